Source: an optimization exercise on an open RTL-to-GDS flow (aim: small area, a short achievable clock period and few clock cycles per item). Production flows keep margins and buffers that such runs may drop.
RTL that was checked went through simulation tests only; none was proved equivalent to the original.
Runs are listed by start time; runs that overlapped did not see each other's results, and the first one shown may already differ from the original design.
Some runs may be left out. An edit can pass the tests and still lose a function that they never use.
No functional check of the RTL was part of run 1.
Power figures rest on the tool's default switching activity, not on a simulated workload.

--- flow/run.sh ---
#!/bin/bash
# synth_recipe.tcl (not shown) runs the flow's synth.tcl, then flattens the netlist and writes it again
# the make line also repeats each setting of config.mk as NAME=value (left out here)
make -C /OpenROAD-flow-scripts/flow DESIGN_CONFIG=/design/flow/config.mk WORK_HOME=/design/flow/orfs CLKGATE_MAP_FILE= SYNTH_SCRIPT=/design/flow/synth_recipe.tcl finish
--- flow/config.mk ---
export PLATFORM = sky130hd
export DESIGN_NAME = flt_engine
export DESIGN_NICKNAME = flt_engine
export VERILOG_FILES = /design/flow/design.v
export SDC_FILE = /design/flow/constraint.sdc
export NUM_CORES = 4
export LEC_CHECK = 0
export CAP_MARGIN = 20
export CORE_MARGIN = 2
export CORE_UTILIZATION = 40
export SLEW_MARGIN = 20
--- flow/design.v ---
module fp32_add (
    input  wire [31:0] a,
    input  wire [31:0] b,
    input  wire        sub,      
    output reg  [31:0] y
);
    wire        sa = a[31];
    wire        sb = b[31] ^ sub;
    wire [7:0]  ea = a[30:23];
    wire [7:0]  eb = b[30:23];
    wire        za = (ea == 8'd0);
    wire        zb = (eb == 8'd0);
    wire [30:0] maga = za ? 31'd0 : a[30:0];
    wire [30:0] magb = zb ? 31'd0 : b[30:0];
    wire        a_big = (maga >= magb);
    wire        s_big = a_big ? sa : sb;
    wire [7:0]  e_big = a_big ? ea : eb;
    wire [7:0]  e_sml = a_big ? eb : ea;
    wire [26:0] m_big = a_big ? (za ? 27'd0 : {1'b1, a[22:0], 3'b000})
                              : (zb ? 27'd0 : {1'b1, b[22:0], 3'b000});
    wire [26:0] m_sml = a_big ? (zb ? 27'd0 : {1'b1, b[22:0], 3'b000})
                              : (za ? 27'd0 : {1'b1, a[22:0], 3'b000});
    wire [7:0]  dexp  = e_big - e_sml;
    wire [53:0] ext   = {m_sml, 27'd0} >> dexp;
    wire [26:0] m_al  = {ext[53:28], ext[27] | (|ext[26:0])};
    wire        eff_sub = sa ^ sb;
    wire [27:0] sum = eff_sub ? ({1'b0, m_big} - {1'b0, m_al})
                              : ({1'b0, m_big} + {1'b0, m_al});
    reg  [4:0]  lz;
    integer     i;
    always @* begin
        lz = 5'd27;
        for (i = 0; i <= 26; i = i + 1)
            if (sum[i]) lz = 5'd26 - i[4:0];
    end
    reg  [26:0] n;
    reg  signed [9:0] e;
    reg  [24:0] mr;
    reg         up;
    reg  signed [9:0] ef;
    always @* begin
        if (sum[27]) begin
            n = {sum[27:2], sum[1] | sum[0]};
            e = $signed({2'b00, e_big}) + 10'sd1;
        end else begin
            n = sum[26:0] << lz;
            e = $signed({2'b00, e_big}) - $signed({5'b00000, lz});
        end
        up = n[2] & (n[1] | n[0] | n[3]);
        mr = {1'b0, n[26:3]} + {24'd0, up};
        ef = mr[24] ? e + 10'sd1 : e;
        if (sum == 28'd0)
            y = {eff_sub ? 1'b0 : s_big, 31'd0};
        else if (ef <= 10'sd0)
            y = {s_big, 31'd0};
        else if (ef >= 10'sd255)
            y = {s_big, 8'hFF, 23'd0};
        else
            y = {s_big, ef[7:0], mr[24] ? mr[23:1] : mr[22:0]};
    end
endmodule
module fp32_mul (
    input  wire [31:0] a,
    input  wire [31:0] b,
    output reg  [31:0] y
);
    wire        s  = a[31] ^ b[31];
    wire [7:0]  ea = a[30:23];
    wire [7:0]  eb = b[30:23];
    wire        z  = (ea == 8'd0) | (eb == 8'd0);
    wire [47:0] p  = {1'b1, a[22:0]} * {1'b1, b[22:0]};
    reg  [23:0] m;
    reg         g, st, up;
    reg  [24:0] mr;
    reg  signed [9:0] e, ef;
    always @* begin
        if (p[47]) begin
            m  = p[47:24];
            g  = p[23];
            st = |p[22:0];
        end else begin
            m  = p[46:23];
            g  = p[22];
            st = |p[21:0];
        end
        e  = $signed({2'b00, ea}) + $signed({2'b00, eb}) - 10'sd127 + (p[47] ? 10'sd1 : 10'sd0);
        up = g & (st | m[0]);
        mr = {1'b0, m} + {24'd0, up};
        ef = mr[24] ? e + 10'sd1 : e;
        if (z || ef <= 10'sd0)
            y = {s, 31'd0};
        else if (ef >= 10'sd255)
            y = {s, 8'hFF, 23'd0};
        else
            y = {s, ef[7:0], mr[24] ? mr[23:1] : mr[22:0]};
    end
endmodule
module fp32_div (
    input  wire        clk,
    input  wire        rst,
    input  wire        start,
    input  wire [31:0] a,
    input  wire [31:0] b,
    output reg         done,
    output reg  [31:0] y
);
    reg         busy;
    reg  [4:0]  cnt;
    reg  [25:0] rem;
    reg  [23:0] dvs;
    reg  [25:0] q;
    reg         s;
    reg         za;
    reg  signed [9:0] e;
    wire [23:0] ma = {1'b1, a[22:0]};
    wire [23:0] mb = {1'b1, b[22:0]};
    wire        a_lt_b = (ma < mb);
    wire [25:0] diff = rem - {2'b00, dvs};
    wire        qbit = ~diff[25];
    wire        st  = (rem != 26'd0);
    wire        up  = q[1] & (q[0] | st | q[2]);
    wire [24:0] mr  = {1'b0, q[25:2]} + {24'd0, up};
    wire signed [9:0] ef = mr[24] ? e + 10'sd1 : e;
    always @(posedge clk) begin
        if (rst) begin
            busy <= 1'b0;
            done <= 1'b0;
            cnt  <= 5'd0;
        end else begin
            done <= 1'b0;
            if (start && !busy) begin
                busy <= 1'b1;
                cnt  <= 5'd0;
                s    <= a[31] ^ b[31];
                za   <= (a[30:23] == 8'd0);
                dvs  <= mb;
                rem  <= a_lt_b ? {1'b0, ma, 1'b0} : {2'b00, ma};
                e    <= $signed({2'b00, a[30:23]}) - $signed({2'b00, b[30:23]}) + 10'sd127
                        - (a_lt_b ? 10'sd1 : 10'sd0);
                q    <= 26'd0;
            end else if (busy) begin
                if (cnt == 5'd26) begin
                    busy <= 1'b0;
                    done <= 1'b1;
                    if (za || ef <= 10'sd0)
                        y <= {s, 31'd0};
                    else if (ef >= 10'sd255)
                        y <= {s, 8'hFF, 23'd0};
                    else
                        y <= {s, ef[7:0], mr[24] ? mr[23:1] : mr[22:0]};
                end else begin
                    q   <= {q[24:0], qbit};
                    rem <= (qbit ? diff : rem) << 1;
                    cnt <= cnt + 5'd1;
                end
            end
        end
    end
endmodule
module flt_engine (
    input  wire        clk,
    input  wire        rst,
    input  wire        cmd_valid,
    output wire        cmd_ready,
    input  wire [2:0]  cmd_op,
    input  wire [31:0] cmd_data,
    output reg         res_valid,
    output reg  [31:0] res_data
);
    localparam [2:0] OP_ALPHA = 3'd0, OP_BETA = 3'd1, OP_GAMMA = 3'd2,
                     OP_DELTA = 3'd3, OP_CUTOFF = 3'd4, OP_MODE = 3'd5,
                     OP_CLEAR = 3'd6, OP_RUN = 3'd7;
    localparam [31:0] F_ONE      = 32'h3F800000;   
    localparam [31:0] F_TWO_PI   = 32'h40C90FDB;   
    localparam [31:0] F_INV_FS   = 32'h38000000;   
    localparam [31:0] F_FILT_MIN = 32'h41A00000;   
    localparam [31:0] F_FREQ_MAX = 32'h46666666;   
    localparam [1:0] M_LP = 2'd0, M_HP = 2'd1;
    localparam [2:0] S_IDLE = 3'd0, S_RUN = 3'd1, S_CUT = 3'd2, S_DIV = 3'd3;
    reg [2:0]  state;
    reg [2:0]  step;
    reg [1:0]  mode;
    reg [31:0] alpha, beta, gamma, delta;
    reg [31:0] x1, x2, y1, y2;
    reg [31:0] xin;
    reg [31:0] t0, t1;
    assign cmd_ready = (state == S_IDLE);
    wire accept = cmd_valid & cmd_ready;
    function automatic [31:0] daz(input [31:0] v);
        daz = (v[30:23] == 8'd0) ? 32'd0 : v;
    endfunction
    function automatic flt_lt(input [31:0] p, input [31:0] q);
        reg [31:0] pp, qq;
        begin
            pp = daz(p);
            qq = daz(q);
            if (pp[31] != qq[31])
                flt_lt = pp[31] & ~qq[31];
            else if (pp[31])
                flt_lt = pp[30:0] > qq[30:0];
            else
                flt_lt = pp[30:0] < qq[30:0];
        end
    endfunction
    wire [31:0] fc_lo  = flt_lt(cmd_data, F_FILT_MIN) ? F_FILT_MIN : cmd_data;
    wire [31:0] fc_clp = flt_lt(F_FREQ_MAX, fc_lo) ? F_FREQ_MAX : fc_lo;
    reg  [31:0] add_a, add_b, mul_a, mul_b;
    reg         add_sub;
    wire [31:0] add_y, mul_y, div_y;
    wire        div_done;
    reg         div_start;
    fp32_add u_add (.a(add_a), .b(add_b), .sub(add_sub), .y(add_y));
    fp32_mul u_mul (.a(mul_a), .b(mul_b), .y(mul_y));
    fp32_div u_div (.clk(clk), .rst(rst), .start(div_start), .a(t0), .b(t1),
                    .done(div_done), .y(div_y));
    always @* begin
        add_a = t0;  add_b = t1;  add_sub = 1'b0;
        mul_a = t0;  mul_b = t1;
        div_start = 1'b0;
        case (state)
            S_RUN: begin
                if (mode == M_LP) begin
                    case (step)
                        3'd0: begin mul_a = alpha; mul_b = xin; end           
                        3'd1: begin add_a = F_ONE; add_b = alpha; add_sub = 1'b1; end  
                        3'd2: begin mul_a = t1;    mul_b = y1;  end           
                        default: begin add_a = t0; add_b = t1;  end           
                    endcase
                end else if (mode == M_HP) begin
                    case (step)
                        3'd0: begin add_a = xin; add_b = x1; add_sub = 1'b1; end  
                        3'd1: begin add_a = t0;  add_b = y1; end                  
                        default: begin mul_a = alpha; mul_b = t0; end             
                    endcase
                end else begin
                    case (step)
                        3'd0: begin add_a = xin; add_b = x2; add_sub = 1'b1; end  
                        3'd1: begin mul_a = beta;  mul_b = t0; end                
                        3'd2: begin mul_a = gamma; mul_b = y1; end                
                        3'd3: begin add_a = t0;    add_b = t1; end                
                        3'd4: begin mul_a = delta; mul_b = y2; end                
                        default: begin add_a = t0; add_b = t1; add_sub = 1'b1; end  
                    endcase
                end
            end
            S_CUT: begin
                case (step)
                    3'd0: begin mul_a = F_TWO_PI; mul_b = xin; end        
                    3'd1: begin mul_a = t0; mul_b = F_INV_FS; end         
                    3'd2: begin add_a = t0; add_b = F_ONE; end            
                    default: div_start = 1'b1;                            
                endcase
            end
            default: ;
        endcase
    end
    wire [2:0] run_last = (mode == M_LP) ? 3'd3 : (mode == M_HP) ? 3'd2 : 3'd5;
    always @(posedge clk) begin
        if (rst) begin
            state     <= S_IDLE;
            step      <= 3'd0;
            mode      <= M_LP;
            alpha     <= 32'd0;
            beta      <= 32'd0;
            gamma     <= 32'd0;
            delta     <= 32'd0;
            x1        <= 32'd0;
            x2        <= 32'd0;
            y1        <= 32'd0;
            y2        <= 32'd0;
            res_valid <= 1'b0;
            res_data  <= 32'd0;
        end else begin
            res_valid <= 1'b0;
            case (state)
                S_IDLE: begin
                    if (accept) begin
                        step <= 3'd0;
                        case (cmd_op)
                            OP_ALPHA:  alpha <= cmd_data;
                            OP_BETA:   beta  <= cmd_data;
                            OP_GAMMA:  gamma <= cmd_data;
                            OP_DELTA:  delta <= cmd_data;
                            OP_MODE:   mode  <= cmd_data[1:0];
                            OP_CLEAR: begin
                                x1 <= 32'd0; x2 <= 32'd0; y1 <= 32'd0; y2 <= 32'd0;
                            end
                            OP_CUTOFF: begin
                                xin   <= fc_clp;
                                state <= S_CUT;
                            end
                            default: begin   
                                xin   <= cmd_data;
                                state <= S_RUN;
                            end
                        endcase
                    end
                end
                S_RUN: begin
                    step <= step + 3'd1;
                    if (mode == M_LP) begin
                        case (step)
                            3'd0: t0 <= mul_y;
                            3'd1: t1 <= add_y;
                            3'd2: t1 <= mul_y;
                            default: ;
                        endcase
                    end else if (mode == M_HP) begin
                        case (step)
                            3'd0: t0 <= add_y;
                            3'd1: t0 <= add_y;
                            default: ;
                        endcase
                    end else begin
                        case (step)
                            3'd0: t0 <= add_y;
                            3'd1: t0 <= mul_y;
                            3'd2: t1 <= mul_y;
                            3'd3: t0 <= add_y;
                            3'd4: t1 <= mul_y;
                            default: ;
                        endcase
                    end
                    if (step == run_last) begin
                        res_valid <= 1'b1;
                        res_data  <= (mode == M_HP) ? mul_y : add_y;
                        y1 <= (mode == M_HP) ? mul_y : add_y;
                        if (mode != M_LP)
                            x1 <= xin;
                        if (mode != M_LP && mode != M_HP) begin
                            x2 <= x1;
                            y2 <= y1;
                        end
                        state <= S_IDLE;
                    end
                end
                S_CUT: begin
                    step <= step + 3'd1;
                    case (step)
                        3'd0: t0 <= mul_y;
                        3'd1: t0 <= mul_y;
                        3'd2: t1 <= add_y;
                        default: state <= S_DIV;
                    endcase
                end
                S_DIV: begin
                    if (div_done) begin
                        alpha <= div_y;
                        state <= S_IDLE;
                    end
                end
                default: state <= S_IDLE;
            endcase
        end
    end
endmodule
--- flow/constraint.sdc ---
create_clock -name core_clock -period 20.0 [get_ports {clk}]
set_input_delay 4.0000 -clock core_clock [delete_from_list [all_inputs] [get_ports {clk}]]
set_output_delay 4.0000 -clock core_clock [all_outputs]
set_load 0.01 [all_outputs]
==> results.tsv, run 1 <==
metric	value	unit
rsz0062_at_grt	false	
place_area	66100	um^2
synth_area	62900	um^2
tightest_slew	1220	ps
async_flop_share	0	
synth_comb_area_leader	compound AO/OA/AOI/OAI gates	
htree_levels	2	
maxCapViolCount	0	
finalHoldViolations	0	
report.final.slew_viol_count	0	
synthFlopType	dfxtp_1	
dp_hpwl	219000	um
cts_root_buffer	clkbuf_16	
grt_pass1_wl	428000	um
drt-total-wl	295000	um
max_freq	53.5	MHz
area_growth	8.67	%
yosysWarnings	4	
rows	145	
track_usage	0.357	
nets	8678	
cp_common_cell	ha_1	
port_buffers	71	
vias_per_cell	6.43	
hp-class	flip-flop to flip-flop	
clockBufferDepth	3	
dr.first_iter.drc_count	8353	
wl_per_cell	29.6	um
drc	0	
status	complete, no violations	
grt_max_degree	112	
clkTransAtPathRegs	70	ps
synth_xor_area_frac	0.0334	
setup_viol	0	
postSynthCellCount	8024	
synth_compound_area_frac	0.230	
clock_skew	51.8	ps
dieArea	160000	um^2
globalRouteOverflowTotal	0	
crit_slowest_cell	and3_1	
startpoint_type	flip-flop	
numCtsBuffers	58	
ff2ff_setup_slack	1320	ps
initial_core_util	0.402	
final_common_cell	nand2_1	
clock_latency	710	ps
postSynthAreaPerCell	7.83	um^2
routabilityCongestion	1.04	
die_y	400	um
drtPass1Iterations	7	
design_area	68300	um^2
final_cell_mix	nand2_1, inv_1, nor2_1	
first_global_vias	61000	
synth-edff-count	215	
synthAdderAreaFrac	0.221	
synth-simple-area-share	0.201	
cp_max_fo	27	
ant_nets	0	
io_pins	72	
setup_tns	0	ps
antenna_found_initial	22	
slew_headroom	0.188	
cts_tree	done	
die_w	400	um
num_vias	63900	
cp.arrival	19290	ps
synth_cell_types	124	
crit_required	20610	ps
clkSinkCount	518	
cts_hold_buffers	0	
synthMuxAreaShare	0.0356	
drive_above_1_share	0.0712	
cpPeakStageDelay	780	ps
synth-seq-cells	518	
ys_seq_area_frac	0.199	
final.period_utilization	0.934	
end_kind	flip-flop	
core_area	156000	um^2
path_class	flip-flop to flip-flop	
period_needed	18680	ps
-- registers in the layout, indices dropped and copies added (netlist names), 32 cells and up --
register / count
alpha: 32
beta: 32
delta: 32
gamma: 32
res_data: 32
t0: 32
t1: 32
u_div.y: 32
x1: 32
x2: 32
xin: 32
y1: 32
y2: 32
-- cell type report --
type | count | area, um^2
Antenna cell | 9 | 22.5
Tap cell | 2058 | 2570
Sequential cell | 518 | 12500
Multi-Input combinational cell | 6222 | 45800
Clock inverter | 38 | 479
Inverter | 724 | 2720
Timing Repair Buffer | 302 | 2530
Fill cell | 15700 | 87900
Clock buffer | 72 | 1630
-- kinds of logic after synthesis --
group	Yosys count
buf+inv	1284
compound gates	2166
mux	214
simple gates	2786
fa+ha+maj	818
xor+xnor	238
flops	518
-- what timing repair did --
item / in CTS / in global routing
endpoints found under the hold margin: 0 / 0
setup buffers: 0 / 4
setup endpoints to repair: 0 / 86
gates resized for setup: 0 / 3
-- synth_stat cells (75+ instances only) --
cell type | instances | area, um^2
a211oi_1 | 148 | 1110
a21o_1 | 112 | 841
a21oi_1 | 541 | 2710
a221oi_1 | 77 | 674
a22oi_1 | 220 | 1650
a31oi_1 | 75 | 469
and2_1 | 122 | 763
clkbuf_1 | 435 | 1630
dfxtp_1 | 303 | 6070
edfxtp_1 | 215 | 6460
fa_1 | 487 | 9750
ha_1 | 327 | 4090
inv_1 | 709 | 2660
mux2i_1 | 178 | 1780
nand2_1 | 1222 | 4590
nand3_1 | 179 | 896
nor2_1 | 647 | 2430
nor3_1 | 127 | 636
o21ai_0 | 351 | 1760
o22ai_1 | 98 | 613
xnor2_1 | 136 | 1190
xor2_1 | 100 | 876
-- worst paths after layout --
| path | from | to | depth (start not counted) |
|---|---|---|---|
| worst max-delay path | step[1]$_SDFFE_PP0P_ | res_data[25]$_SDFFE_PP0P_ | 65 |
| worst min-delay path | u_div.s$_DFFE_PP_ | u_div.y[31]$_DFFE_PP_ | 0 |
| worst max register to register | step[1]$_SDFFE_PP0P_ | res_data[25]$_SDFFE_PP0P_ | 65 |
| worst min register to register | u_div.s$_DFFE_PP_ | u_div.y[31]$_DFFE_PP_ | 0 |
-- critical path, delay by kind of cell (launching register included) --
family                   cells  cell delay [ps]
AND/OR/NAND/NOR             28             6940
multiplexers                 3             1100
XOR/XNOR                     1              210
AO/OA/AOI/OAI               21             6620
flip-flops                   1              530
buffers and inverters        6             1520
adder cells (fa/ha/maj)      6             1680
-- per-layer routing --
layer  vias to the layer above  track usage  wire, um
met5                         -            0       178
met4                        26        0.187     19000
met3                       906        0.120     37200
met2                      3970        0.512    120000
met1                     31300        0.472    119000
li1                      27700            -         -
-- metrics by stage --
step | setup slack [ps] | util | instances | hold WS, ps
after global routing | 81.5 | 0.437 | 9936 | 440
after CTS | 1020 | 0.436 | 9929 | 428
after floorplan | 3800 | - | 8024 | 400
after global placement | 1320 | 0.423 | 9819 | 406
after detailed placement | 1030 | 0.423 | 9819 | 420
final | 1320 | 0.437 | 9943 | 437
Power of run 1 is not shown: default switching activity piles up to over one toggle a cycle in this logic, so the estimate is an artifact.
==> inputs of run 2 (changes only) <==
==> flow/design.v (replaced) <==
module fp32_add (
    input  wire [31:0] a,
    input  wire [31:0] b,
    input  wire        sub,      
    output reg  [31:0] y
);
    wire        sa = a[31];
    wire        sb = b[31] ^ sub;
    wire [7:0]  ea = a[30:23];
    wire [7:0]  eb = b[30:23];
    wire        za = (ea == 8'd0);
    wire        zb = (eb == 8'd0);
    wire [30:0] maga = za ? 31'd0 : a[30:0];
    wire [30:0] magb = zb ? 31'd0 : b[30:0];
    wire        a_big = (maga >= magb);
    wire        s_big = a_big ? sa : sb;
    wire [7:0]  e_big = a_big ? ea : eb;
    wire [7:0]  e_sml = a_big ? eb : ea;
    wire [26:0] m_big = a_big ? (za ? 27'd0 : {1'b1, a[22:0], 3'b000})
                              : (zb ? 27'd0 : {1'b1, b[22:0], 3'b000});
    wire [26:0] m_sml = a_big ? (zb ? 27'd0 : {1'b1, b[22:0], 3'b000})
                              : (za ? 27'd0 : {1'b1, a[22:0], 3'b000});
    wire [7:0]  dexp  = e_big - e_sml;
    wire [53:0] ext   = {m_sml, 27'd0} >> dexp;
    wire [26:0] m_al  = {ext[53:28], ext[27] | (|ext[26:0])};
    wire        eff_sub = sa ^ sb;
    wire [27:0] sum = eff_sub ? ({1'b0, m_big} - {1'b0, m_al})
                              : ({1'b0, m_big} + {1'b0, m_al});
    reg  [4:0]  lz;
    integer     i;
    always @* begin
        lz = 5'd27;
        for (i = 0; i <= 26; i = i + 1)
            if (sum[i]) lz = 5'd26 - i[4:0];
    end
    reg  [26:0] n;
    reg  signed [9:0] e;
    reg  [24:0] mr;
    reg         up;
    reg  signed [9:0] ef;
    always @* begin
        if (sum[27]) begin
            n = {sum[27:2], sum[1] | sum[0]};
            e = $signed({2'b00, e_big}) + 10'sd1;
        end else begin
            n = sum[26:0] << lz;
            e = $signed({2'b00, e_big}) - $signed({5'b00000, lz});
        end
        up = n[2] & (n[1] | n[0] | n[3]);
        mr = {1'b0, n[26:3]} + {24'd0, up};
        ef = mr[24] ? e + 10'sd1 : e;
        if (sum == 28'd0)
            y = {eff_sub ? 1'b0 : s_big, 31'd0};
        else if (ef <= 10'sd0)
            y = {s_big, 31'd0};
        else if (ef >= 10'sd255)
            y = {s_big, 8'hFF, 23'd0};
        else
            y = {s_big, ef[7:0], mr[24] ? mr[23:1] : mr[22:0]};
    end
endmodule
module fp32_mul (
    input  wire [31:0] a,
    input  wire [31:0] b,
    output reg  [31:0] y
);
    wire        s  = a[31] ^ b[31];
    wire [7:0]  ea = a[30:23];
    wire [7:0]  eb = b[30:23];
    wire        z  = (ea == 8'd0) | (eb == 8'd0);
    wire [47:0] p  = {1'b1, a[22:0]} * {1'b1, b[22:0]};
    reg  [23:0] m;
    reg         g, st, up;
    reg  [24:0] mr;
    reg  signed [9:0] e, ef;
    always @* begin
        if (p[47]) begin
            m  = p[47:24];
            g  = p[23];
            st = |p[22:0];
        end else begin
            m  = p[46:23];
            g  = p[22];
            st = |p[21:0];
        end
        e  = $signed({2'b00, ea}) + $signed({2'b00, eb}) - 10'sd127 + (p[47] ? 10'sd1 : 10'sd0);
        up = g & (st | m[0]);
        mr = {1'b0, m} + {24'd0, up};
        ef = mr[24] ? e + 10'sd1 : e;
        if (z || ef <= 10'sd0)
            y = {s, 31'd0};
        else if (ef >= 10'sd255)
            y = {s, 8'hFF, 23'd0};
        else
            y = {s, ef[7:0], mr[24] ? mr[23:1] : mr[22:0]};
    end
endmodule
module fp32_div (
    input  wire        clk,
    input  wire        rst,
    input  wire        start,
    input  wire [31:0] a,
    input  wire [31:0] b,
    output reg         done,
    output reg  [31:0] y
);
    reg         busy;
    reg  [4:0]  cnt;
    reg  [25:0] rem;
    reg  [23:0] dvs;
    reg  [25:0] q;
    reg         s;
    reg         za;
    reg  signed [9:0] e;
    wire [23:0] ma = {1'b1, a[22:0]};
    wire [23:0] mb = {1'b1, b[22:0]};
    wire        a_lt_b = (ma < mb);
    wire [25:0] diff = rem - {2'b00, dvs};
    wire        qbit = ~diff[25];
    wire        st  = (rem != 26'd0);
    wire        up  = q[1] & (q[0] | st | q[2]);
    wire [24:0] mr  = {1'b0, q[25:2]} + {24'd0, up};
    wire signed [9:0] ef = mr[24] ? e + 10'sd1 : e;
    always @(posedge clk) begin
        if (rst) begin
            busy <= 1'b0;
            done <= 1'b0;
            cnt  <= 5'd0;
        end else begin
            done <= 1'b0;
            if (start && !busy) begin
                busy <= 1'b1;
                cnt  <= 5'd0;
                s    <= a[31] ^ b[31];
                za   <= (a[30:23] == 8'd0);
                dvs  <= mb;
                rem  <= a_lt_b ? {1'b0, ma, 1'b0} : {2'b00, ma};
                e    <= $signed({2'b00, a[30:23]}) - $signed({2'b00, b[30:23]}) + 10'sd127
                        - (a_lt_b ? 10'sd1 : 10'sd0);
                q    <= 26'd0;
            end else if (busy) begin
                if (cnt == 5'd26) begin
                    busy <= 1'b0;
                    done <= 1'b1;
                    if (za || ef <= 10'sd0)
                        y <= {s, 31'd0};
                    else if (ef >= 10'sd255)
                        y <= {s, 8'hFF, 23'd0};
                    else
                        y <= {s, ef[7:0], mr[24] ? mr[23:1] : mr[22:0]};
                end else begin
                    q   <= {q[24:0], qbit};
                    rem <= (qbit ? diff : rem) << 1;
                    cnt <= cnt + 5'd1;
                end
            end
        end
    end
endmodule
module flt_engine (
    input  wire        clk,
    input  wire        rst,
    input  wire        cmd_valid,
    output reg         cmd_ready,
    input  wire [2:0]  cmd_op,
    input  wire [31:0] cmd_data,
    output reg         res_valid,
    output wire [31:0] res_data
);
    localparam [2:0] OP_ALPHA = 3'd0, OP_BETA = 3'd1, OP_GAMMA = 3'd2,
                     OP_DELTA = 3'd3, OP_CUTOFF = 3'd4, OP_MODE = 3'd5,
                     OP_CLEAR = 3'd6, OP_RUN = 3'd7;
    localparam [31:0] F_ONE      = 32'h3F800000;   
    localparam [31:0] F_W_SCALE  = 32'h39490FDB;   
    localparam [31:0] F_FILT_MIN = 32'h41A00000;   
    localparam [31:0] F_FREQ_MAX = 32'h46666666;   
    localparam integer DK = 4;
    localparam integer DN = 7;
    localparam integer DS = DK * DN;
    reg [1:0]  mode;
    reg [31:0] alpha, beta, gamma, delta;
    reg [31:0] x1, x2, y1, y2;
    reg        v0;
    reg [2:0]  op0;
    reg [31:0] d0;
    reg [31:0] xc;              
    reg [3:0]  lp;
    reg [2:0]  hp;
    reg [5:0]  bp;
    reg [1:0]  ct;
    reg        pend;            
    reg [31:0] mr0, mr1, ar0, ar1;
    reg        dv;
    reg [2:0]  dcnt;
    reg [24:0] rem;
    reg [DS-1:0] q;
    reg [7:0]  dea;
    assign res_data = y1;
    function automatic [31:0] daz(input [31:0] v);
        daz = (v[30:23] == 8'd0) ? 32'd0 : v;
    endfunction
    function automatic flt_lt(input [31:0] p, input [31:0] r);
        reg [31:0] pp, qq;
        begin
            pp = daz(p);
            qq = daz(r);
            if (pp[31] != qq[31])
                flt_lt = pp[31] & ~qq[31];
            else if (pp[31])
                flt_lt = pp[30:0] > qq[30:0];
            else
                flt_lt = pp[30:0] < qq[30:0];
        end
    endfunction
    wire [31:0] fc_lo  = flt_lt(d0, F_FILT_MIN) ? F_FILT_MIN : d0;
    wire [31:0] fc_clp = flt_lt(F_FREQ_MAX, fc_lo) ? F_FREQ_MAX : fc_lo;
    function automatic [11:0] occ(input [3:0] l, input [2:0] h, input [5:0] b,
                                  input [1:0] c);
        reg [5:0] om, oa;
        begin
            om[0] = l[0] | l[1] | h[1] | b[1] | b[2] | b[3];
            om[1] = l[0] | h[0] | b[0] | b[1] | b[2];
            om[2] = b[0] | b[1];
            om[3] = b[0];
            om[4] = 1'b0;
            om[5] = 1'b0;
            oa[0] = l[2] | h[0] | b[3] | b[4] | c[0];
            oa[1] = l[1] | b[2] | b[3];
            oa[2] = l[0] | b[1] | b[2];
            oa[3] = b[0] | b[1];
            oa[4] = b[0];
            oa[5] = 1'b0;
            occ = {oa, om};
        end
    endfunction
    function automatic can_issue(
        input [2:0] op, input [1:0] md, input [3:0] l, input [2:0] h,
        input [5:0] b, input [1:0] c, input pd, input dlast);
        reg [5:0] om, oa;
        begin
            {oa, om} = occ(l, h, b, c);
            case (op)
                OP_ALPHA:  can_issue = ~pd & ~l[0] & ~|h[1:0];
                OP_BETA:   can_issue = ~|b[1:0];
                OP_GAMMA:  can_issue = ~|b[2:0];
                OP_DELTA:  can_issue = ~|b[3:0];
                OP_CUTOFF: can_issue = ~pd & ~om[0] & ~oa[1];
                OP_MODE:   can_issue = 1'b1;
                OP_CLEAR:  can_issue = ~|l & ~|h & ~|b;
                default: begin  
                    if (pd & ~dlast)
                        can_issue = 1'b0;
                    else if (md == 2'd0)
                        can_issue = ~l[0] & ~|h[1:0] & ~|b[4:0]
                                  & ~om[1] & ~om[2] & ~oa[0] & ~oa[3];
                    else if (md == 2'd1)
                        can_issue = ~h[0] & ~|l[2:0] & ~|b[4:0]
                                  & ~oa[0] & ~oa[1] & ~om[2];
                    else
                        can_issue = ~b[0] & ~b[1] & ~|l[2:0] & ~|h[1:0]
                                  & ~oa[0] & ~om[2] & ~om[3] & ~om[4] & ~oa[4] & ~oa[5];
                end
            endcase
        end
    endfunction
    wire dlast = dv & (dcnt == DN - 1);
    wire issue = v0 & can_issue(op0, mode, lp, hp, bp, ct, pend, dlast);
    wire acc   = cmd_valid & cmd_ready;
    wire is_run = issue & (op0 == OP_RUN);
    wire is_cut = issue & (op0 == OP_CUTOFF);
    wire        v0_n   = acc | (v0 & ~issue);
    wire [2:0]  op0_n  = acc ? cmd_op : op0;
    wire [1:0]  mode_n = (issue & (op0 == OP_MODE)) ? d0[1:0] : mode;
    wire [3:0]  lp_n   = {lp[2:0], is_run & (mode == 2'd0)};
    wire [2:0]  hp_n   = {hp[1:0], is_run & (mode == 2'd1)};
    wire [5:0]  bp_n   = {bp[4:0], is_run & mode[1]};
    wire        pend_n = is_cut | (pend & ~dlast);
    wire        dv_n   = ct[1] | (dv & ~dlast);
    wire [2:0]  dcnt_n = ct[1] ? 3'd0 : dv ? dcnt + 3'd1 : dcnt;
    wire        dlast_n = dv_n & (dcnt_n == DN - 1);
    reg [31:0] ma, mb;
    always @* begin
        ma = alpha; mb = xc;                               
        if (lp[2])      begin ma = y1;        mb = ar0; end  
        else if (hp[2]) begin ma = alpha;     mb = ar0; end  
        else if (bp[2]) begin ma = beta;      mb = ar0; end  
        else if (bp[3]) begin ma = gamma;     mb = y1;  end  
        else if (bp[4]) begin ma = delta;     mb = y2;  end  
        else if (ct[0]) begin ma = F_W_SCALE; mb = xc;  end  
    end
    wire [31:0] m_y;
    fp32_mul u_mul (.a(ma), .b(mb), .y(m_y));
    reg [31:0] aa, ab;
    reg        asub;
    always @* begin
        aa = mr0; ab = mr1; asub = 1'b0;                     
        if (lp[0])      begin aa = {~alpha[31], alpha[30:0]}; ab = F_ONE; end  
        else if (hp[0]) begin aa = xc;  ab = x1;  asub = 1'b1; end
        else if (hp[1]) begin aa = ar0; ab = y1;  end
        else if (bp[0]) begin aa = xc;  ab = x2;  asub = 1'b1; end
        else if (bp[5]) begin aa = ar1; ab = mr1; asub = 1'b1; end
        else if (ct[1]) begin aa = mr0; ab = F_ONE; end
    end
    wire [31:0] a_y;
    fp32_add u_add (.a(aa), .b(ab), .sub(asub), .y(a_y));
    wire [23:0] dvs = {1'b1, ar0[22:0]};
    reg  [24:0] rr;
    reg  [DK-1:0] qb;
    reg  [25:0] df;
    integer k;
    always @* begin
        rr = rem;
        for (k = DK - 1; k >= 0; k = k - 1) begin
            df = {1'b0, rr} - {2'b00, dvs};
            qb[k] = ~df[25];
            rr = df[25] ? rr : df[24:0];
            rr = {rr[23:0], 1'b0};
        end
    end
    wire [DS-1:0] qf = {q[DS-DK-1:0], qb};
    wire          qi = qf[DS-1];
    wire [23:0]   dm = qi ? qf[DS-1:DS-24] : qf[DS-2:DS-25];
    wire          dg = qi ? qf[DS-25] : qf[DS-26];
    wire          dsx = (qi ? |qf[DS-26:0] : |qf[DS-27:0]) | (rr != 25'd0);
    wire          dup = dg & (dsx | dm[0]);
    wire [24:0]   dmr = {1'b0, dm} + {24'd0, dup};
    wire [9:0]    dex = {2'b00, dea} - {2'b00, ar0[30:23]} + 10'd126 + {9'd0, qi} + {9'd0, dmr[24]};
    wire [31:0]   dq  = {1'b0, dex[7:0], dmr[24] ? dmr[23:1] : dmr[22:0]};
    wire done_y = lp[3] | hp[2] | bp[5];
    wire [31:0] yv = hp[2] ? m_y : a_y;
    always @(posedge clk) begin
        if (is_run | is_cut) xc <= (op0 == OP_CUTOFF) ? fc_clp : d0;
        if (lp[1] | bp[2] | ct[0]) mr0 <= m_y;
        if (lp[2] | bp[3] | bp[4]) mr1 <= m_y;
        if (lp[0] | hp[0] | hp[1] | bp[0] | ct[1]) ar0 <= a_y;
        if (bp[4]) ar1 <= a_y;
        if (ct[1]) begin
            rem <= {2'b01, mr0[22:0]};
            dea <= mr0[30:23];
        end else if (dv) begin
            rem <= rr;
            q   <= qf;
        end
        if (acc) d0 <= cmd_data;
        op0 <= op0_n;
        dcnt <= dcnt_n;
        if (rst) begin
            mode      <= 2'd0;
            alpha     <= 32'd0;
            beta      <= 32'd0;
            gamma     <= 32'd0;
            delta     <= 32'd0;
            x1        <= 32'd0;
            x2        <= 32'd0;
            y1        <= 32'd0;
            y2        <= 32'd0;
            v0        <= 1'b0;
            lp        <= 4'd0;
            hp        <= 3'd0;
            bp        <= 6'd0;
            ct        <= 2'd0;
            pend      <= 1'b0;
            dv        <= 1'b0;
            res_valid <= 1'b0;
            cmd_ready <= 1'b0;
        end else begin
            v0   <= v0_n;
            mode <= mode_n;
            lp   <= lp_n;
            hp   <= hp_n;
            bp   <= bp_n;
            ct   <= {ct[0], is_cut};
            pend <= pend_n;
            dv   <= dv_n;
            cmd_ready <= ~v0_n | can_issue(op0_n, mode_n, lp_n, hp_n, bp_n, {ct[0], is_cut}, pend_n, dlast_n);
            res_valid <= done_y;
            if (issue) begin
                case (op0)
                    OP_ALPHA: alpha <= d0;
                    OP_BETA:  beta  <= d0;
                    OP_GAMMA: gamma <= d0;
                    OP_DELTA: delta <= d0;
                    default: ;
                endcase
            end
            if (dlast) alpha <= dq;
            if (hp[0]) x1 <= xc;
            if (bp[0]) begin
                x2 <= x1;
                x1 <= xc;
            end
            if (done_y) begin
                y1 <= yv;
                if (bp[5]) y2 <= y1;
            end
            if (issue & (op0 == OP_CLEAR)) begin
                x1 <= 32'd0; x2 <= 32'd0; y1 <= 32'd0; y2 <= 32'd0;
            end
        end
    end
endmodule
==> run 2 against run 1 <==
Still clean. Global-route usage is 5.1 points lower. Register-to-register slack improved by 130 ps. Setup slack improved by 130 ps. Final cell count down 2.0%. Wire length shrank 17%. Synthesized cell count down 4.9%. Final area is 1.1% lower. Hold slack better by 19 ps. Utilization increased by 0.70 points. Via count is 8.6% lower. Critical endpoint is now ar1[15]$_DFFE_PP_.
==> results.tsv, run 2 <==
metric	value	unit	change
synth_top_area_frac	0.159		+0.00436
p_comb_frac	0.632		
wl_met2	106000	um	-12%
drt-met1-wl	104000	um	-13%
clkSinkCount	533		+2.9%
final.period_utilization	0.927		-0.00663
track_usage	0.306		-0.0510
cts_tree	done		
final_cell_mix	nand2_1, nor2_1, inv_1		
report.final.slew_viol_count	0		unchanged
crit_slowest_cell	dfxtp_2		
yosysWarnings	3		-1
clkPwrFrac	0.175		
core_area	152000	um^2	-2.6%
wl_met3	25900	um	-30%
dr.first_iter.drc_count	6869		-18%
ant_nets	0		unchanged
post_cts_buffers	0		unchanged
synth_area	61300	um^2	-2.5%
globalRouteOverflowTotal	0		unchanged
p_switching	3.19	mW	
drive_above_1_share	0.0821		+0.0108
path_delay_family	compound AO/OA/AOI/OAI gates		
tightest_slew	1100	ps	-121 ps
startpoint_type	flip-flop		
powerDensity	99.6	nW/um^2	
cp_common_cell	ha_1		
drtPass1Iterations	9		+2
hold_end	beta[9]$_SDFFE_PP0P_		
setup_viol	0		unchanged
dp.cells	9626		-2.0%
routabilityCongestion	0.995		-4.5%
synth-edff-count	247		+15%
grt_pass1_wl	364000	um	-15%
numCtsBuffers	61		+5.2%
r2r_start	hp[0]$_SDFF_PP0_		
async_flop_share	0		unchanged
first_global_vias	56300		-7.7%
drt-total-wl	245000	um	-17%
synth_cell_types	117		-5.6%
p_leak	27.3	nW	
worst_slack	1460	ps	+133 ps
ys_seq_area_frac	0.215		+0.0153
instances_no_fill	9744		-2.0%
period_needed	18540	ps	-133 ps
ff2ff_setup_slack	1460	ps	+130 ps
cpPeakStageDelay	780	ps	about the same
clock_skew	42.2	ps	-9.61 ps
postSynthAreaPerCell	8.03	um^2	+2.5%
cp.arrival	18930	ps	-360 ps
total_power	6.73	mW	
p_int	3.53	mW	
slew_headroom	0.261		+0.0727
io_pins	72		unchanged
path_class	flip-flop to flip-flop		
finalHoldViolations	0		unchanged
grt_max_degree	81		-28%
dp_hpwl	188000	um	-14%
share_seq_of_total_power	0.193		
synth-seq-cells	533		+2.9%
crit_buf_inv	6		unchanged
max_freq	53.9	MHz	+0.72%
die_y	395	um	-1.3%
initial_core_util	0.403		+0.000442
ff2ff_path_depth	65		unchanged
drc	0		unchanged
clkTransAtPathRegs	60	ps	about the same
port_buffers	71		unchanged
synthTopCellsByArea	fa_1, edfxtp_1, dfxtp_1		
hp-class	flip-flop to flip-flop		
critPathLaunch	hp[0]$_SDFF_PP0_		
yosysTopAreaCell	fa_1		
synth_common_cells	nand2_1, nor2_1, inv_1		
nets	8544		-1.5%
cts_root_buffer	clkbuf_16		
clockBufferDepth	3		unchanged
post-place-ws	-771	ps	-1800 ps
final_common_cell	nand2_1		
area_growth	10.3	%	
holdPathStages	2		+2
num_vias	58400		-8.6%
crit_required	20380	ps	-230 ps
antenna_found_initial	7		-68%
status	complete, no violations		
die_w	395	um	-1.3%
r2r-end	ar1[15]$_DFFE_PP_		
postSynthCellCount	7630		-4.9%
peakVddDrop	97.8	uV	
rsz0062_at_grt	false		
rows	143		-1.4%
cp_max_fo	28		+3.7%
top_layer_used	met5		
wl_per_cell	25.1	um	-15%
synthFlopType	dfxtp_1		
vias_per_cell	6.00		-6.7%
clock_latency	700	ps	about the same
swShare	0.475		
hold_path_startpoint	beta[9]$_SDFFE_PP0P_		
htree_levels	2		unchanged
maxCapViolCount	0		unchanged
yosysMostFrequentCell	nand2_1		
dieArea	156000	um^2	-2.5%
end_kind	flip-flop		
[run 2: cell families (layout without fill, tap and decap cells)]
kind of cell             after synthesis  count (layout)  share of synthesized area
adder cells (fa/ha/maj)              849             849                      0.233
AND/OR/NAND/NOR                     2694            2694                      0.195
multiplexers                         316             316                     0.0549
AO/OA/AOI/OAI                       1812            1812                      0.192
XOR/XNOR                             259             259                     0.0370
buffers and inverters               1167            1250                     0.0734
flip-flops                           533             533                      0.215
other                                  0               1                          0
[run 2: worst reg2reg max path, delay by kind of cell, from the launching register on]
family	cells	cell delay [ps]
and+or+nand+nor	23	6540
buffers and inverters	6	1540
AOI/OAI and AO/OA	26	6630
xor gates and xnor gates	2	610
DFF	1	780
adders and majority gates	5	1100
muxes	3	1030
[run 2: area by class of cell]
cell class | instances | area, um^2
diodes | 1 | 2.50
clock buffers | 86 | 1780
clock inverters | 30 | 307
fillers | 15400 | 84500
inverters | 758 | 2850
multi-input cells | 5930 | 43900
flip-flops and latches | 533 | 13200
well taps | 2030 | 2540
repair buffers | 376 | 3060
[run 2: worst max path at each step]
stage	to	slack, ps	cells past startpoint
2_1_floorplan	rem[6]$_DFFE_PP_	720	109
3_3_place_gp	rem[19]$_DFFE_PP_	-440	105
3_5_place_dp	rem[19]$_DFFE_PP_	-770	105
4_1_cts	rem[19]$_DFFE_PP_	4	105
5_1_grt	rem[19]$_DFFE_PP_	8	105
6_report	ar1[15]$_DFFE_PP_	1460	65
[run 2: stage by stage]
stage / util / setup TNS (ps) / cell area, um^2 / hold slack [ps]
after detailed placement: 0.430 / -15200 / 65400 / 434
final: 0.444 / 0 / 67600 / 456
after floorplan: - / 0 / 61300 / 419
after CTS: 0.444 / 0 / 67500 / 454
after global routing: 0.444 / 0 / 67600 / 471
after global placement: 0.430 / -7420 / 65400 / 427
[run 2: what timing repair did]
| item | in CTS | in global routing |
|---|---|---|
| hold endpoints to repair | 0 | 0 |
| endpoints found under the setup margin | 25 | 25 |
| hold buffers | 0 | 0 |
| pin swaps | 1 | 4 |
| gates resized for setup | 14 | 40 |
[run 2: power groups by stage]
stage	logic (mW)	clock network (mW)	registers, mW
finish	4.25	1.18	1.30
global route	4.61	1.22	1.30
CTS	4.13	1.18	1.30
detailed placement	4.10	0	1.32
global placement	4.08	0	1.32
floorplan	2.66	0	1.30
[run 2: per-layer routing]
| metal | GRT usage | vias up |
|---|---|---|
| li1 | - | 26300 |
| met1 | 0.426 | 28500 |
| met2 | 0.469 | 3111 |
| met3 | 0.0620 | 503 |
| met4 | 0.106 | 4 |
| met5 | 0 | - |
Testbench counts for the RTL of run 2, summed over its fixed seeds: cycles 52,593, items 20,202.
==> inputs of run 3 (changes only) <==
--- a/flow/design.v
+++ b/flow/design.v
@@ -10,53 +10,104 @@
     wire [7:0]  eb = b[30:23];
     wire        za = (ea == 8'd0);
     wire        zb = (eb == 8'd0);
-    wire [30:0] maga = za ? 31'd0 : a[30:0];
-    wire [30:0] magb = zb ? 31'd0 : b[30:0];
-    wire        a_big = (maga >= magb);
-    wire        s_big = a_big ? sa : sb;
-    wire [7:0]  e_big = a_big ? ea : eb;
-    wire [7:0]  e_sml = a_big ? eb : ea;
-    wire [26:0] m_big = a_big ? (za ? 27'd0 : {1'b1, a[22:0], 3'b000})
-                              : (zb ? 27'd0 : {1'b1, b[22:0], 3'b000});
-    wire [26:0] m_sml = a_big ? (zb ? 27'd0 : {1'b1, b[22:0], 3'b000})
-                              : (za ? 27'd0 : {1'b1, a[22:0], 3'b000});
-    wire [7:0]  dexp  = e_big - e_sml;
-    wire [53:0] ext   = {m_sml, 27'd0} >> dexp;
-    wire [26:0] m_al  = {ext[53:28], ext[27] | (|ext[26:0])};
     wire        eff_sub = sa ^ sb;
-    wire [27:0] sum = eff_sub ? ({1'b0, m_big} - {1'b0, m_al})
-                              : ({1'b0, m_big} + {1'b0, m_al});
-    reg  [4:0]  lz;
-    integer     i;
+    wire [23:0] fa = {1'b1, a[22:0]};
+    wire [23:0] fb = {1'b1, b[22:0]};
+    wire [8:0]  dab = {1'b0, ea} - {1'b0, eb};
+    wire [8:0]  dba = {1'b0, eb} - {1'b0, ea};
+    wire        a_ge = ~dab[8];                   
+    wire [7:0]  d    = a_ge ? dab[7:0] : dba[7:0];
+    wire        d0   = (dab[7:0] == 8'd0);
+    wire        d1   = (d == 8'd1);
+    wire        s_big = a_ge ? sa : sb;
+    wire [7:0]  e_big = a_ge ? ea : eb;
+    wire [23:0] m_big = a_ge ? fa : fb;
+    wire [23:0] m_sml = a_ge ? fb : fa;
+    wire [4:0]  sh    = (d > 8'd26) ? 5'd27 : d[4:0];
+    wire [25:0] al    = {m_sml, 2'b00} >> sh;
+    reg  [23:0] smask;
+    integer i;
     always @* begin
-        lz = 5'd27;
-        for (i = 0; i <= 26; i = i + 1)
-            if (sum[i]) lz = 5'd26 - i[4:0];
+        for (i = 0; i < 24; i = i + 1)
+            smask[i] = (i + 2 < sh);
     end
-    reg  [26:0] n;
-    reg  signed [9:0] e;
-    reg  [24:0] mr;
-    reg         up;
-    reg  signed [9:0] ef;
+    wire        stk  = |(m_sml & smask);
+    wire [27:0] sum  = eff_sub ? ({1'b0, m_big, 3'b000} - {1'b0, al, stk})
+                               : ({1'b0, m_big, 3'b000} + {1'b0, al, stk});
+    wire        up2 = sum[3] & ((|sum[2:0]) | sum[4]);
+    wire        up1 = sum[2] & ((sum[1] | sum[0]) | sum[3]);
+    wire        up0 = sum[1] & (sum[0] | sum[2]);
+    wire [22:0] fr2 = sum[26:4] + {22'd0, up2};
+    wire [22:0] fr1 = sum[25:3] + {22'd0, up1};
+    wire [22:0] fr0 = sum[24:2] + {22'd0, up0};
+    wire        c2  = up2 & (&sum[26:4]);
+    wire        c1  = up1 & (&sum[25:3]);
+    wire        c0  = up0 & (&sum[24:2]);
+    wire [8:0]  ek0 = {1'b0, e_big} - 9'd1;
+    wire [8:0]  ek1 = {1'b0, e_big};
+    wire [8:0]  ek2 = {1'b0, e_big} + 9'd1;
+    wire [8:0]  ek3 = {1'b0, e_big} + 9'd2;
+    wire        fz0 = ek0[8] | (ek0 == 9'd0);        
+    wire        fz1 = (e_big == 8'd0);
+    wire        fo1 = (e_big == 8'd255);
+    wire        fo2 = (ek2 >= 9'd255);
+    wire        fo3 = (ek3 >= 9'd255);
+    reg  [7:0]  fex;
+    reg  [22:0] ffr;
+    reg         fuf, fof;
     always @* begin
         if (sum[27]) begin
-            n = {sum[27:2], sum[1] | sum[0]};
-            e = $signed({2'b00, e_big}) + 10'sd1;
+            ffr = fr2; fex = c2 ? ek3[7:0] : ek2[7:0]; fuf = 1'b0; fof = c2 ? fo3 : fo2;
+        end else if (sum[26]) begin
+            ffr = fr1; fex = c1 ? ek2[7:0] : ek1[7:0]; fuf = c1 ? 1'b0 : fz1; fof = c1 ? fo2 : fo1;
         end else begin
-            n = sum[26:0] << lz;
-            e = $signed({2'b00, e_big}) - $signed({5'b00000, lz});
+            ffr = fr0; fex = c0 ? ek1[7:0] : ek0[7:0]; fuf = c0 ? fz1 : fz0; fof = c0 ? fo1 : 1'b0;
+        end
+    end
+    wire [31:0] far_y = fuf ? {s_big, 31'd0} :
+                        fof ? {s_big, 8'hFF, 23'd0} :
+                        {s_big, fex, ffr};
+    wire [24:0] s1 = {fa, 1'b0} - (d0 ? {fb, 1'b0} : {1'b0, fb});
+    wire [24:0] s2 = {fb, 1'b0} - (d0 ? {fa, 1'b0} : {1'b0, fa});
+    wire        s1neg = d0 & (fb > fa);
+    wire        use1  = d0 ? ~s1neg : a_ge;
+    wire [24:0] r     = use1 ? s1 : s2;
+    wire        ns    = use1 ? sa : sb;
+    function automatic [4:0] lzc32(input [31:0] v);
+        reg [15:0] h; reg [7:0] q; reg [3:0] o; reg [1:0] t;
+        reg [4:0] n;
+        begin
+            n[4] = (v[31:16] == 16'd0);
+            h    = n[4] ? v[15:0] : v[31:16];
+            n[3] = (h[15:8] == 8'd0);
+            q    = n[3] ? h[7:0] : h[15:8];
+            n[2] = (q[7:4] == 4'd0);
+            o    = n[2] ? q[3:0] : q[7:4];
+            n[1] = (o[3:2] == 2'd0);
+            t    = n[1] ? o[1:0] : o[3:2];
+            n[0] = ~t[1];
+            lzc32 = n;
         end
-        up = n[2] & (n[1] | n[0] | n[3]);
-        mr = {1'b0, n[26:3]} + {24'd0, up};
-        ef = mr[24] ? e + 10'sd1 : e;
-        if (sum == 28'd0)
-            y = {eff_sub ? 1'b0 : s_big, 31'd0};
-        else if (ef <= 10'sd0)
-            y = {s_big, 31'd0};
-        else if (ef >= 10'sd255)
-            y = {s_big, 8'hFF, 23'd0};
+    endfunction
+    wire [4:0]  nlz = lzc32({r[23:0], 8'hFF});
+    wire [23:0] nm  = r[23:0] << nlz;
+    wire [9:0]  ne  = {2'b00, e_big} - 10'd1 - {5'd0, nlz};
+    wire        nz  = (r[23:0] == 24'd0);
+    wire [31:0] near_y = nz ? 32'd0 :
+                         (ne[9] || ne == 10'd0) ? {ns, 31'd0} :
+                         {ns, ne[7:0], nm[22:0]};
+    wire        near = eff_sub & (d0 | d1) & ~r[24];
+    always @* begin
+        if (za & zb)
+            y = {sa & sb, 31'd0};
+        else if (zb)
+            y = a;
+        else if (za)
+            y = {sb, b[30:0]};
+        else if (near)
+            y = near_y;
         else
-            y = {s_big, ef[7:0], mr[24] ? mr[23:1] : mr[22:0]};
+            y = far_y;
     end
 endmodule
 module fp32_mul (
@@ -68,31 +119,78 @@
     wire [7:0]  ea = a[30:23];
     wire [7:0]  eb = b[30:23];
     wire        z  = (ea == 8'd0) | (eb == 8'd0);
-    wire [47:0] p  = {1'b1, a[22:0]} * {1'b1, b[22:0]};
-    reg  [23:0] m;
-    reg         g, st, up;
-    reg  [24:0] mr;
-    reg  signed [9:0] e, ef;
+    wire [23:0] ma = {1'b1, a[22:0]};
+    wire [25:0] mb = {2'b00, 1'b1, b[22:0]};
+    reg  [25:0] row [0:12];
+    reg  [12:0] neg;
+    integer i;
     always @* begin
-        if (p[47]) begin
-            m  = p[47:24];
-            g  = p[23];
-            st = |p[22:0];
-        end else begin
-            m  = p[46:23];
-            g  = p[22];
-            st = |p[21:0];
+        for (i = 0; i < 13; i = i + 1) begin : rows
+            reg b2, b1, b0, one, two;
+            reg [24:0] mag;
+            b2 = mb[2*i+1];
+            b1 = mb[2*i];
+            b0 = (i == 0) ? 1'b0 : mb[2*i-1];
+            neg[i] = b2 & ~(b1 & b0);
+            one = b1 ^ b0;
+            two = (b2 & ~b1 & ~b0) | (~b2 & b1 & b0);
+            mag = one ? {1'b0, ma} : two ? {ma, 1'b0} : 25'd0;
+            row[i] = {~neg[i], neg[i] ? ~mag : mag};
+        end
+    end
+    wire [47:0] p = 48'h555556000000
+        + ({22'd0, row[0]})        + ({20'd0, row[1], 2'd0})   + ({18'd0, row[2], 4'd0})
+        + ({16'd0, row[3], 6'd0})  + ({14'd0, row[4], 8'd0})   + ({12'd0, row[5], 10'd0})
+        + ({10'd0, row[6], 12'd0}) + ({8'd0, row[7], 14'd0})   + ({6'd0, row[8], 16'd0})
+        + ({4'd0, row[9], 18'd0})  + ({2'd0, row[10], 20'd0})  + ({row[11], 22'd0})
+        + ({row[12][23:0], 24'd0})
+        + {23'd0, neg[12], 1'b0, neg[11], 1'b0, neg[10], 1'b0, neg[9], 1'b0, neg[8], 1'b0,
+           neg[7], 1'b0, neg[6], 1'b0, neg[5], 1'b0, neg[4], 1'b0, neg[3], 1'b0, neg[2], 1'b0,
+           neg[1], 1'b0, neg[0]};
+    function automatic [4:0] tz24(input [23:0] v);
+        integer j;
+        begin
+            tz24 = 5'd24;
+            for (j = 23; j >= 0; j = j - 1)
+                if (v[j]) tz24 = j[4:0];
         end
-        e  = $signed({2'b00, ea}) + $signed({2'b00, eb}) - 10'sd127 + (p[47] ? 10'sd1 : 10'sd0);
-        up = g & (st | m[0]);
-        mr = {1'b0, m} + {24'd0, up};
-        ef = mr[24] ? e + 10'sd1 : e;
-        if (z || ef <= 10'sd0)
+    endfunction
+    wire [5:0]  tzs = {1'b0, tz24(ma)} + {1'b0, tz24(mb[23:0])};
+    wire        st_hi = (tzs < 6'd23);    
+    wire        st_lo = (tzs < 6'd22);    
+    wire        gh  = p[23], gl = p[22];
+    wire        uph = gh & (st_hi | p[24]);
+    wire        upl = gl & (st_lo | p[23]);
+    wire [22:0] frh = p[46:24] + {22'd0, uph};
+    wire [22:0] frl = p[45:23] + {22'd0, upl};
+    wire        ch  = uph & (&p[46:24]);
+    wire        cl  = upl & (&p[45:23]);
+    wire [9:0]  e0  = {2'b00, ea} + {2'b00, eb} - 10'd127;
+    wire [9:0]  e1  = e0 + 10'd1;
+    wire [9:0]  e2  = e0 + 10'd2;
+    wire        uf0 = e0[9] | (e0 == 10'd0);
+    wire        uf1 = e1[9] | (e1 == 10'd0);
+    wire        uf2 = e2[9] | (e2 == 10'd0);
+    wire        of0 = ~e0[9] & (e0[8:0] >= 9'd255);
+    wire        of1 = ~e1[9] & (e1[8:0] >= 9'd255);
+    wire        of2 = ~e2[9] & (e2[8:0] >= 9'd255);
+    wire        ufh = ch ? uf2 : uf1;
+    wire        ofh = ch ? of2 : of1;
+    wire [7:0]  exh = ch ? e2[7:0] : e1[7:0];
+    wire        ufl = cl ? uf1 : uf0;
+    wire        ofl = cl ? of1 : of0;
+    wire [7:0]  exl = cl ? e1[7:0] : e0[7:0];
+    wire        uf  = p[47] ? ufh : ufl;
+    wire        of  = p[47] ? ofh : ofl;
+    wire [7:0]  ex  = p[47] ? exh : exl;
+    wire [22:0] fr  = p[47] ? frh : frl;
+    always @* begin
+        if (z | uf)
             y = {s, 31'd0};
-        else if (ef >= 10'sd255)
+        else if (of)
             y = {s, 8'hFF, 23'd0};
         else
-            y = {s, ef[7:0], mr[24] ? mr[23:1] : mr[22:0]};
+            y = {s, ex, fr};
     end
 endmodule
 module fp32_div (
@@ -174,8 +272,8 @@
     localparam [31:0] F_W_SCALE  = 32'h39490FDB;   
     localparam [31:0] F_FILT_MIN = 32'h41A00000;   
     localparam [31:0] F_FREQ_MAX = 32'h46666666;   
-    localparam integer DK = 4;
-    localparam integer DN = 7;
+    localparam integer DK = 3;
+    localparam integer DN = 9;
     localparam integer DS = DK * DN;
     reg [1:0]  mode;
     reg [31:0] alpha, beta, gamma, delta;
@@ -191,7 +289,7 @@
     reg        pend;            
     reg [31:0] mr0, mr1, ar0, ar1;
     reg        dv;
-    reg [2:0]  dcnt;
+    reg  [3:0]  dcnt;
     reg [24:0] rem;
     reg [DS-1:0] q;
     reg [7:0]  dea;
@@ -276,7 +374,7 @@
     wire [5:0]  bp_n   = {bp[4:0], is_run & mode[1]};
     wire        pend_n = is_cut | (pend & ~dlast);
     wire        dv_n   = ct[1] | (dv & ~dlast);
-    wire [2:0]  dcnt_n = ct[1] ? 3'd0 : dv ? dcnt + 3'd1 : dcnt;
+    wire [3:0]  dcnt_n = ct[1] ? 4'd0 : dv ? dcnt + 4'd1 : dcnt;
     wire        dlast_n = dv_n & (dcnt_n == DN - 1);
     reg [31:0] ma, mb;
     always @* begin
--- a/flow/config.mk
+++ b/flow/config.mk
@@ -8,4 +8,6 @@
 export CAP_MARGIN = 20
 export CORE_MARGIN = 2
 export CORE_UTILIZATION = 40
+export SETUP_SLACK_MARGIN = 5
 export SLEW_MARGIN = 20
+export TNS_END_PERCENT = 100
==> run 3 against run 2 <==
Power is 37% higher. Die area is 3.0% higher. Still clean on timing, DRC and antenna. Largest power group unchanged. Critical endpoint is now y1[7]$_SDFFE_PP0N_. Non-clock buffer count is 112 lower. Via count increased by 7.2%. Synthesized cell count increased by 5.0%. Maximum frequency increased by 29%. Clock-buffer cell count fell by 12. Hold slack lost 9.0 ps. Final cell count grew 1.7%.
==> results.tsv, run 3 <==
metric	value	unit	change
postSynthAreaPerCell	7.88	um^2	-1.9%
clock_skew	46.6	ps	+4.40 ps
hp-class	flip-flop to flip-flop		
wl_per_cell	26.8	um	+6.7%
die_y	401	um	+1.5%
hold_end	dea[3]$_DFFE_PP_		
setup_tns	0	ps	unchanged
cp_common_cell	fa_1		
track_usage	0.317		+0.0117
synth_area	63100	um^2	+3.0%
end_kind	flip-flop		
io_pins	72		unchanged
globalRouteOverflowTotal	0		unchanged
ff2ff_setup_slack	5650	ps	+4200 ps
drc	0		unchanged
core_area	156000	um^2	+2.8%
path_delay_family	simple AND/OR/NAND/NOR gates		
synthFlopType	dfxtp_1		
instances_no_fill	9911		+1.7%
htree_levels	2		unchanged
p_leak	26.1	nW	-4.4%
synth-seq-cells	534		+0.19%
report.final.slew_viol_count	0		unchanged
finalHoldViolations	0		unchanged
r2r-end	y1[7]$_SDFFE_PP0N_		
async_flop_share	0		unchanged
final_common_cell	nand2_1		
holdPathStages	0		-2
antenna_cells	0		-1
synth_common_cells	nand2_1, nor2_1, a21oi_1		
powerDensity	136	nW/um^2	+36%
peakVddDrop	357	uV	+270%
postSynthCellCount	8009		+5.0%
final.period_utilization	0.717		-0.210
area_growth	7.83	%	
period_needed	14350	ps	-4200 ps
clkSinkCount	534		+0.19%
port_buffers	71		unchanged
cts_root_buffer	clkbuf_16		
worst-path-stages	41		-37%
synth_cell_types	130		+11%
dr.first_iter.drc_count	7681		+12%
first_global_vias	59400		+5.6%
path_class	flip-flop to flip-flop		
clock_latency	650	ps	-50 ps
hold_path_startpoint	mr0[26]$_DFFE_PP_		
dp.cells	9796		+1.8%
routabilityCongestion	1.03		+3.9%
tightest_slew	1280	ps	+179 ps
nets	8546		+0.023%
max_freq	69.7	MHz	+29%
grt_pass1_wl	393000	um	+7.9%
startpoint_type	flip-flop		
post-place-ws	4300	ps	+5070 ps
maxCapViolCount	0		unchanged
cp.arrival	14940	ps	-3990 ps
ys_seq_area_frac	0.209		-0.00592
synthTopCellsByArea	edfxtp_1, dfxtp_1, ha_1		
cpPeakStageDelay	710	ps	-70 ps
ff2ff_path_depth	41		-37%
drtPass1Iterations	8		-1
status	complete, no violations		
antenna_found_initial	10		+3
yosysMostFrequentCell	nand2_1		
r2r_start	hp[2]$_SDFF_PP0_		
yosysWarnings	4		+1
crit_slowest_cell	o21ai_0		
dieArea	161000	um^2	+3.0%
drt-total-wl	266000	um	+8.5%
numCtsBuffers	59		-3.3%
synth_top_area_frac	0.118		-0.0419
grt_max_degree	72		-11%
cts_hold_buffers	0		unchanged
yosysTopAreaCell	edfxtp_1		
final_cell_mix	nand2_1, nor2_1, a21oi_1		
cts_tree	done		
crit_required	20590	ps	+210 ps
num_vias	62600		+7.2%
drive_above_1_share	0.0700		-0.0120
rsz0062_at_grt	false		
vias_per_cell	6.32		+5.4%
dp_hpwl	200000	um	+6.5%
clockBufferDepth	3		unchanged
slew_headroom	0.149		-0.112
synth-edff-count	247		unchanged
die_w	401	um	+1.5%
cp_max_fo	49		+75%
setup_viol	0		unchanged
ant_nets	0		unchanged
clkTransAtPathRegs	60	ps	about the same
initial_core_util	0.403		+0.000643
rows	145		+1.4%
crit_buf_inv	4		-2
worst_slack	5650	ps	+4200 ps
==> run 3: changes by cell type after synthesis, moves of 34 or more <==
| cell | delta |
|---|---|
| fa_1 | -224 |
| a21oi_1 | +115 |
| ha_1 | +83 |
| nand2_1 | -245 |
| xnor2_1 | +276 |
| nor2_1 | -44 |
| a21boi_0 | -34 |
| clkbuf_1 | +77 |
| xor2_1 | +50 |
| nand3_1 | +51 |
| o21ai_0 | +51 |
| inv_1 | -219 |
| a21o_1 | +49 |
| a22oi_1 | +248 |
==> run 3: how the worst max path moves through the flow <==
| stage | start | endpoint |
|---|---|---|
| CTS | hp[2]$_SDFF_PP0_ | y1[22]$_SDFFE_PP0N_ |
| detailed placement | hp[2]$_SDFF_PP0_ | mr0[21]$_DFFE_PP_ |
| global placement | hp[2]$_SDFF_PP0_ | mr0[21]$_DFFE_PP_ |
| floorplan | bp[4]$_SDFF_PP0_ | y1[14]$_SDFFE_PP0N_ |
| finish | hp[2]$_SDFF_PP0_ | y1[7]$_SDFFE_PP0N_ |
| global route | bp[3]$_SDFF_PP0_ | y1[13]$_SDFFE_PP0N_ |
==> run 3: where the power goes <==
group	internal, mW	switching (mW)
clock	0.598	0.485
combinational	2.59	4.33
sequential	1.21	0.0380
total	4.40	4.85
==> run 3: through the flow <==
stage,util,instance area [um^2],hold slack [ps],total power [mW]
2_1_floorplan,-,63100,418,6.18
3_3_place_gp,0.422,65900,431,7.91
3_5_place_dp,0.422,65900,430,8.01
4_1_cts,0.434,67900,444,9.17
5_1_grt,0.435,68000,451,10.1
6_report,0.435,68000,447,9.25
==> run 3: worst reg2reg max path, delay by kind of cell (launching register included) <==
family	cells	cell delay [ps]
xor gates and xnor gates	2	440
DFF	1	460
AOI/OAI and AO/OA	12	3910
and+or+nand+nor	16	5180
adders and majority gates	7	3190
buffers and inverters	4	1120
==> run 3: what timing repair did <==
action / 4_1_cts / 5_1_grt
resized for setup: 10 / 37
setup endpoints to repair: 94 / 167
setup buffers: 1 / 3
gates cloned: 0 / 0
pin swaps: 1 / 0
==> run 3: final cells by class <==
cell class / count / area [um^2]
tap: 2058 / 2570
fill: 15900 / 88400
multi-input combinational: 6415 / 46200
inverter: 529 / 2000
clock buffer: 74 / 1570
clock inverter: 37 / 317
timing repair buffer: 264 / 2200
sequential: 534 / 13200
==> run 3: metal layers <==
metal	track usage	routed length [um]	vias up
li1	-	-	28100
met1	0.432	109000	30600
met2	0.487	115000	3350
met3	0.0544	26400	626
met4	0.151	15300	2
met5	0	12	-
==> run 3: cells by family after synthesis <==
kind of cell,Yosys count,share of synthesized area
AND/OR/NAND/NOR,2541,0.185
AO/OA/AOI/OAI,2278,0.237
buffers and inverters,1060,0.0660
adder cells (fa/ha/maj),705,0.171
XOR/XNOR,587,0.0817
flip-flops,534,0.209
multiplexers,304,0.0506
Testbench counts for the RTL of run 3, summed over its fixed seeds: cycles 53,547, items 20,202.
==> inputs of run 4 (changes only) <==
--- a/flow/design.v
+++ b/flow/design.v
@@ -372,33 +372,27 @@
     wire [3:0]  lp_n   = {lp[2:0], is_run & (mode == 2'd0)};
     wire [2:0]  hp_n   = {hp[1:0], is_run & (mode == 2'd1)};
     wire [5:0]  bp_n   = {bp[4:0], is_run & mode[1]};
+    wire [1:0]  ct_n   = {ct[0], is_cut};
     wire        pend_n = is_cut | (pend & ~dlast);
     wire        dv_n   = ct[1] | (dv & ~dlast);
     wire [3:0]  dcnt_n = ct[1] ? 4'd0 : dv ? dcnt + 4'd1 : dcnt;
     wire        dlast_n = dv_n & (dcnt_n == DN - 1);
-    reg [31:0] ma, mb;
-    always @* begin
-        ma = alpha; mb = xc;                               
-        if (lp[2])      begin ma = y1;        mb = ar0; end  
-        else if (hp[2]) begin ma = alpha;     mb = ar0; end  
-        else if (bp[2]) begin ma = beta;      mb = ar0; end  
-        else if (bp[3]) begin ma = gamma;     mb = y1;  end  
-        else if (bp[4]) begin ma = delta;     mb = y2;  end  
-        else if (ct[0]) begin ma = F_W_SCALE; mb = xc;  end  
-    end
+    reg s_ma_alpha, s_ma_y1, s_ma_beta, s_ma_gamma, s_ma_delta, s_ma_k;
+    reg s_mb_xc, s_mb_ar0, s_mb_y1, s_mb_y2;
+    wire [31:0] ma = ({32{s_ma_alpha}} & alpha) | ({32{s_ma_y1}} & y1)
+                   | ({32{s_ma_beta}} & beta)   | ({32{s_ma_gamma}} & gamma)
+                   | ({32{s_ma_delta}} & delta) | ({32{s_ma_k}} & F_W_SCALE);
+    wire [31:0] mb = ({32{s_mb_xc}} & xc) | ({32{s_mb_ar0}} & ar0)
+                   | ({32{s_mb_y1}} & y1) | ({32{s_mb_y2}} & y2);
     wire [31:0] m_y;
     fp32_mul u_mul (.a(ma), .b(mb), .y(m_y));
-    reg [31:0] aa, ab;
-    reg        asub;
-    always @* begin
-        aa = mr0; ab = mr1; asub = 1'b0;                     
-        if (lp[0])      begin aa = {~alpha[31], alpha[30:0]}; ab = F_ONE; end  
-        else if (hp[0]) begin aa = xc;  ab = x1;  asub = 1'b1; end
-        else if (hp[1]) begin aa = ar0; ab = y1;  end
-        else if (bp[0]) begin aa = xc;  ab = x2;  asub = 1'b1; end
-        else if (bp[5]) begin aa = ar1; ab = mr1; asub = 1'b1; end
-        else if (ct[1]) begin aa = mr0; ab = F_ONE; end
-    end
+    reg s_aa_nalpha, s_aa_mr0, s_aa_xc, s_aa_ar0, s_aa_ar1;
+    reg s_ab_one, s_ab_mr1, s_ab_x1, s_ab_y1, s_ab_x2, asub;
+    wire [31:0] aa = ({32{s_aa_nalpha}} & {~alpha[31], alpha[30:0]})
+                   | ({32{s_aa_mr0}} & mr0) | ({32{s_aa_xc}} & xc)
+                   | ({32{s_aa_ar0}} & ar0) | ({32{s_aa_ar1}} & ar1);
+    wire [31:0] ab = ({32{s_ab_one}} & F_ONE) | ({32{s_ab_mr1}} & mr1)
+                   | ({32{s_ab_x1}} & x1) | ({32{s_ab_y1}} & y1) | ({32{s_ab_x2}} & x2);
     wire [31:0] a_y;
     fp32_add u_add (.a(aa), .b(ab), .sub(asub), .y(a_y));
     wire [23:0] dvs = {1'b1, ar0[22:0]};
@@ -461,16 +455,41 @@
             dv        <= 1'b0;
             res_valid <= 1'b0;
             cmd_ready <= 1'b0;
+            {s_ma_alpha, s_ma_y1, s_ma_beta, s_ma_gamma, s_ma_delta, s_ma_k} <= 6'd0;
+            {s_mb_xc, s_mb_ar0, s_mb_y1, s_mb_y2} <= 4'd0;
+            {s_aa_nalpha, s_aa_mr0, s_aa_xc, s_aa_ar0, s_aa_ar1} <= 5'd0;
+            {s_ab_one, s_ab_mr1, s_ab_x1, s_ab_y1, s_ab_x2, asub} <= 6'd0;
         end else begin
+            s_ma_alpha  <= lp_n[1] | hp_n[2];
+            s_ma_y1     <= lp_n[2];
+            s_ma_beta   <= bp_n[2];
+            s_ma_gamma  <= bp_n[3];
+            s_ma_delta  <= bp_n[4];
+            s_ma_k      <= ct_n[0];
+            s_mb_xc     <= lp_n[1] | ct_n[0];
+            s_mb_ar0    <= lp_n[2] | hp_n[2] | bp_n[2];
+            s_mb_y1     <= bp_n[3];
+            s_mb_y2     <= bp_n[4];
+            s_aa_nalpha <= lp_n[0];
+            s_aa_mr0    <= lp_n[3] | bp_n[4] | ct_n[1];
+            s_aa_xc     <= hp_n[0] | bp_n[0];
+            s_aa_ar0    <= hp_n[1];
+            s_aa_ar1    <= bp_n[5];
+            s_ab_one    <= lp_n[0] | ct_n[1];
+            s_ab_mr1    <= lp_n[3] | bp_n[4] | bp_n[5];
+            s_ab_x1     <= hp_n[0];
+            s_ab_y1     <= hp_n[1];
+            s_ab_x2     <= bp_n[0];
+            asub        <= hp_n[0] | bp_n[0] | bp_n[5];
             v0   <= v0_n;
             mode <= mode_n;
             lp   <= lp_n;
             hp   <= hp_n;
             bp   <= bp_n;
-            ct   <= {ct[0], is_cut};
+            ct   <= ct_n;
             pend <= pend_n;
             dv   <= dv_n;
-            cmd_ready <= ~v0_n | can_issue(op0_n, mode_n, lp_n, hp_n, bp_n, {ct[0], is_cut}, pend_n, dlast_n);
+            cmd_ready <= ~v0_n | can_issue(op0_n, mode_n, lp_n, hp_n, bp_n, ct_n, pend_n, dlast_n);
             res_valid <= done_y;
             if (issue) begin
                 case (op0)
==> flow/flow/run.sh (new file) <==
#!/bin/bash
set -euo pipefail
bash standard.sh SETUP_SLACK_MARGIN=8 TNS_END_PERCENT=100 finish > flow_make.log 2>&1
==> flow/standard.sh (new file) <==
#!/bin/bash
# synth_recipe.tcl (not shown) runs the flow's synth.tcl, then flattens the netlist and writes it again
# the make line also repeats each setting of config.mk as NAME=value (left out here)
make -C /OpenROAD-flow-scripts/flow DESIGN_CONFIG=/design/flow/config.mk WORK_HOME=/design/flow/orfs CLKGATE_MAP_FILE= SYNTH_SCRIPT=/design/flow/synth_recipe.tcl "${@:-finish}"
--- a/flow/config.mk
+++ b/flow/config.mk
@@ -8,6 +8,4 @@
 export CAP_MARGIN = 20
 export CORE_MARGIN = 2
 export CORE_UTILIZATION = 40
-export SETUP_SLACK_MARGIN = 5
 export SLEW_MARGIN = 20
-export TNS_END_PERCENT = 100
removed: flow/run.sh
==> run 4 against run 3 <==
Still clean. Synthesized cell count decreased by 4.7%. Power is 14% lower. Maximum frequency up 23%. Combinational power fell by about 20%. Non-clock buffer count up 72. Critical path depth rose by 3. Synthesized area shrank 2.7%. Critical endpoint is now y1[19]$_SDFFE_PP0N_. Largest cell class unchanged.
==> results.tsv, run 4 <==
metric	value	unit	change
status	complete, no violations		
hp-class	flip-flop to flip-flop		
clkPwrFrac	0.146		+0.029
synth_common_cells	nand2_1, nor2_1, a21oi_1		
design_area	68300	um^2	+0.43%
routabilityCongestion	1.03		-0.46%
r2r-end	y1[19]$_SDFFE_PP0N_		
synthTopCellsByArea	edfxtp_1, dfxtp_1, ha_1		
r2r_start	hp[0]$_SDFF_PP0_		
worst-path-stages	44		+7.3%
slew_headroom	0.127		-0.0221
setup_tns	0	ps	unchanged
drc	0		unchanged
dp_hpwl	200000	um	+0.19%
synth-edff-count	247		unchanged
hold_end	beta[14]$_SDFFE_PP0P_		
total_power	7.94	mW	-14%
cp.arrival	12180	ps	-2760 ps
ff2ff_setup_slack	8330	ps	+2680 ps
async_flop_share	0		unchanged
dr.first_iter.drc_count	7974		+3.8%
end_kind	flip-flop		
synth_area	61400	um^2	-2.7%
grt_max_degree	86		+19%
final.period_utilization	0.583		-0.134
clockBufferDepth	3		unchanged
cts_root_buffer	clkbuf_16		
cp_max_fo	48		-2.0%
finalHoldViolations	0		unchanged
drive_above_1_share	0.0946		+0.0246
max_freq	85.7	MHz	+23%
io_pins	72		unchanged
fin_util	0.449		+0.0143
cts_tree	done		
yosysWarnings	4		unchanged
crit_required	20510	ps	-80 ps
ant_nets	0		unchanged
share_seq_of_total_power	0.157		+0.022
peakVddDrop	134	uV	-62%
port_buffers	71		unchanged
clkTransAtPathRegs	60	ps	about the same
track_usage	0.331		+0.0137
globalRouteOverflowTotal	0		unchanged
report.final.slew_viol_count	0		unchanged
final_cell_mix	nand2_1, nor2_1, a21oi_1		
final_common_cell	nand2_1		
htree_levels	2		unchanged
rows	143		-1.4%
crit_buf_inv	5		+1
die_w	396	um	-1.4%
ff2ff_path_depth	44		+7.3%
rsz0062_at_grt	false		
powerDensity	116	nW/um^2	-15%
crit_slowest_cell	a222oi_1		
place_area	64200	um^2	-2.6%
hold_path_startpoint	beta[14]$_SDFFE_PP0P_		
maxCapViolCount	0		unchanged
synth-seq-cells	542		+1.5%
tightest_slew	1300	ps	+19.4 ps
yosysMostFrequentCell	nand2_1		
period_needed	11670	ps	-2680 ps
antenna_found_initial	13		+3
swShare	0.523		-0.000974
area_growth	11.3	%	
cpPeakStageDelay	1080	ps	+370 ps
synthFlopType	dfxtp_1		
p_int	3.78	mW	-14%
worst_slack	8330	ps	+2680 ps
postSynthCellCount	7636		-4.7%
startpoint_type	flip-flop		
grt_pass1_wl	392000	um	-0.17%
initial_core_util	0.404		about the same
post-place-ws	4970	ps	+670 ps
clkSinkCount	542		+1.5%
core_area	152000	um^2	-2.8%
numCtsBuffers	57		-3.4%
yosysTopAreaCell	edfxtp_1		
die_y	396	um	-1.4%
nets	8282		-3.1%
path_class	flip-flop to flip-flop		
drtPass1Iterations	9		+1
clock_skew	26.3	ps	-20.2 ps
p_comb_frac	0.698		-0.050
clock_latency	640	ps	about the same
cp_common_cell	a21oi_1		
ys_seq_area_frac	0.217		+0.00846
synth_top_area_frac	0.121		+0.00330
first_global_vias	57900		-2.6%
p_leak	27.0	nW	+3.3%
path_delay_family	compound AO/OA/AOI/OAI gates		
drt-total-wl	271000	um	+2.1%
synth_cell_types	126		-3.1%
p_switching	4.15	mW	-14%
postSynthAreaPerCell	8.04	um^2	+2.0%
num_vias	61700		-1.5%
setup_viol	0		unchanged
vias_per_cell	6.41		+1.4%
dieArea	157000	um^2	-2.7%
wl_per_cell	28.2	um	+5.1%
holdPathStages	2		+2
-- run 4: worst max path at each step --
stage / startpoint / end / slack [ps]
3_5_place_dp: ar0[1]$_DFFE_PP_ / rem[2]$_DFFE_PP_ / 4970
6_report: hp[0]$_SDFF_PP0_ / y1[19]$_SDFFE_PP0N_ / 8330
3_3_place_gp: ar0[1]$_DFFE_PP_ / rem[16]$_DFFE_PP_ / 5150
5_1_grt: ar0[1]$_DFFE_PP_ / rem[16]$_DFFE_PP_ / 7730
2_1_floorplan: ar0[1]$_DFFE_PP_ / rem[16]$_DFFE_PP_ / 8020
4_1_cts: ar0[1]$_DFFE_PP_ / rem[2]$_DFFE_PP_ / 8010
-- run 4: kinds of logic after synthesis --
| logic type | synth area share |
|---|---|
| xor+xnor | 0.0889 |
| flops | 0.217 |
| simple gates | 0.177 |
| buf+inv | 0.0631 |
| fa+ha+maj | 0.176 |
| mux | 0.0364 |
| compound gates | 0.241 |
-- run 4: worst register-to-register path: cells and delay by family, from the launching register on --
kind,cells,cell delay [ps]
AOI/OAI and AO/OA,27,7100
adders and majority gates,3,780
buffers and inverters,5,1290
DFF,1,370
muxes,1,390
and+or+nand+nor,8,1640
-- run 4: power groups by stage --
stage / Clock, mW / Sequential [mW] / Combinational (mW)
final: 1.16 / 1.24 / 5.54
after global routing: 1.20 / 1.24 / 5.88
after CTS: 1.16 / 1.24 / 5.21
after detailed placement: 0 / 1.26 / 4.95
after global placement: 0 / 1.27 / 4.96
after floorplan: 0 / 1.24 / 3.50
-- run 4: metal layers --
metal,up-vias,part of all wire,track usage
met3,749,0.11,0.0732
met2,3737,0.44,0.523
met1,29900,0.38,0.421
met4,4,0.063,0.176
li1,27200,-,-
met5,-,0.000092,0
-- run 4: through the flow --
step / instances / hold slack [ps]
4_1_cts: 9575 / 454
5_1_grt: 9618 / 462
2_1_floorplan: 7636 / 424
3_3_place_gp: 9422 / 436
6_report: 9628 / 455
3_5_place_dp: 9422 / 440
-- run 4: timing repair --
| item | in CTS | in global routing |
|---|---|---|
| endpoints found under the setup margin | 202 | 181 |
| pin swaps | 25 | 49 |
| resized for setup | 128 | 148 |
| hold buffers | 0 | 0 |
| setup buffers | 40 | 36 |
| cloned | 5 | 6 |
-- run 4: cell type report --
type | instances | area (um^2)
Fill cell | 15000 | 83800
Multi-Input combinational cell | 6094 | 45400
Sequential cell | 542 | 13300
Timing Repair Buffer | 336 | 3050
Tap cell | 2030 | 2540
Inverter | 508 | 1950
Clock buffer | 84 | 1710
Clock inverter | 24 | 314
Antenna cell | 10 | 25.0
Testbench counts for the RTL of run 4, summed over its fixed seeds: cycles 53,547, items 20,202.
==> inputs of run 5 (changes only) <==
--- a/flow/config.mk
+++ b/flow/config.mk
@@ -9,3 +9,5 @@
 export CORE_MARGIN = 2
 export CORE_UTILIZATION = 40
 export SLEW_MARGIN = 20
+export SYNTH_HIERARCHICAL = 1
+export SYNTH_MINIMUM_KEEP_SIZE = 0
==> run 5 against run 4 <==
Synthesized cell count increased by 3.8%. Clock-buffer cell count down 8. Die area rose by 5.2%.
==> results.tsv, run 5 <==
metric	value	unit	change
antenna_found_initial	12		-1
io_pins	72		unchanged
yosysTopAreaCell	edfxtp_1		
numCtsBuffers	58		+1.8%
end_kind	flip-flop		
dp.cells	9793		+3.9%
globalRouteOverflowTotal	0		unchanged
area_growth	8.91	%	
grt_max_degree	88		+2.3%
cp.arrival	12090	ps	-90 ps
yosysWarnings	10		+6
clkSinkCount	542		unchanged
tightest_slew	1150	ps	-149 ps
synth_common_cells	nand2_1, nor2_1, a21oi_1		
status	complete, no violations		
max_freq	86.6	MHz	+1.0%
clkTransAtPathRegs	60	ps	about the same
crit_required	20540	ps	+30 ps
rows	147		+2.8%
hold_path_startpoint	mr0[26]$_DFFE_PP_		
drt-total-wl	279000	um	+2.9%
final_common_cell	nand2_1		
clock_skew	33.6	ps	+7.28 ps
synth_area	64600	um^2	+5.3%
synthFlopType	dfxtp_1		
ff2ff_path_depth	35		-20%
path_class	flip-flop to flip-flop		
final.period_utilization	0.577		-0.00602
synth-edff-count	247		unchanged
dr.first_iter.drc_count	7985		+0.14%
p_switching	4.31	mW	+3.7%
clock_latency	650	ps	about the same
clkPwrFrac	0.140		-0.006
nets	8499		+2.6%
ant_nets	0		unchanged
critPathLaunch	bp[4]$_SDFF_PP0_		
first_global_vias	60200		+4.0%
track_usage	0.327		-0.00350
port_buffers	71		unchanged
p_leak	27.8	nW	+2.8%
synth-seq-cells	542		unchanged
report.final.slew_viol_count	0		unchanged
setup_viol	0		unchanged
synth_cell_types	140		+11%
p_comb_frac	0.706		+0.008
r2r-end	y1[13]$_SDFFE_PP0N_		
p_int	3.78	mW	about the same
htree_levels	2		unchanged
core_area	160000	um^2	+5.5%
maxCapViolCount	0		unchanged
postSynthAreaPerCell	8.15	um^2	+1.4%
wl_per_cell	28.0	um	-0.49%
ys_seq_area_frac	0.206		-0.0108
async_flop_share	0		unchanged
die_y	406	um	+2.6%
dp_hpwl	210000	um	+4.9%
cts_root_buffer	clkbuf_16		
clockBufferDepth	3		unchanged
share_seq_of_total_power	0.154		-0.003
die_w	406	um	+2.6%
yosysMostFrequentCell	nand2_1		
fin_util	0.439		-0.0106
drtPass1Iterations	9		unchanged
slew_headroom	0.236		+0.109
drc	0		unchanged
synth_top_area_frac	0.115		-0.00604
cpPeakStageDelay	690	ps	-390 ps
dieArea	165000	um^2	+5.2%
num_vias	64100		+3.9%
vias_per_cell	6.43		+0.43%
cts_tree	done		
total_power	8.09	mW	+1.9%
fill_cells	16100		+6.8%
holdPathStages	0		-2
swShare	0.533		+0.00918
startpoint_type	flip-flop		
routabilityCongestion	0.993		-3.6%
setup_tns	0	ps	unchanged
r2r_start	bp[4]$_SDFF_PP0_		
instances_no_fill	9957		+3.4%
hold_end	dea[3]$_DFFE_PP_		
drive_above_1_share	0.0867		-0.00789
crit_slowest_cell	a211oi_1		
cp_max_fo	62		+29%
grt_pass1_wl	409000	um	+4.1%
fin_hold_ws	456	ps	+1.12 ps
synthTopCellsByArea	edfxtp_1, dfxtp_1, ha_1		
period_needed	11550	ps	-120 ps
ff2ff_setup_slack	8450	ps	+120 ps
rsz0062_at_grt	false		
postSynthCellCount	7925		+3.8%
peakVddDrop	118	uV	-12%
cts_hold_buffers	0		unchanged
finalHoldViolations	0		unchanged
powerDensity	115	nW/um^2	-1.1%
hp-class	flip-flop to flip-flop		
final_cell_mix	nand2_1, nor2_1, a21oi_1		
initial_core_util	0.403		-0.000765
==> run 5: cell types whose count changed in the layout (fill, tap and decap cells not counted), moves of 25 or more <==
cell,delta
a211oi_1,+63
nor2_1,+49
nand2_1,-135
buf_4,-25
xor2_1,+76
o211ai_1,+26
xnor2_1,-122
o21ai_0,-45
mux2i_1,+141
==> run 5: worst max-delay path, delay by kind of cell (launching register included) <==
family / cells / cell delay, ps
and+or+nand+nor: 6 / 1600
DFF: 1 / 580
AOI/OAI and AO/OA: 11 / 3140
muxes: 1 / 80
buffers and inverters: 8 / 1790
adders and majority gates: 8 / 3810
xor gates and xnor gates: 1 / 330
==> run 5: per-layer routing <==
layer | up-vias | global-route usage | share of wire
met4 | 4 | 0.140 | 0.052
li1 | 28500 | - | -
met2 | 3691 | 0.506 | 0.44
met3 | 640 | 0.0644 | 0.10
met5 | - | 0 | 0.000097
met1 | 31200 | 0.443 | 0.41
==> run 5: cells by family (layout without fill, tap and decap cells) <==
logic type,count (synthesis),count (layout),share of synthesized area
flip-flops,542,542,0.206
AO/OA/AOI/OAI,2309,2311,0.249
XOR/XNOR,552,552,0.0750
other,0,3,0
buffers and inverters,1051,917,0.0658
multiplexers,377,377,0.0601
adder cells (fa/ha/maj),716,716,0.169
AND/OR/NAND/NOR,2378,2379,0.175
==> run 5: worst max-delay path by stage <==
stage	slack, ps	to
5_1_grt	7950	y1[18]$_SDFFE_PP0N_
3_3_place_gp	5760	y1[10]$_SDFFE_PP0N_
3_5_place_dp	5780	y1[14]$_SDFFE_PP0N_
2_1_floorplan	8860	y1[26]$_SDFFE_PP0N_
4_1_cts	8010	y1[26]$_SDFFE_PP0N_
6_report	8450	y1[13]$_SDFFE_PP0N_
==> run 5: final cells by class <==
cell class / instances / area [um^2] / area share
well taps: 2160 / 2700 / 0.0384
flip-flops and latches: 542 / 13300 / 0.190
multi-input cells: 6335 / 47900 / 0.681
clock buffers: 76 / 1640 / 0.0234
inverters: 515 / 1950 / 0.0277
clock inverters: 33 / 330 / 0.00470
repair buffers: 293 / 2500 / 0.0355
diodes: 3 / 7.51 / 0.000107
==> run 5: metrics by stage <==
stage	worst slack, ps	instance area [um^2]
2_1_floorplan	8860	64600
3_3_place_gp	5760	67100
3_5_place_dp	5780	67100
4_1_cts	8010	69600
5_1_grt	7950	70300
6_report	8450	70400
==> run 5: timing repair <==
item                       CTS  global route
setup endpoints to repair  155           155
setup buffers               15            33
cloned                       2             2
resized for setup           70           108
pin swaps                   10            13
==> run 5: power groups by stage <==
stage,clock (mW),sequential [mW],combinational [mW]
after floorplan,0,1.25,3.89
after global placement,0,1.27,5.37
after detailed placement,0,1.27,5.36
after CTS,1.14,1.24,5.49
after global routing,1.18,1.25,6.14
final,1.13,1.25,5.71
==> run 5: Yosys stat by module, one instance, submodules excluded <==
module,cells inside,cell area [um^2],flip-flops and latches
flt_engine,2857,27800,542
fp32_add,2612,17000,0
fp32_mul,2456,19800,0
==> inputs of run 6 (changes only) <==
--- a/flow/design.v
+++ b/flow/design.v
@@ -290,8 +290,7 @@
     reg [31:0] mr0, mr1, ar0, ar1;
     reg        dv;
     reg  [3:0]  dcnt;
-    reg [24:0] rem;
-    reg [DS-1:0] q;
+    reg        dfirst;          
     reg [7:0]  dea;
     assign res_data = y1;
     function automatic [31:0] daz(input [31:0] v);
@@ -342,7 +341,7 @@
                 OP_BETA:   can_issue = ~|b[1:0];
                 OP_GAMMA:  can_issue = ~|b[2:0];
                 OP_DELTA:  can_issue = ~|b[3:0];
-                OP_CUTOFF: can_issue = ~pd & ~om[0] & ~oa[1];
+                OP_CUTOFF: can_issue = ~pd & ~b[0] & ~om[0] & ~oa[1];
                 OP_MODE:   can_issue = 1'b1;
                 OP_CLEAR:  can_issue = ~|l & ~|h & ~|b;
                 default: begin  
@@ -401,7 +400,7 @@
     reg  [25:0] df;
     integer k;
     always @* begin
-        rr = rem;
+        rr = dfirst ? {2'b01, mr0[22:0]} : mr0[24:0];
         for (k = DK - 1; k >= 0; k = k - 1) begin
             df = {1'b0, rr} - {2'b00, dvs};
             qb[k] = ~df[25];
@@ -409,7 +408,7 @@
             rr = {rr[23:0], 1'b0};
         end
     end
-    wire [DS-1:0] qf = {q[DS-DK-1:0], qb};
+    wire [DS-1:0] qf = {xc[DS-DK-1:0], qb};
     wire          qi = qf[DS-1];
     wire [23:0]   dm = qi ? qf[DS-1:DS-24] : qf[DS-2:DS-25];
     wire          dg = qi ? qf[DS-25] : qf[DS-26];
@@ -422,17 +421,14 @@
     wire [31:0] yv = hp[2] ? m_y : a_y;
     always @(posedge clk) begin
         if (is_run | is_cut) xc <= (op0 == OP_CUTOFF) ? fc_clp : d0;
+        else if (dv) xc[DS-1:0] <= qf;
         if (lp[1] | bp[2] | ct[0]) mr0 <= m_y;
+        else if (dv) mr0[24:0] <= rr;
+        dfirst <= ct[1];
         if (lp[2] | bp[3] | bp[4]) mr1 <= m_y;
         if (lp[0] | hp[0] | hp[1] | bp[0] | ct[1]) ar0 <= a_y;
         if (bp[4]) ar1 <= a_y;
-        if (ct[1]) begin
-            rem <= {2'b01, mr0[22:0]};
-            dea <= mr0[30:23];
-        end else if (dv) begin
-            rem <= rr;
-            q   <= qf;
-        end
+        if (ct[1]) dea <= mr0[30:23];
         if (acc) d0 <= cmd_data;
         op0 <= op0_n;
         dcnt <= dcnt_n;
--- a/flow/config.mk
+++ b/flow/config.mk
@@ -9,5 +9,3 @@
 export CORE_MARGIN = 2
 export CORE_UTILIZATION = 40
 export SLEW_MARGIN = 20
-export SYNTH_HIERARCHICAL = 1
-export SYNTH_MINIMUM_KEEP_SIZE = 0
==> run 6 against run 5 <==
Final cell count fell by 3.1%. Non-clock buffer count rose by 100. Sequential share of layout area fell by 1.2 points. Setup slack got worse by 91 ps. Clock power fell by 8%. Power fell by 9.8%. Clock-buffer cell count fell by 3. Critical path type unchanged. Combinational power fell by 9.8%. Still clean. Clock skew fell by 5.5 ps.
==> results.tsv, run 6 <==
metric	value	unit	change
status	complete, no violations		
clkSinkCount	494		-8.9%
vias_per_cell	6.32		-1.7%
synth_cell_types	121		-14%
core_area	149000	um^2	-6.8%
maxCapViolCount	0		unchanged
drt-met1-wl	107000	um	-5.5%
fin_util	0.449		+0.0106
synth_area	60000	um^2	-7.1%
wl_met2	113000	um	-7.1%
final_cell_mix	nand2_1, nor2_1, a21oi_1		
track_usage	0.325		-0.00208
synthTopCellsByArea	edfxtp_1, dfxtp_1, ha_1		
drt-total-wl	261000	um	-6.7%
nets	8330		-2.0%
ys_seq_area_frac	0.198		-0.00804
synthFlopType	dfxtp_1		
post-place-ws	4560	ps	-1220 ps
ant_nets	0		unchanged
total_power	7.29	mW	-9.8%
globalRouteOverflowTotal	0		unchanged
rows	142		-3.4%
cp_common_cell	a21oi_1		
wl_per_cell	27.0	um	-3.7%
area_growth	11.9	%	
rsz0062_at_grt	true		
end_kind	flip-flop		
cts_tree	done		
grt_max_degree	96		+9.1%
yosysWarnings	4		-6
drive_above_1_share	0.102		+0.0151
top_layer_used	met4		
cts_root_buffer	clkbuf_16		
synth_top_area_frac	0.100		-0.0147
die_w	391	um	-3.6%
startpoint_type	flip-flop		
crit_slowest_cell	o21ai_1		
crit_buf_inv	2		-6
num_vias	61000		-4.7%
dp_hpwl	193000	um	-8.1%
clock_latency	650	ps	about the same
setup_viol	0		unchanged
dr.first_iter.drc_count	7516		-5.9%
report.final.slew_viol_count	0		unchanged
cp.arrival	11960	ps	-130 ps
yosysTopAreaCell	edfxtp_1		
synth-edff-count	200		-19%
powerDensity	109	nW/um^2	-5.5%
antenna_found_initial	3		-9
initial_core_util	0.402		-0.00124
grt_pass1_wl	378000	um	-7.4%
crit_required	20320	ps	-220 ps
wl_met3	25500	um	-13%
cpPeakStageDelay	700	ps	about the same
worst_slack	8360	ps	-91.1 ps
final.period_utilization	0.582		+0.00456
port_buffers	71		unchanged
numCtsBuffers	54		-6.9%
synth-seq-cells	494		-8.9%
routabilityCongestion	1.02		+2.7%
p_leak	27.2	nW	-2.0%
postSynthAreaPerCell	7.84	um^2	-3.9%
postSynthCellCount	7656		-3.4%
peakVddDrop	137	uV	+15%
drtPass1Iterations	6		-3
dieArea	153000	um^2	-7.1%
htree_levels	2		unchanged
first_global_vias	56500		-6.1%
clock_skew	28.1	ps	-5.54 ps
tightest_slew	1210	ps	+66.6 ps
io_pins	72		unchanged
async_flop_share	0		unchanged
drc	0		unchanged
period_needed	11640	ps	+91.1 ps
instances_no_fill	9651		-3.1%
slew_headroom	0.188		-0.0474
finalHoldViolations	0		unchanged
path_delay_family	compound AO/OA/AOI/OAI gates		
setup_tns	0	ps	unchanged
cp_max_fo	36		-42%
final_common_cell	nand2_1		
yosysMostFrequentCell	nand2_1		
max_freq	85.9	MHz	-0.78%
synth_common_cells	nand2_1, nor2_1, a21oi_1		
die_y	391	um	-3.6%
clkTransAtPathRegs	60	ps	about the same
path_class	flip-flop to flip-flop		
clockBufferDepth	3		unchanged
dp.cells	9416		-3.8%
hp-class	flip-flop to flip-flop		
## run 6: cell count changes after synthesis, sizes merged, moves of 40 or more
cell,delta
buf,-40
edfxtp,-47
mux2i,-130
nand2,+141
o21ai,+98
xnor2,+85
xor2,-81
## run 6: power by group
part	switching, mW	leakage [nW]	internal [mW]	total (mW)
sequential	0.0329	4.25	1.07	1.10
clock	0.458	0.897	0.586	1.04
combinational	3.36	22.0	1.79	5.15
## run 6: logic make-up (layout without fill, tap and decap cells)
family / count (synthesis) / after routing / share of synthesized area
buf+inv: 1052 / 1025 / 0.0672
fa+ha+maj: 707 / 707 / 0.180
compound gates: 2292 / 2294 / 0.254
mux: 221 / 222 / 0.0384
simple gates: 2333 / 2334 / 0.178
xor+xnor: 557 / 557 / 0.0837
flops: 494 / 494 / 0.198
other cells: 0 / 2 / 0
## run 6: worst paths after layout
| path | start | end | slack [ps] | cells past startpoint |
|---|---|---|---|---|
| max | hp[0]$_SDFF_PP0_ | ar1[12]$_DFFE_PP_ | 8360 | 43 |
| min | beta[18]$_SDFFE_PP0P_ | beta[18]$_SDFFE_PP0P_ | 450 | 2 |
| max reg2reg | hp[0]$_SDFF_PP0_ | ar1[12]$_DFFE_PP_ | 8360 | 43 |
| min reg2reg | beta[18]$_SDFFE_PP0P_ | beta[18]$_SDFFE_PP0P_ | 450 | 2 |
## run 6: timing repair
action	4_1_cts	5_1_grt
hold buffers	0	0
gates cloned	7	5
setup buffers	48	70
pin swaps	30	81
hold endpoints to repair	0	0
endpoints found under the setup margin	176	149
resized for setup	170	152
## run 6: cell type report
| type | count | area, um^2 |
|---|---|---|
| Multi-Input combinational cell | 6114 | 45300 |
| Tap cell | 2016 | 2520 |
| Fill cell | 15000 | 82300 |
| Antenna cell | 2 | 5.00 |
| Sequential cell | 494 | 11900 |
| Timing Repair Buffer | 393 | 3520 |
| Clock buffer | 73 | 1550 |
| Inverter | 530 | 2020 |
| Clock inverter | 29 | 289 |
## run 6: worst reg2reg max path: cells and delay by family (launching register included)
family	cells	cell delay [ps]
fa+ha+maj	3	860
xor+xnor	1	460
buf+inv	2	370
simple gates	11	2700
compound gates	23	5630
flops	1	380
mux	3	880
## run 6: layer usage
metal / GRT usage / up-vias
li1: - / 27300
met1: 0.442 / 29800
met2: 0.499 / 3415
met3: 0.0558 / 558
met4: 0.155 / 0
met5: 0 / -
## run 6: through the flow
step	hold slack (ps)	cell area, um^2
after global routing	468	67100
after global placement	434	62800
final	454	67100
after CTS	455	65900
after detailed placement	446	62800
after floorplan	427	60000
Testbench counts for the RTL of run 6, summed over its fixed seeds: cycles 53,547, items 20,202.
==> inputs of run 7 (changes only) <==
--- a/flow/design.v
+++ b/flow/design.v
@@ -425,9 +425,9 @@
         if (lp[1] | bp[2] | ct[0]) mr0 <= m_y;
         else if (dv) mr0[24:0] <= rr;
         dfirst <= ct[1];
-        if (lp[2] | bp[3] | bp[4]) mr1 <= m_y;
+        mr1 <= m_y;      
         if (lp[0] | hp[0] | hp[1] | bp[0] | ct[1]) ar0 <= a_y;
-        if (bp[4]) ar1 <= a_y;
+        ar1 <= a_y;      
         if (ct[1]) dea <= mr0[30:23];
         if (acc) d0 <= cmd_data;
         op0 <= op0_n;
==> flow/flow/run.sh (replaced) <==
#!/bin/bash
set -euo pipefail
bash standard.sh SETUP_SLACK_MARGIN=9 TNS_END_PERCENT=100 finish > flow_make.log 2>&1
==> run 7 against run 6 <==
First-iteration DRC count up 5.7%. Final area grew 5.6%. Maximum frequency is 6.2% higher. Critical path type unchanged. Global-route usage is 2.1 points higher. Flip-flop and latch count stayed put. Setup slack better by 680 ps. Non-clock buffer count is 229 higher. Die area hardly changed.
==> results.tsv, run 7 <==
metric	value	unit	change
synth_area	60000	um^2	about the same
core_area	149000	um^2	unchanged
grt_pass1_wl	400000	um	+5.8%
ant_nets	0		unchanged
report.final.slew_viol_count	0		unchanged
num_vias	63100		+3.4%
grt_max_degree	125		+30%
routabilityCongestion	0.995		-2.4%
rsz0062_at_grt	true		
first_global_vias	59000		+4.5%
r2r_start	ar0[4]$_DFFE_PP_		
synthFlopType	dfxtp_1		
gr-usage-met2	0.527		+0.0278
die_w	391	um	about the same
area_growth	18.2	%	
period_needed	10960	ps	-677 ps
drc	0		unchanged
use_met1	0.461		+0.0187
dp_hpwl	202000	um	+4.6%
clock_skew	63.1	ps	+35.0 ps
fin_util	0.474		+0.0251
wl_per_cell	27.9	um	+3.5%
synth_cell_types	123		+1.7%
initial_core_util	0.401		about the same
crit_buf_inv	26		+24
cts_tree	done		
fill_cells	14700		-1.9%
ys_seq_area_frac	0.188		-0.0106
hp-class	flip-flop to flip-flop		
synth_common_cells	nand2_1, nor2_1, a21oi_1		
grt.met3_usage	0.0582		+0.00246
cp.arrival	11470	ps	-490 ps
path_delay_family	compound AO/OA/AOI/OAI gates		
postSynthCellCount	7699		+0.56%
crit_required	20510	ps	+190 ps
clkSinkCount	494		unchanged
setup.worst_path.end	mr0[12]$_DFFE_PP_		
maxCapViolCount	0		unchanged
yosysTopAreaCell	dfxtp_1		
rows	142		unchanged
clkTransAtPathRegs	60	ps	about the same
final_common_cell	nand2_1		
track_usage	0.346		+0.0206
yosysWarnings	4		unchanged
dieArea	153000	um^2	about the same
postSynthAreaPerCell	7.79	um^2	-0.61%
drtPass1Iterations	10		+4
antenna_found_initial	7		+4
startpoint_type	flip-flop		
cts_root_buffer	clkbuf_16		
tightest_slew	1200	ps	-12.5 ps
globalRouteOverflowTotal	0		unchanged
cp_common_cell	buf_6		
path_class	flip-flop to flip-flop		
worst-path-stages	65		+51%
peakVddDrop	104	uV	-24%
total_power	8.13	mW	+11%
drt-total-wl	278000	um	+6.6%
async_flop_share	0		unchanged
synthTopCellsByArea	dfxtp_1, ha_1, fa_1		
p_leak	28.7	nW	+5.6%
dr.first_iter.drc_count	7945		+5.7%
end_kind	flip-flop		
status	complete, no violations		
numCtsBuffers	55		+1.9%
critPathLaunch	ar0[4]$_DFFE_PP_		
clock_latency	660	ps	about the same
r2r-end	mr0[12]$_DFFE_PP_		
drive_above_1_share	0.149		+0.0477
die_y	391	um	about the same
final.period_utilization	0.548		-0.0339
cp_max_fo	14		-61%
clockBufferDepth	3		unchanged
finalHoldViolations	0		unchanged
nets	8624		+3.5%
final_cell_mix	nand2_1, nor2_1, a21oi_1		
slew_headroom	0.192		+0.00391
cpPeakStageDelay	610	ps	-90 ps
synth-seq-cells	494		unchanged
ff2ff_path_depth	65		+51%
crit_slowest_cell	edfxtp_1		
port_buffers	71		unchanged
top_usage_layer	met2		
io_pins	72		unchanged
powerDensity	115	nW/um^2	+5.5%
synth_top_area_frac	0.120		+0.0194
setup_viol	0		unchanged
yosysMostFrequentCell	nand2_1		
htree_levels	2		unchanged
vias_per_cell	6.35		+0.38%
ff2ff_setup_slack	9040	ps	+680 ps
setup_tns	0	ps	unchanged
max_freq	91.2	MHz	+6.2%
synth-edff-count	136		-32%
[run 7: changes by cell type after synthesis, sizes merged, moves of 20 or more]
cell	previous run	this run
dfxtp	294	358
edfxtp	200	136
o21ai	411	349
a21oi	592	556
nand2	937	905
clkbuf	426	395
mux2i	185	214
nor2	600	626
a211oi	109	85
a21o	124	101
and2	54	74
nand4	62	82
[run 7: cell type report]
class	instances	area [um^2]	area share
clock buffers	88	1630	0.0231
inverters	525	2060	0.0290
diodes	1	2.50	0.0000353
well taps	2016	2520	0.0356
flip-flops and latches	494	11300	0.159
multi-input cells	6183	47400	0.668
clock inverters	15	189	0.00267
repair buffers	622	5830	0.0822
[run 7: worst reg2reg max path, delay by kind of cell (launching register included)]
kind / cells / cell delay (ps)
AOI/OAI and AO/OA: 32 / 5480
adders and majority gates: 3 / 860
DFF: 1 / 610
buffers and inverters: 26 / 3070
and+or+nand+nor: 3 / 410
muxes: 1 / 400
[run 7: timing repair]
item | 4_1_cts | 5_1_grt
pin swaps | 122 | 204
hold buffers | 0 | 0
gates cloned | 14 | 11
endpoints found under the setup margin | 187 | 161
resized for setup | 350 | 345
setup buffers | 182 | 151
[run 7: logic make-up after synthesis]
| family | share of synthesized area |
|---|---|
| flip-flops | 0.188 |
| AND/OR/NAND/NOR | 0.184 |
| AO/OA/AOI/OAI | 0.253 |
| adder cells (fa/ha/maj) | 0.180 |
| buffers and inverters | 0.0655 |
| XOR/XNOR | 0.0839 |
| multiplexers | 0.0452 |
[run 7: worst min-delay path by stage]
stage	startpoint	to	slack (ps)	depth (start not counted)
global route	beta[19]$_SDFFE_PP0P_	beta[19]$_SDFFE_PP0P_	470	2
global placement	mr0[27]$_DFFE_PP_	dea[4]$_DFFE_PP_	440	0
detailed placement	mr0[26]$_DFFE_PP_	dea[3]$_DFFE_PP_	440	0
floorplan	mr0[25]$_DFFE_PP_	dea[2]$_DFFE_PP_	430	0
CTS	mr0[26]$_DFFE_PP_	dea[3]$_DFFE_PP_	450	0
finish	mr0[26]$_DFFE_PP_	dea[3]$_DFFE_PP_	450	0
[run 7: power breakdown]
group / internal [mW] / total, mW / switching [mW] / leakage (nW)
registers: 1.05 / 1.09 / 0.0340 / 4.13
clock network: 0.589 / 1.04 / 0.451 / 0.893
logic: 2.12 / 6.00 / 3.88 / 23.7
[run 7: metrics by stage]
| stage | instance area, um^2 | hold WS (ps) | setup WS (ps) | std cells |
|---|---|---|---|---|
| floorplan | 60200 | 427 | 9010 | 7699 |
| global placement | 63000 | 436 | 4880 | 9482 |
| detailed placement | 63100 | 437 | 4730 | 9482 |
| CTS | 68000 | 448 | 8930 | 9781 |
| global route | 70900 | 466 | 8590 | 9943 |
| finish | 70900 | 449 | 9040 | 9944 |
[run 7: per-layer routing]
layer	wire, um	vias to the layer above
met5	13	-
met4	19200	2
met3	29500	748
met2	120000	3772
met1	110000	30500
li1	-	28000
Testbench counts for the RTL of run 7, summed over its fixed seeds: cycles 53,547, items 20,202.
==> inputs of run 8 (changes only) <==
--- a/flow/design.v
+++ b/flow/design.v
@@ -110,31 +110,61 @@
             y = far_y;
     end
 endmodule
+module fp32_benc (
+    input  wire [31:0] b,
+    output wire        bs,       
+    output wire [7:0]  be,       
+    output wire [12:0] bneg,     
+    output wire [12:0] bone,     
+    output wire [12:0] btwo,     
+    output wire [4:0]  btz       
+);
+    wire [25:0] mb = {2'b00, 1'b1, b[22:0]};
+    assign bs = b[31];
+    assign be = b[30:23];
+    genvar i;
+    generate
+        for (i = 0; i < 13; i = i + 1) begin : dig
+            wire b2 = mb[2*i+1];
+            wire b1 = mb[2*i];
+            wire b0 = (i == 0) ? 1'b0 : mb[2*i-1];
+            assign bneg[i] = b2 & ~(b1 & b0);
+            assign bone[i] = b1 ^ b0;
+            assign btwo[i] = (b2 & ~b1 & ~b0) | (~b2 & b1 & b0);
+        end
+    endgenerate
+    function automatic [4:0] tz24(input [23:0] v);
+        integer j;
+        begin
+            tz24 = 5'd24;
+            for (j = 23; j >= 0; j = j - 1)
+                if (v[j]) tz24 = j[4:0];
+        end
+    endfunction
+    assign btz = tz24(mb[23:0]);
+endmodule
 module fp32_mul (
     input  wire [31:0] a,
-    input  wire [31:0] b,
+    input  wire        bs,
+    input  wire [7:0]  be,
+    input  wire [12:0] bneg,
+    input  wire [12:0] bone,
+    input  wire [12:0] btwo,
+    input  wire [4:0]  btz,
     output reg  [31:0] y
 );
-    wire        s  = a[31] ^ b[31];
+    wire        s  = a[31] ^ bs;
     wire [7:0]  ea = a[30:23];
-    wire [7:0]  eb = b[30:23];
+    wire [7:0]  eb = be;
     wire        z  = (ea == 8'd0) | (eb == 8'd0);
     wire [23:0] ma = {1'b1, a[22:0]};
-    wire [25:0] mb = {2'b00, 1'b1, b[22:0]};
     reg  [25:0] row [0:12];
-    reg  [12:0] neg;
+    wire [12:0] neg = bneg;
     integer i;
     always @* begin
         for (i = 0; i < 13; i = i + 1) begin : rows
-            reg b2, b1, b0, one, two;
             reg [24:0] mag;
-            b2 = mb[2*i+1];
-            b1 = mb[2*i];
-            b0 = (i == 0) ? 1'b0 : mb[2*i-1];
-            neg[i] = b2 & ~(b1 & b0);
-            one = b1 ^ b0;
-            two = (b2 & ~b1 & ~b0) | (~b2 & b1 & b0);
-            mag = one ? {1'b0, ma} : two ? {ma, 1'b0} : 25'd0;
+            mag = bone[i] ? {1'b0, ma} : btwo[i] ? {ma, 1'b0} : 25'd0;
             row[i] = {~neg[i], neg[i] ? ~mag : mag};
         end
     end
@@ -155,7 +185,7 @@
                 if (v[j]) tz24 = j[4:0];
         end
     endfunction
-    wire [5:0]  tzs = {1'b0, tz24(ma)} + {1'b0, tz24(mb[23:0])};
+    wire [5:0]  tzs = {1'b0, tz24(ma)} + {1'b0, btz};
     wire        st_hi = (tzs < 6'd23);    
     wire        st_lo = (tzs < 6'd22);    
     wire        gh  = p[23], gl = p[22];
@@ -376,15 +406,16 @@
     wire        dv_n   = ct[1] | (dv & ~dlast);
     wire [3:0]  dcnt_n = ct[1] ? 4'd0 : dv ? dcnt + 4'd1 : dcnt;
     wire        dlast_n = dv_n & (dcnt_n == DN - 1);
-    reg s_ma_alpha, s_ma_y1, s_ma_beta, s_ma_gamma, s_ma_delta, s_ma_k;
-    reg s_mb_xc, s_mb_ar0, s_mb_y1, s_mb_y2;
-    wire [31:0] ma = ({32{s_ma_alpha}} & alpha) | ({32{s_ma_y1}} & y1)
-                   | ({32{s_ma_beta}} & beta)   | ({32{s_ma_gamma}} & gamma)
-                   | ({32{s_ma_delta}} & delta) | ({32{s_ma_k}} & F_W_SCALE);
-    wire [31:0] mb = ({32{s_mb_xc}} & xc) | ({32{s_mb_ar0}} & ar0)
-                   | ({32{s_mb_y1}} & y1) | ({32{s_mb_y2}} & y2);
+    reg s_ma_xc, s_ma_y1, s_ma_ar0, s_ma_y2;
+    wire [31:0] ma = ({32{s_ma_xc}} & xc)   | ({32{s_ma_y1}} & y1)
+                   | ({32{s_ma_ar0}} & ar0) | ({32{s_ma_y2}} & y2);
+    reg         mbs;
+    reg  [7:0]  mbe;
+    reg  [12:0] mbneg, mbone, mbtwo;
+    reg  [4:0]  mbtz;
     wire [31:0] m_y;
-    fp32_mul u_mul (.a(ma), .b(mb), .y(m_y));
+    fp32_mul u_mul (.a(ma), .bs(mbs), .be(mbe), .bneg(mbneg), .bone(mbone),
+                    .btwo(mbtwo), .btz(mbtz), .y(m_y));
     reg s_aa_nalpha, s_aa_mr0, s_aa_xc, s_aa_ar0, s_aa_ar1;
     reg s_ab_one, s_ab_mr1, s_ab_x1, s_ab_y1, s_ab_x2, asub;
     wire [31:0] aa = ({32{s_aa_nalpha}} & {~alpha[31], alpha[30:0]})
@@ -394,6 +425,15 @@
                    | ({32{s_ab_x1}} & x1) | ({32{s_ab_y1}} & y1) | ({32{s_ab_x2}} & x2);
     wire [31:0] a_y;
     fp32_add u_add (.a(aa), .b(ab), .sub(asub), .y(a_y));
+    wire [31:0] mb_n = ({32{lp_n[1] | hp_n[2]}} & alpha) | ({32{lp_n[2]}} & ar0)
+                     | ({32{bp_n[2]}} & beta) | ({32{bp_n[3]}} & gamma)
+                     | ({32{bp_n[4]}} & delta) | ({32{ct_n[0]}} & F_W_SCALE);
+    wire        mbs_n;
+    wire [7:0]  mbe_n;
+    wire [12:0] mbneg_n, mbone_n, mbtwo_n;
+    wire [4:0]  mbtz_n;
+    fp32_benc u_benc (.b(mb_n), .bs(mbs_n), .be(mbe_n), .bneg(mbneg_n), .bone(mbone_n),
+                      .btwo(mbtwo_n), .btz(mbtz_n));
     wire [23:0] dvs = {1'b1, ar0[22:0]};
     reg  [24:0] rr;
     reg  [DK-1:0] qb;
@@ -425,6 +465,12 @@
         if (lp[1] | bp[2] | ct[0]) mr0 <= m_y;
         else if (dv) mr0[24:0] <= rr;
         dfirst <= ct[1];
+        mbs   <= mbs_n;
+        mbe   <= mbe_n;
+        mbneg <= mbneg_n;
+        mbone <= mbone_n;
+        mbtwo <= mbtwo_n;
+        mbtz  <= mbtz_n;
         mr1 <= m_y;      
         if (lp[0] | hp[0] | hp[1] | bp[0] | ct[1]) ar0 <= a_y;
         ar1 <= a_y;      
@@ -451,21 +497,14 @@
             dv        <= 1'b0;
             res_valid <= 1'b0;
             cmd_ready <= 1'b0;
-            {s_ma_alpha, s_ma_y1, s_ma_beta, s_ma_gamma, s_ma_delta, s_ma_k} <= 6'd0;
-            {s_mb_xc, s_mb_ar0, s_mb_y1, s_mb_y2} <= 4'd0;
+            {s_ma_xc, s_ma_y1, s_ma_ar0, s_ma_y2} <= 4'd0;
             {s_aa_nalpha, s_aa_mr0, s_aa_xc, s_aa_ar0, s_aa_ar1} <= 5'd0;
             {s_ab_one, s_ab_mr1, s_ab_x1, s_ab_y1, s_ab_x2, asub} <= 6'd0;
         end else begin
-            s_ma_alpha  <= lp_n[1] | hp_n[2];
-            s_ma_y1     <= lp_n[2];
-            s_ma_beta   <= bp_n[2];
-            s_ma_gamma  <= bp_n[3];
-            s_ma_delta  <= bp_n[4];
-            s_ma_k      <= ct_n[0];
-            s_mb_xc     <= lp_n[1] | ct_n[0];
-            s_mb_ar0    <= lp_n[2] | hp_n[2] | bp_n[2];
-            s_mb_y1     <= bp_n[3];
-            s_mb_y2     <= bp_n[4];
+            s_ma_xc     <= lp_n[1] | ct_n[0];
+            s_ma_y1     <= lp_n[2] | bp_n[3];
+            s_ma_ar0    <= hp_n[2] | bp_n[2];
+            s_ma_y2     <= bp_n[4];
             s_aa_nalpha <= lp_n[0];
             s_aa_mr0    <= lp_n[3] | bp_n[4] | ct_n[1];
             s_aa_xc     <= hp_n[0] | bp_n[0];
==> run 8 against run 7 <==
Largest power group unchanged. Flip-flop and latch count is 50 higher. Sequential share of layout area is 1.8 points higher. First-iteration DRC count is 5.1% higher. Still clean on timing, DRC and antenna. Clock power is 8% higher. Largest cell class unchanged.
==> results.tsv, run 8 <==
metric	value	unit	change
status	complete, no violations		
rsz0062_at_grt	false		
grt_pass1_wl	398000	um	-0.41%
total_power	7.89	mW	-2.9%
port_buffers	71		unchanged
synth-seq-cells	544		+10%
period_needed	10730	ps	-235 ps
synthFlopType	dfxtp_1		
tightest_slew	1180	ps	-19.3 ps
path_class	flip-flop to flip-flop		
synth_area	60900	um^2	+1.6%
cp.arrival	11320	ps	-150 ps
drc	0		unchanged
cp_common_cell	a21oi_2		
holdPathStages	2		+2
hold_end	gamma[2]$_SDFFE_PP0P_		
drt-total-wl	276000	um	-0.66%
drive_above_1_share	0.114		-0.0354
globalRouteOverflowTotal	0		unchanged
num_vias	63200		+0.079%
ys_seq_area_frac	0.201		+0.0135
end_kind	flip-flop		
p_leak	28.2	nW	-1.7%
report.final.slew_viol_count	0		unchanged
cp_max_fo	28		+14
final_common_cell	nand2_1		
clock_latency	640	ps	-20 ps
track_usage	0.336		-0.0100
setup_tns	0	ps	unchanged
die_w	394	um	+0.78%
initial_core_util	0.402		+0.000662
hold_path_startpoint	gamma[2]$_SDFFE_PP0P_		
vias_per_cell	6.42		+1.1%
routabilityCongestion	1.04		+4.1%
die_y	394	um	+0.78%
cts_tree	done		
yosysMostFrequentCell	nand2_1		
htree_levels	2		unchanged
startpoint_type	flip-flop		
synth_cell_types	119		-3.3%
async_flop_share	0		unchanged
cts_root_buffer	clkbuf_16		
r2r_start	bp[0]$_SDFF_PP0_		
cpPeakStageDelay	480	ps	-130 ps
synth_top_area_frac	0.134		+0.0146
cts_hold_buffers	0		unchanged
wl_per_cell	28.0	um	+0.36%
setup_viol	0		unchanged
nets	8490		-1.6%
ff2ff_path_depth	47		-28%
postSynthAreaPerCell	7.84	um^2	+0.71%
final.period_utilization	0.536		-0.0118
clock_skew	24.4	ps	-38.7 ps
maxCapViolCount	0		unchanged
ff2ff_setup_slack	9270	ps	+240 ps
antenna_found_initial	12		+5
yosysWarnings	5		+1
numCtsBuffers	59		+7.3%
clkTransAtPathRegs	70	ps	about the same
synthTopCellsByArea	dfxtp_1, ha_1, fa_1		
slew_headroom	0.190		-0.00228
first_global_vias	59100		+0.18%
clkSinkCount	544		+10%
finalHoldViolations	0		unchanged
final_cell_mix	nand2_1, nor2_1, a21oi_1		
drtPass1Iterations	9		-1
max_freq	93.2	MHz	+2.2%
synth_common_cells	nand2_1, nor2_1, a21oi_1		
synth-edff-count	136		unchanged
peakVddDrop	100	uV	-3.2%
dr.first_iter.drc_count	8349		+5.1%
ant_nets	0		unchanged
dp_hpwl	203000	um	+0.51%
rows	143		+0.70%
io_pins	72		unchanged
dieArea	155000	um^2	+1.6%
grt_max_degree	72		-42%
crit_required	20590	ps	+80 ps
r2r-end	y1[16]$_SDFFE_PP0N_		
fill_cells	15000		+2.0%
yosysTopAreaCell	dfxtp_1		
core_area	152000	um^2	+1.4%
area_growth	13.7	%	
clockBufferDepth	3		unchanged
hp-class	flip-flop to flip-flop		
postSynthCellCount	7766		+0.87%
powerDensity	114	nW/um^2	-0.61%
crit_slowest_cell	dfxtp_4		
[run 8: layout make-up]
class | instances | area, um^2 | area share
clock buffers | 84 | 1770 | 0.0255
repair buffers | 445 | 4110 | 0.0593
clock inverters | 26 | 196 | 0.00284
well taps | 2030 | 2540 | 0.0367
flip-flops and latches | 544 | 12300 | 0.177
inverters | 505 | 1910 | 0.0276
diodes | 6 | 15.0 | 0.000217
multi-input cells | 6203 | 46500 | 0.671
[run 8: worst max path at each step]
stage,cells after the start,to,startpoint
after CTS,33,mr0[16]$_DFFE_PP_,s_ma_ar0$_SDFF_PP0_
after floorplan,53,y1[25]$_SDFFE_PP0N_,lp[0]$_SDFF_PP0_
after detailed placement,61,mr0[17]$_DFFE_PP_,ar0[1]$_DFFE_PP_
after global routing,46,y1[13]$_SDFFE_PP0N_,hp[0]$_SDFF_PP0_
final,47,y1[16]$_SDFFE_PP0N_,bp[0]$_SDFF_PP0_
after global placement,45,y1[22]$_SDFFE_PP0N_,s_aa_ar1$_SDFF_PP0_
[run 8: routing by layer]
layer | GRT usage | wire length (um)
met3 | 0.0660 | 30000
met5 | 0.00369 | 154
met2 | 0.509 | 118000
met1 | 0.445 | 109000
met4 | 0.191 | 18600
[run 8: what timing repair did]
action | 4_1_cts | 5_1_grt
setup endpoints to repair | 179 | 159
pin swaps | 52 | 111
cloned | 7 | 9
resized for setup | 225 | 202
endpoints found under the hold margin | 0 | 0
setup buffers | 52 | 114
[run 8: cells by family after synthesis]
| kind of cell | share of synthesized area |
|---|---|
| multiplexers | 0.0424 |
| AO/OA/AOI/OAI | 0.248 |
| XOR/XNOR | 0.0855 |
| adder cells (fa/ha/maj) | 0.174 |
| flip-flops | 0.201 |
| AND/OR/NAND/NOR | 0.184 |
| buffers and inverters | 0.0648 |
[run 8: where the power goes]
part	internal, mW	switching [mW]	leakage [nW]
clock	0.631	0.489	0.979
sequential	1.15	0.0355	4.54
combinational	1.91	3.68	22.7
total	3.69	4.20	28.2
[run 8: stage by stage]
stage | hold slack (ps) | utilization | instances | cell area [um^2] | setup WS (ps)
global placement | 441 | 0.421 | 9545 | 63800 | 6170
detailed placement | 448 | 0.421 | 9545 | 63800 | 6000
floorplan | 427 | - | 7766 | 61000 | 9000
global route | 469 | 0.457 | 9837 | 69300 | 8870
CTS | 456 | 0.444 | 9714 | 67300 | 8970
finish | 454 | 0.457 | 9843 | 69300 | 9270
[run 8: critical path: cells and delay by family (launching register included)]
family	cells	cell delay [ps]
compound gates	21	4490
simple gates	10	2110
buf+inv	7	970
xor+xnor	2	460
mux	1	300
flops	1	480
fa+ha+maj	6	1790
Testbench counts for the RTL of run 8, summed over its fixed seeds: cycles 53,547, items 20,202.
==> inputs of run 9 (changes only) <==
--- a/flow/config.mk
+++ b/flow/config.mk
@@ -9,3 +9,5 @@
 export CORE_MARGIN = 2
 export CORE_UTILIZATION = 40
 export SLEW_MARGIN = 20
+export SYNTH_HIERARCHICAL = 1
+export SYNTH_MINIMUM_KEEP_SIZE = 0
==> run 9 against run 8 <==
Still clean. Clock-buffer cell count is 5 lower. Die area grew 5.9%. Global-route usage fell by 0.97 points. Sequential share of layout area is 0.71 points lower. Maximum frequency hardly changed. Wire length up 1.6%. Critical path depth increased by 4. Register-to-register slack about the same. Clock skew grew 17 ps. Power decreased by 0.90%. First-iteration DRC count is 8.5% lower. Sequential power about the same. Highest routed layer unchanged.
==> results.tsv, run 9 <==
metric	value	unit	change
io_pins	72		unchanged
core_area	160000	um^2	+5.8%
synth-seq-cells	547		+0.55%
yosysMostFrequentCell	nand2_1		
yosysTopAreaCell	dfxtp_1		
clkSinkCount	547		+0.55%
clkTransAtPathRegs	70	ps	about the same
dr.first_iter.drc_count	7638		-8.5%
path_class	flip-flop to flip-flop		
nets	8927		+5.1%
antenna_found_initial	9		-3
status	complete, no violations		
routabilityCongestion	1.02		-1.1%
grt_max_degree	88		+22%
cts_hold_buffers	0		unchanged
cts_root_buffer	clkbuf_16		
synth_common_cells	nand2_1, nor2_1, a21oi_1		
postSynthCellCount	8241		+6.1%
drtPass1Iterations	9		unchanged
gr-usage-met2	0.516		+0.00734
initial_core_util	0.403		+0.000591
cpPeakStageDelay	570	ps	+90 ps
slew_headroom	0.224		+0.0343
drive_above_1_share	0.110		-0.00392
num_vias	65900		+4.3%
maxCapViolCount	0		unchanged
synth_top_area_frac	0.127		-0.00664
synth-edff-count	136		unchanged
p_switching	4.07	mW	-3.0%
swShare	0.521		-0.0114
finalHoldViolations	0		unchanged
p_int	3.75	mW	+1.5%
synthFlopType	dfxtp_1		
htree_levels	2		unchanged
drt-total-wl	281000	um	+1.6%
hp-class	flip-flop to flip-flop		
cp_max_fo	14		-50%
area_growth	12.5	%	
tightest_slew	1160	ps	-17.6 ps
report.final.slew_viol_count	0		unchanged
p_leak	29.6	nW	+4.7%
p_comb_frac	0.711		+0.004
first_global_vias	62000		+4.9%
startpoint_type	flip-flop		
ant_nets	0		unchanged
globalRouteOverflowTotal	0		unchanged
clock_skew	40.9	ps	+16.5 ps
crit_required	20520	ps	-70 ps
design_area	72600	um^2	+4.8%
synth_cell_types	140		+18%
peakVddDrop	193	uV	+93%
max_freq	93.2	MHz	about the same
ys_seq_area_frac	0.191		-0.0104
rows	147		+2.8%
synthTopCellsByArea	dfxtp_1, ha_1, fa_1		
end_kind	flip-flop		
fill_cells	16100		+6.9%
async_flop_share	0		unchanged
port_buffers	71		unchanged
synth_area	64600	um^2	+6.0%
top_usage_layer	met2		
drc	0		unchanged
grt.met3_usage	0.0506		-0.0154
clkPwrFrac	0.136		-0.006
powerDensity	108	nW/um^2	-5.5%
grt_pass1_wl	409000	um	+2.7%
clockBufferDepth	3		unchanged
final_cell_mix	nand2_1, nor2_1, a21oi_1		
use_met1	0.429		-0.0162
cp.arrival	11260	ps	-60 ps
cp_common_cell	a21oi_1		
track_usage	0.326		-0.00972
wl_per_cell	27.0	um	-3.6%
dieArea	165000	um^2	+5.9%
vias_per_cell	6.34		-1.1%
final.period_utilization	0.537		about the same
cts_tree	done		
period_needed	10730	ps	+7.77 ps
share_seq_of_total_power	0.153		+0.002
clock_latency	670	ps	+30 ps
place_area	67100	um^2	+5.1%
setup_tns	0	ps	unchanged
numCtsBuffers	56		-5.1%
rsz0062_at_grt	true		
yosysWarnings	11		+6
die_w	406	um	+2.9%
dp_hpwl	209000	um	+3.1%
setup_viol	0		unchanged
final_common_cell	nand2_1		
crit_slowest_cell	or4_4		
postSynthAreaPerCell	7.83	um^2	-0.12%
die_y	406	um	+2.9%
==> run 9: cell type report <==
type	count	area [um^2]	share of cell area
Inverter	509	1930	0.0266
Multi-Input combinational cell	6599	49600	0.682
Sequential cell	547	12300	0.170
Timing Repair Buffer	460	4260	0.0586
Antenna cell	1	2.50	0.0000344
Clock buffer	79	1620	0.0223
Clock inverter	27	238	0.00327
Tap cell	2160	2700	0.0372
==> run 9: routing by layer <==
layer	vias to the layer above	wire, um	share of wire
li1	29400	-	-
met1	32000	113000	0.40
met2	3599	125000	0.44
met3	802	26000	0.093
met4	8	17400	0.062
met5	-	51	0.00018
==> run 9: power by group through the flow <==
stage	logic (mW)	registers [mW]	clock network, mW
after floorplan	3.35	1.20	0
after global routing	5.92	1.20	1.11
final	5.56	1.20	1.06
after global placement	4.72	1.22	0
after detailed placement	4.71	1.22	0
after CTS	4.90	1.20	1.07
==> run 9: repair_timing <==
action                     4_1_cts  5_1_grt
setup buffers                   41      132
gates resized for setup        135      252
pin swaps                       37      106
cloned                           6       15
setup endpoints to repair      123      164
==> run 9: path summary, 6_finish.rpt <==
path                             from  slack (ps)             endpoint  cells past startpoint
hold reg to reg   x1[18]$_SDFFE_PP0P_         480  x1[18]$_SDFFE_PP0P_                      2
hold / removal    x1[18]$_SDFFE_PP0P_         480  x1[18]$_SDFFE_PP0P_                      2
setup / recovery     lp[0]$_SDFF_PP0_        9270  y1[21]$_SDFFE_PP0N_                     51
setup reg to reg     lp[0]$_SDFF_PP0_        9270  y1[21]$_SDFFE_PP0N_                     51
==> run 9: per-module statistics from Yosys (local to each module, per instance) <==
module / area (um^2) / flops+latches / cells inside
flt_engine: 27200 / 547 / 2981
fp32_mul: 19700 / 0 / 2501
fp32_add: 16900 / 0 / 2646
fp32_benc: 744 / 0 / 113
==> run 9: cell families after synthesis <==
logic type,count (synthesis),synth area share
simple gates,2576,0.186
compound gates,2334,0.247
buf+inv,1098,0.0677
fa+ha+maj,716,0.170
xor+xnor,615,0.0837
flops,547,0.191
mux,353,0.0560
other cells,2,0.000116
==> run 9: through the flow <==
step / hold slack, ps / total power, mW / setup WS, ps / util / std cells
after floorplan: 427 / 4.55 / 9050 / - / 8242
after global placement: 457 / 5.95 / 6720 / 0.418 / 10100
after detailed placement: 467 / 5.93 / 6620 / 0.418 / 10100
after CTS: 476 / 7.17 / 8830 / 0.437 / 10200
after global routing: 496 / 8.23 / 8860 / 0.453 / 10400
final: 477 / 7.82 / 9270 / 0.453 / 10400
==> run 9: worst max-delay path: cells and delay by family (launching register included) <==
kind / cells / cell delay (ps)
compound gates: 22 / 4430
simple gates: 16 / 3340
buf+inv: 8 / 1090
fa+ha+maj: 3 / 830
mux: 2 / 500
flops: 1 / 350
==> inputs of run 10 (changes only) <==
==> flow/flow/run.sh (replaced) <==
#!/bin/bash
set -euo pipefail
bash standard.sh SETUP_SLACK_MARGIN=9.5 TNS_END_PERCENT=100 finish > flow_make.log 2>&1
--- a/flow/config.mk
+++ b/flow/config.mk
@@ -9,5 +9,3 @@
 export CORE_MARGIN = 2
 export CORE_UTILIZATION = 40
 export SLEW_MARGIN = 20
-export SYNTH_HIERARCHICAL = 1
-export SYNTH_MINIMUM_KEEP_SIZE = 0
==> run 10 against run 9 <==
Still clean. Setup slack better by 220 ps. Utilization increased by 1.9 points. Sequential share of layout area grew 0.16 points. Hold slack got worse by 23 ps. Clock power up 6%. Maximum frequency increased by 2.1%. Die area down 5.6%. Synthesized area down 5.6%. Global-route usage up 0.84 points. Largest cell class unchanged.
==> results.tsv, run 10 <==
metric	value	unit	change
status	complete, no violations		
cp.arrival	10900	ps	-360 ps
hp-class	flip-flop to flip-flop		
clkSinkCount	544		-0.55%
yosysMostFrequentCell	nand2_1		
synth_top_area_frac	0.134		+0.00664
synth_area	60900	um^2	-5.6%
crit_required	20390	ps	-130 ps
dr.first_iter.drc_count	8558		+12%
core_area	152000	um^2	-5.5%
powerDensity	115	nW/um^2	+6.8%
die_y	394	um	-2.8%
drc	0		unchanged
setup_tns	0	ps	unchanged
maxCapViolCount	0		unchanged
report.final.slew_viol_count	0		unchanged
port_buffers	71		unchanged
cts_root_buffer	clkbuf_16		
numCtsBuffers	57		+1.8%
wl_per_cell	27.7	um	+2.4%
htree_levels	2		unchanged
globalRouteOverflowTotal	0		unchanged
area_growth	17.4	%	
seqCellArea	12300	um^2	-0.60%
first_global_vias	59600		-4.0%
ys_seq_area_frac	0.201		+0.0104
vias_per_cell	6.43		+1.4%
final_cell_mix	nand2_1, nor2_1, a22oi_1, a21oi_1, inv_1		
grt_max_degree	71		-19%
clock_latency	650	ps	-20 ps
synthTopCellsByArea	dfxtp_1, ha_1, fa_1		
path_delay_family	compound AO/OA/AOI/OAI gates		
cpPeakStageDelay	550	ps	-20 ps
clockBufferDepth	3		unchanged
multiInputGateArea	47500	um^2	-4.2%
io_pins	72		unchanged
crit_slowest_cell	edfxtp_1		
max_freq	95.1	MHz	+2.1%
drive_above_1_share	0.146		+0.0360
rows	143		-2.7%
grt_pass1_wl	398000	um	-2.6%
track_usage	0.335		+0.00843
drt-total-wl	276000	um	-1.5%
setup_viol	0		unchanged
postSynthAreaPerCell	7.84	um^2	+0.12%
path_class	flip-flop to flip-flop		
initial_core_util	0.402		-0.000591
die_w	394	um	-2.8%
period_needed	10510	ps	-225 ps
postSynthCellCount	7766		-5.8%
yosysWarnings	5		-6
peakVddDrop	100	uV	-48%
yosysTopAreaCell	dfxtp_1		
synth_cell_types	119		-15%
synth_common_cells	nand2_1, nor2_1, a21oi_1		
synth-seq-cells	544		-0.55%
synth-edff-count	136		unchanged
dieArea	155000	um^2	-5.6%
antenna_found_initial	9		unchanged
slew_headroom	0.202		-0.0219
rsz0062_at_grt	true		
total_power	8.23	mW	+5.2%
finalHoldViolations	0		unchanged
cp_common_cell	a21o_1		
end_kind	flip-flop		
async_flop_share	0		unchanged
final.period_utilization	0.525		-0.0112
dp_hpwl	200000	um	-4.4%
clkTransAtPathRegs	70	ps	about the same
clock_skew	40.3	ps	-0.635 ps
cp_max_fo	6		-8
cts_tree	done		
routabilityCongestion	1.04		+1.5%
drtPass1Iterations	10		+1
p_leak	29.2	nW	-1.3%
fill_cells	14800		-7.7%
tightest_slew	1180	ps	+20.4 ps
num_vias	64200		-2.5%
startpoint_type	flip-flop		
final_common_cell	nand2_1		
cts_hold_buffers	0		unchanged
nets	8632		-3.3%
synthFlopType	dfxtp_1		
ant_nets	0		unchanged
crit_buf_inv	1		-7
-- run 10: changes by cell type after synthesis, sizes merged, moves of 16 or more --
| cell | change |
|---|---|
| mux2i | -114 |
| o21ai | -106 |
| xor2 | -106 |
| xnor2 | +80 |
| a22oi | +75 |
| buf | -54 |
| nor2 | -44 |
| nand2 | -39 |
| o211ai | -27 |
| nor3 | -24 |
| a21boi | +19 |
| a221oi | +19 |
| a222oi | -18 |
| clkbuf | -16 |
-- run 10: cells by family (layout without fill, tap and decap cells) --
family                     after synthesis  in the layout  share of synthesized area
and+or+nand+nor                       2435           2437                      0.184
other                                    0              4                          0
adders and majority gates              696            696                      0.174
DFF                                    544            544                      0.201
buffers and inverters                 1023           1200                     0.0648
AOI/OAI and AO/OA                     2234           2237                      0.248
xor gates and xnor gates               589            589                     0.0855
muxes                                  245            245                     0.0424
-- run 10: tightest hold or removal path, cell delays in order (launching register included) --
cell and delay [ps]:
dfxtp_1 310, nand2_1 50, a21oi_1 50
-- run 10: final timing paths --
path / startpoint / end / slack, ps / cells past startpoint
hold / removal: gamma[14]$_SDFFE_PP0P_ / gamma[14]$_SDFFE_PP0P_ / 450 / 2
setup reg to reg: ar0[4]$_DFFE_PP_ / mr0[23]$_DFFE_PP_ / 9490 / 58
hold reg to reg: gamma[14]$_SDFFE_PP0P_ / gamma[14]$_SDFFE_PP0P_ / 450 / 2
setup / recovery: ar0[4]$_DFFE_PP_ / mr0[23]$_DFFE_PP_ / 9490 / 58
-- run 10: metrics by stage --
| step | util | instances | hold slack [ps] | setup WS, ps | instance area (um^2) |
|---|---|---|---|---|---|
| after CTS | 0.452 | 9821 | 456 | 9460 | 68600 |
| final | 0.472 | 9982 | 454 | 9490 | 71500 |
| after floorplan | - | 7766 | 427 | 9520 | 61100 |
| after global placement | 0.421 | 9534 | 441 | 6780 | 63800 |
| after detailed placement | 0.421 | 9535 | 440 | 6620 | 63800 |
| after global routing | 0.472 | 9978 | 469 | 9070 | 71500 |
-- run 10: power by group --
group	switching, mW	total [mW]	internal, mW
Combinational	3.81	5.92	2.12
Clock	0.486	1.12	0.630
Sequential	0.0328	1.19	1.15
-- run 10: repair_timing --
| item | in CTS | in global routing |
|---|---|---|
| resized for setup | 320 | 334 |
| endpoints found under the setup margin | 187 | 147 |
| endpoints found under the hold margin | 0 | 0 |
| setup buffers | 170 | 143 |
| cloned | 9 | 14 |
| pin swaps | 127 | 202 |
-- run 10: cell type report --
type	count	area share
multi-input combinational	6204	0.664
sequential	544	0.171
timing repair buffer	588	0.0755
tap	2030	0.0355
inverter	505	0.0267
clock buffer	70	0.0221
clock inverter	37	0.00509
antenna	4	0.000140
-- run 10: layer usage --
metal	up-vias	global-route usage	part of all wire
met5	-	0	0.000083
met4	6	0.181	0.065
met3	900	0.0700	0.11
met2	4110	0.505	0.43
met1	31100	0.446	0.39
li1	28100	-	-
==> inputs of run 11 (changes only) <==
==> flow/run.sh (new file) <==
#!/bin/bash
# synth_recipe.tcl (not shown) runs the flow's synth.tcl, then flattens the netlist and writes it again
# the make line also repeats each setting of config.mk as NAME=value (left out here)
make -C /OpenROAD-flow-scripts/flow DESIGN_CONFIG=/design/flow/config.mk WORK_HOME=/design/flow/orfs CLKGATE_MAP_FILE= SYNTH_SCRIPT=/design/flow/synth_recipe.tcl finish
--- a/flow/config.mk
+++ b/flow/config.mk
@@ -8,4 +8,6 @@
 export CAP_MARGIN = 20
 export CORE_MARGIN = 2
 export CORE_UTILIZATION = 40
+export SETUP_SLACK_MARGIN = 5
 export SLEW_MARGIN = 20
+export TNS_END_PERCENT = 100
removed: flow/flow/run.sh
removed: flow/standard.sh
==> run 11 against run 10 <==
Global-route usage down 1.1 points. Maximum frequency down 26%. Setup slack worse by 3800 ps. Critical path depth down 14. Hold slack worse by 2.4 ps. Final cell count down 3.1%. Register-to-register slack worse by 3800 ps. First-iteration DRC count down 6.8%. Via count down 4.6%. Non-clock buffer count down 309. Largest cell class unchanged. Sequential power about the same.
==> results.tsv, run 11 <==
metric	value	unit	change
p_switching	3.81	mW	-12%
area_growth	8.25	%	
synth_cell_types	119		unchanged
synth_common_cells	nand2_1, nor2_1, a21oi_1		
startpoint_type	flip-flop		
synthTopCellsByArea	dfxtp_1, ha_1, fa_1		
cts_root_buffer	clkbuf_16		
clkSinkCount	544		unchanged
async_flop_share	0		unchanged
p_comb_frac	0.676		-0.044
cp.arrival	14660	ps	+3760 ps
crit_slowest_cell	dfxtp_2		
dp_hpwl	197000	um	-1.5%
synthFlopType	dfxtp_1		
dieArea	155000	um^2	unchanged
p_leak	26.9	nW	-7.7%
grt_max_degree	71		unchanged
worst_slack	5720	ps	-3770 ps
final_cell_mix	nand2_1, nor2_1, a21oi_1		
ys_seq_area_frac	0.201		unchanged
clock_latency	650	ps	about the same
yosysTopAreaCell	dfxtp_1		
tightest_slew	1230	ps	+46.6 ps
yosysWarnings	5		unchanged
fin_util	0.435		-0.0369
yosysMostFrequentCell	nand2_1		
port_buffers	71		unchanged
globalRouteOverflowTotal	0		unchanged
max_freq	70.0	MHz	-26%
io_pins	72		unchanged
numCtsBuffers	58		+1.8%
postSynthCellCount	7766		unchanged
routabilityCongestion	1.03		-0.56%
synth_top_area_frac	0.134		unchanged
postSynthAreaPerCell	7.84	um^2	unchanged
cts_hold_buffers	0		unchanged
path_class	flip-flop to flip-flop		
period_needed	14280	ps	+3770 ps
clock_skew	33.1	ps	-7.18 ps
ant_nets	0		unchanged
total_power	7.25	mW	-12%
finalHoldViolations	0		unchanged
share_seq_of_total_power	0.164		+0.020
maxCapViolCount	0		unchanged
powerDensity	110	nW/um^2	-4.4%
htree_levels	2		unchanged
rsz0062_at_grt	true		
hp-class	flip-flop to flip-flop		
clkPwrFrac	0.160		+0.024
setup_viol	0		unchanged
vias_per_cell	6.33		-1.5%
clkTransAtPathRegs	70	ps	about the same
clockBufferDepth	3		unchanged
slew_headroom	0.176		-0.0258
drt-total-wl	263000	um	-4.7%
swShare	0.526		+0.000636
crit_required	20380	ps	about the same
report.final.slew_viol_count	0		unchanged
rows	143		unchanged
grt_pass1_wl	384000	um	-3.6%
cpPeakStageDelay	740	ps	+190 ps
cts_tree	done		
peakVddDrop	181	uV	+81%
dr.first_iter.drc_count	7973		-6.8%
wl_per_cell	27.2	um	-1.7%
end_kind	flip-flop		
status	complete, no violations		
die_w	394	um	unchanged
core_area	152000	um^2	unchanged
nets	8319		-3.6%
final.period_utilization	0.714		+0.188
post-place-ws	5210	ps	-1410 ps
die_y	394	um	unchanged
drc	0		unchanged
final_common_cell	nand2_1		
drive_above_1_share	0.0651		-0.0811
setup_tns	0	ps	unchanged
track_usage	0.324		-0.0110
cp_max_fo	44		+38
synth-edff-count	136		unchanged
synth-seq-cells	544		unchanged
drtPass1Iterations	9		-1
initial_core_util	0.402		unchanged
first_global_vias	57700		-3.1%
synth_area	60900	um^2	unchanged
p_int	3.43	mW	-12%
num_vias	61300		-4.6%
antenna_found_initial	15		+6
-- run 11: cell counts after synthesis --
Identical to the previous run, type by type.
-- run 11: path summary, 6_finish.rpt --
check | start | to | slack, ps | depth (start not counted)
hold / removal | mr0[30]$_DFFE_PP_ | dea[7]$_DFFE_PP_ | 450 | 0
setup reg to reg | hp[1]$_SDFF_PP0_ | ar0[15]$_DFFE_PP_ | 5720 | 44
hold reg to reg | mr0[30]$_DFFE_PP_ | dea[7]$_DFFE_PP_ | 450 | 0
setup / recovery | hp[1]$_SDFF_PP0_ | ar0[15]$_DFFE_PP_ | 5720 | 44
-- run 11: logic make-up after synthesis --
group | after synthesis | share of synthesized area
AOI/OAI and AO/OA | 2234 | 0.248
xor gates and xnor gates | 589 | 0.0855
adders and majority gates | 696 | 0.174
buffers and inverters | 1023 | 0.0648
DFF | 544 | 0.201
muxes | 245 | 0.0424
and+or+nand+nor | 2435 | 0.184
-- run 11: area by class of cell --
class,count,area (um^2)
flip-flops and latches,544,12300
clock inverters,36,338
repair buffers,279,2270
diodes,9,22.5
inverters,505,1900
clock buffers,74,1690
multi-input cells,6199,44900
well taps,2030,2540
fillers,15300,85600
-- run 11: critical path, delay by kind of cell, from the launching register on --
family | cells | cell delay [ps]
xor gates and xnor gates | 2 | 370
buffers and inverters | 8 | 2590
DFF | 1 | 740
AOI/OAI and AO/OA | 18 | 5100
and+or+nand+nor | 12 | 3430
adders and majority gates | 4 | 1710
-- run 11: stage by stage --
stage / hold slack [ps] / instances / instance area, um^2
floorplan: 427 / 7766 / 60900
global placement: 441 / 9549 / 63800
detailed placement: 443 / 9549 / 63800
CTS: 442 / 9659 / 65800
global route: 460 / 9667 / 65900
finish: 451 / 9676 / 65900
-- run 11: metal layers --
layer  vias up  track usage  share of wire
met2      3581        0.485           0.42
met4        22        0.178          0.064
li1      27400            -              -
met1     29600        0.428           0.40
met5         -      0.00647         0.0012
met3       684       0.0755           0.11
-- run 11: power by group through the flow --
stage | Clock, mW | Sequential, mW | Combinational [mW]
2_1_floorplan | 0 | 1.19 | 3.38
3_3_place_gp | 0 | 1.21 | 4.75
3_5_place_dp | 0 | 1.21 | 4.75
4_1_cts | 1.16 | 1.19 | 4.78
5_1_grt | 1.20 | 1.19 | 5.26
6_report | 1.16 | 1.19 | 4.90
-- run 11: repair_timing --
item,CTS,global route
endpoints found under the setup margin,0,45
setup buffers,0,5
endpoints found under the hold margin,0,0
gates resized for setup,0,14

[static timing again, ports no longer ideal]
No port has a modelled driver above. Below, the same layouts with a new extraction and two added sets of constraints.
Step 1: set_driving_cell puts a clkbuf_16 on clk and a buf_2 on each other input, an assumption about the parent block.
Step 2 also shifts input and output timing later by t, the mid clock arrival at the registers, as if the neighbouring blocks saw the same clock.
Three values: ideal ports, drivers, drivers and shift; two values: the first two.
run | t, ns | setup slack, ns | latest minus earliest clock arrival (ns)
run 1 | 0.758 | 1.323 / 1.323 / 1.323 | 0.058 / 0.058
run 2 | 0.756 | 1.455 / 1.455 / 1.455 | 0.042 / 0.042
run 3 | 0.692 | 5.651 / 5.651 / 5.651 | 0.047 / 0.047
run 4 | 0.710 | 8.332 / 8.332 / 8.332 | 0.027 / 0.026
run 5 | 0.685 | 8.452 / 8.452 / 8.452 | 0.034 / 0.035
run 6 | 0.693 | 8.361 / 8.361 / 8.361 | 0.028 / 0.028
run 7 | 0.688 | 9.038 / 9.038 / 9.038 | 0.063 / 0.063
run 8 | 0.690 | 9.273 / 9.273 / 9.273 | 0.025 / 0.025
run 9 | 0.706 | 9.265 / 9.265 / 9.265 | 0.041 / 0.041
run 10 | 0.700 | 9.490 / 9.490 / 9.490 | 0.040 / 0.040
run 11 | 0.698 | 5.720 / 5.720 / 5.720 | 0.033 / 0.033
After both steps every run listed still meets setup and hold.
